Background: an optimization exercise with open tools, aiming at small area, a short achievable clock period and few clock cycles per item. Do not read the settings as production practice.
Order is by start time. A run may have started before the one above it ended, and the first run may already hold edits.
Not every run is shown, and edits may drop behaviour that the tests do not exercise.
No run shown here included a check of the RTL's function; only the layout flow was run.

==> design.v <==
module ssb_sine_rom (
    input  wire        [6:0]  index,
    output reg  signed [11:0] value
);
  always @(*) begin
    case (index)
      7'd0  : value = 12'sd0;
      7'd1  : value = 12'sd50;
      7'd2  : value = 12'sd100;
      7'd3  : value = 12'sd150;
      7'd4  : value = 12'sd200;
      7'd5  : value = 12'sd249;
      7'd6  : value = 12'sd297;
      7'd7  : value = 12'sd345;
      7'd8  : value = 12'sd392;
      7'd9  : value = 12'sd438;
      7'd10 : value = 12'sd483;
      7'd11 : value = 12'sd526;
      7'd12 : value = 12'sd569;
      7'd13 : value = 12'sd610;
      7'd14 : value = 12'sd650;
      7'd15 : value = 12'sd688;
      7'd16 : value = 12'sd724;
      7'd17 : value = 12'sd759;
      7'd18 : value = 12'sd792;
      7'd19 : value = 12'sd822;
      7'd20 : value = 12'sd851;
      7'd21 : value = 12'sd878;
      7'd22 : value = 12'sd903;
      7'd23 : value = 12'sd926;
      7'd24 : value = 12'sd946;
      7'd25 : value = 12'sd964;
      7'd26 : value = 12'sd980;
      7'd27 : value = 12'sd993;
      7'd28 : value = 12'sd1004;
      7'd29 : value = 12'sd1013;
      7'd30 : value = 12'sd1019;
      7'd31 : value = 12'sd1023;
      7'd32 : value = 12'sd1024;
      7'd33 : value = 12'sd1023;
      7'd34 : value = 12'sd1019;
      7'd35 : value = 12'sd1013;
      7'd36 : value = 12'sd1004;
      7'd37 : value = 12'sd993;
      7'd38 : value = 12'sd980;
      7'd39 : value = 12'sd964;
      7'd40 : value = 12'sd946;
      7'd41 : value = 12'sd926;
      7'd42 : value = 12'sd903;
      7'd43 : value = 12'sd878;
      7'd44 : value = 12'sd851;
      7'd45 : value = 12'sd822;
      7'd46 : value = 12'sd792;
      7'd47 : value = 12'sd759;
      7'd48 : value = 12'sd724;
      7'd49 : value = 12'sd688;
      7'd50 : value = 12'sd650;
      7'd51 : value = 12'sd610;
      7'd52 : value = 12'sd569;
      7'd53 : value = 12'sd526;
      7'd54 : value = 12'sd483;
      7'd55 : value = 12'sd438;
      7'd56 : value = 12'sd392;
      7'd57 : value = 12'sd345;
      7'd58 : value = 12'sd297;
      7'd59 : value = 12'sd249;
      7'd60 : value = 12'sd200;
      7'd61 : value = 12'sd150;
      7'd62 : value = 12'sd100;
      7'd63 : value = 12'sd50;
      7'd64 : value = 12'sd0;
      7'd65 : value = -12'sd50;
      7'd66 : value = -12'sd100;
      7'd67 : value = -12'sd150;
      7'd68 : value = -12'sd200;
      7'd69 : value = -12'sd249;
      7'd70 : value = -12'sd297;
      7'd71 : value = -12'sd345;
      7'd72 : value = -12'sd392;
      7'd73 : value = -12'sd438;
      7'd74 : value = -12'sd483;
      7'd75 : value = -12'sd526;
      7'd76 : value = -12'sd569;
      7'd77 : value = -12'sd610;
      7'd78 : value = -12'sd650;
      7'd79 : value = -12'sd688;
      7'd80 : value = -12'sd724;
      7'd81 : value = -12'sd759;
      7'd82 : value = -12'sd792;
      7'd83 : value = -12'sd822;
      7'd84 : value = -12'sd851;
      7'd85 : value = -12'sd878;
      7'd86 : value = -12'sd903;
      7'd87 : value = -12'sd926;
      7'd88 : value = -12'sd946;
      7'd89 : value = -12'sd964;
      7'd90 : value = -12'sd980;
      7'd91 : value = -12'sd993;
      7'd92 : value = -12'sd1004;
      7'd93 : value = -12'sd1013;
      7'd94 : value = -12'sd1019;
      7'd95 : value = -12'sd1023;
      7'd96 : value = -12'sd1024;
      7'd97 : value = -12'sd1023;
      7'd98 : value = -12'sd1019;
      7'd99 : value = -12'sd1013;
      7'd100: value = -12'sd1004;
      7'd101: value = -12'sd993;
      7'd102: value = -12'sd980;
      7'd103: value = -12'sd964;
      7'd104: value = -12'sd946;
      7'd105: value = -12'sd926;
      7'd106: value = -12'sd903;
      7'd107: value = -12'sd878;
      7'd108: value = -12'sd851;
      7'd109: value = -12'sd822;
      7'd110: value = -12'sd792;
      7'd111: value = -12'sd759;
      7'd112: value = -12'sd724;
      7'd113: value = -12'sd688;
      7'd114: value = -12'sd650;
      7'd115: value = -12'sd610;
      7'd116: value = -12'sd569;
      7'd117: value = -12'sd526;
      7'd118: value = -12'sd483;
      7'd119: value = -12'sd438;
      7'd120: value = -12'sd392;
      7'd121: value = -12'sd345;
      7'd122: value = -12'sd297;
      7'd123: value = -12'sd249;
      7'd124: value = -12'sd200;
      7'd125: value = -12'sd150;
      7'd126: value = -12'sd100;
      7'd127: value = -12'sd50;
      default: value = 12'sd0;
    endcase
  end
endmodule
module ssb_dds (
    input  wire        clk,
    input  wire        rst,
    input  wire        req_valid,
    output wire        req_ready,
    input  wire [2:0]  req_var,
    input  wire [8:0]  req_pass,
    input  wire [11:0] req_idx,
    output reg         rsp_valid,
    input  wire        rsp_ready,
    output reg  [15:0] rsp_word,
    output reg  [7:0]  rsp_sample,
    output reg         rsp_err
);
  localparam [8:0] NUM_PASSES = 9'd313;
  wire advance = !rsp_valid || rsp_ready;
  assign req_ready = advance;
  reg        s1_valid;
  reg [2:0]  s1_var;
  reg [8:0]  s1_pass;
  reg [11:0] s1_idx;
  always @(posedge clk) begin
    if (rst) begin
      s1_valid <= 1'b0;
    end else if (advance) begin
      s1_valid <= req_valid;
    end
  end
  always @(posedge clk) begin
    if (advance) begin
      s1_var  <= req_var;
      s1_pass <= req_pass;
      s1_idx  <= req_idx;
    end
  end
  wire        s1_phase     = s1_var[2];
  wire        s1_ramp_up   = s1_var[1];
  wire        s1_ramp_down = s1_var[0];
  wire [20:0] s1_pos       = {s1_pass, 12'd0} + {9'd0, s1_idx};   
  wire [6:0]  s1_sig_idx   = s1_pos[20:16] + {s1_phase, 6'd0};
  wire [6:0]  s1_sig_cos_idx = s1_sig_idx + 7'd32;
  wire [14:0] s1_car_idx   = {s1_idx, 3'd0};                      
  wire [6:0]  s1_car_sin_idx = s1_car_idx[6:0];
  wire [6:0]  s1_car_cos_idx = s1_car_idx[6:0] + 7'd32;
  wire        s1_in_ramp_up   = s1_ramp_up   && (s1_pass < 9'd128);
  wire        s1_in_ramp_down = s1_ramp_down && (s1_pass > 9'd185);
  wire [8:0]  s1_down_pass    = 9'd312 - s1_pass;
  wire [6:0]  s1_env_idx      = s1_in_ramp_up ? {2'd0, s1_pass[6:2]}
                                              : {2'd0, s1_down_pass[6:2]};
  wire        s1_full_scale   = !s1_in_ramp_up && !s1_in_ramp_down;
  wire        s1_err          = (s1_pass >= NUM_PASSES);
  wire signed [11:0] t_sig_sin, t_sig_cos, t_car_sin, t_car_cos, t_env;
  ssb_sine_rom u_rom_sig_sin (.index(s1_sig_idx),     .value(t_sig_sin));
  ssb_sine_rom u_rom_sig_cos (.index(s1_sig_cos_idx), .value(t_sig_cos));
  ssb_sine_rom u_rom_car_sin (.index(s1_car_sin_idx), .value(t_car_sin));
  ssb_sine_rom u_rom_car_cos (.index(s1_car_cos_idx), .value(t_car_cos));
  ssb_sine_rom u_rom_env     (.index(s1_env_idx),     .value(t_env));
  reg               s2_valid;
  reg               s2_err;
  reg signed [11:0] s2_sig_sin, s2_sig_cos, s2_car_sin, s2_car_cos;
  reg signed [11:0] s2_mag;
  always @(posedge clk) begin
    if (rst) begin
      s2_valid <= 1'b0;
    end else if (advance) begin
      s2_valid <= s1_valid;
    end
  end
  always @(posedge clk) begin
    if (advance) begin
      s2_err     <= s1_err;
      s2_sig_sin <= t_sig_sin;
      s2_sig_cos <= -t_sig_cos;
      s2_car_sin <= t_car_sin;
      s2_car_cos <= -t_car_cos;
      s2_mag     <= s1_full_scale ? 12'sd1024 : t_env;
    end
  end
  wire signed [23:0] s2_prod_a = s2_car_sin * s2_sig_cos;
  wire signed [23:0] s2_prod_b = s2_car_cos * s2_sig_sin;
  wire signed [23:0] s2_num    = s2_prod_a - s2_prod_b;
  wire signed [23:0] s2_num_rz = s2_num + (s2_num[23] ? 24'sd1023 : 24'sd0);
  wire signed [11:0] s2_mix    = s2_num_rz[21:10];
  reg               s3_valid;
  reg               s3_err;
  reg signed [11:0] s3_mix;
  reg signed [11:0] s3_mag;
  always @(posedge clk) begin
    if (rst) begin
      s3_valid <= 1'b0;
    end else if (advance) begin
      s3_valid <= s2_valid;
    end
  end
  always @(posedge clk) begin
    if (advance) begin
      s3_err <= s2_err;
      s3_mix <= s2_mix;
      s3_mag <= s2_mag;
    end
  end
  wire signed [23:0] s3_prod      = s3_mix * s3_mag;
  wire signed [23:0] s3_prod_rz   = s3_prod + (s3_prod[23] ? 24'sd1023 : 24'sd0);
  wire signed [11:0] s3_scaled    = s3_prod_rz[21:10];
  wire signed [11:0] s3_scaled_rz = s3_scaled + (s3_scaled[11] ? 12'sd7 : 12'sd0);
  wire signed [11:0] s3_u         = (s3_scaled_rz >>> 3) + 12'sd127;
  wire [7:0] s3_sample = s3_err         ? 8'd0   :
                         (s3_u < 0)     ? 8'd0   :
                         (s3_u > 255)   ? 8'd255 :
                                          s3_u[7:0];
  wire [6:0]  s3_v    = s3_sample[7:1];
  wire [15:0] s3_word = {1'b0, s3_v[6], 6'd0, s3_v[5], 1'b0, s3_v[4], 1'b0,
                         s3_v[3:0]};
  always @(posedge clk) begin
    if (rst) begin
      rsp_valid <= 1'b0;
    end else if (advance) begin
      rsp_valid <= s3_valid;
    end
  end
  always @(posedge clk) begin
    if (advance) begin
      rsp_err    <= s3_err;
      rsp_sample <= s3_sample;
      rsp_word   <= s3_word;
    end
  end
endmodule
==> run.sh <==
#!/bin/bash
# synth_recipe.tcl (not shown) runs the flow's synth.tcl, then flattens the netlist and writes it again
# the make line also repeats each setting of config.mk as NAME=value (left out here)
make -C /OpenROAD-flow-scripts/flow DESIGN_CONFIG=/design/flow/config.mk WORK_HOME=/design/flow/orfs CLKGATE_MAP_FILE= SYNTH_SCRIPT=/design/flow/synth_recipe.tcl finish
==> config.mk <==
export PLATFORM = sky130hd
export DESIGN_NAME = ssb_dds
export DESIGN_NICKNAME = ssb_dds
export VERILOG_FILES = /design/flow/design.v
export SDC_FILE = /design/flow/constraint.sdc
export NUM_CORES = 4
export LEC_CHECK = 0
export CAP_MARGIN = 20
export CORE_MARGIN = 2
export CORE_UTILIZATION = 40
export PLACE_DENSITY = 0.6
export SLEW_MARGIN = 20
==> constraint.sdc <==
create_clock -name core_clock -period 11.0 [get_ports {clk}]
set_input_delay 2.2000 -clock core_clock [delete_from_list [all_inputs] [get_ports {clk}]]
set_output_delay 2.2000 -clock core_clock [all_outputs]
set_load 0.01 [all_outputs]
==> results of run 1 <==
per-layer routing:
layer,part of all wire,GRT usage,wire (um),vias up
met5,0,0,0,-
met4,0.021,0.0492,1110,0
met3,0.034,0.0195,1810,77
met2,0.51,0.332,27000,373
met1,0.44,0.237,23400,8331
li1,-,-,-,7775
worst paths after layout:
path	start	endpoint	slack, ns	cells past startpoint
min reg2reg	s2_mag[1]	s3_mag[1]	0.42	0
min	s2_mag[1]	s3_mag[1]	0.42	0
max reg2reg	s3_mix[11]	rsp_sample[1]	0.70	38
max	s3_mix[11]	rsp_sample[1]	0.70	38
layout make-up:
type	instances	area, um^2
tap	765	957
inverter	441	1660
fill	5628	33100
clock buffer	9	225
multi-input combinational	1811	18000
clock inverter	7	80.1
timing repair buffer	59	546
sequential	109	3230
cells by family after synthesis:
group	Yosys count
flops	109
simple gates	726
xor+xnor	104
mux	20
other cells	1
buf+inv	573
fa+ha+maj	615
compound gates	337
flip-flops by register name, indices dropped and copies added, names as in the netlist:
| name | flops |
|---|---|
| rsp_err | 1 |
| rsp_sample | 8 |
| rsp_valid | 1 |
| s1_idx | 4 |
| s1_pass | 9 |
| s1_valid | 1 |
| s1_var | 3 |
| s2_car_cos | 11 |
| s2_car_sin | 10 |
| s2_err | 1 |
| s2_mag | 11 |
| s2_sig_cos | 12 |
| s2_sig_sin | 11 |
| s2_valid | 1 |
| s3_err | 1 |
| s3_mag | 11 |
| s3_mix | 12 |
| s3_valid | 1 |
placed cells by master (no fill, tap or decap), types with 8 or more instances in the layout:
cell type and n:
xor2_1 28, nor2b_1 19, edfxtp_1 105, o21ai_0 81, nand2b_1 25, ha_1 192
clkbuf_16 9, buf_4 20, a221oi_1 10, clkdlybuf4s50_1 37, nand3_1 33, and3_1 14
nor3_1 31, a31oi_1 13, xnor2_1 73, a211oi_1 12, o211ai_1 20, a21o_1 16
inv_1 440, mux2i_1 8, nand4_1 10, nand2_1 271, nor2_1 88, fa_1 422
conb_1 9, a21oi_1 94, and2_1 193
repair_timing:
action | in CTS | in global routing
resized for setup | 0 | 3
setup endpoints to repair | 0 | 8
setup buffers | 0 | 12
through the flow:
stage                     instances  setup WS [ns]  utilization  hold slack (ns)
after global placement         3173          0.422        0.421            0.405
final                          3201          0.705        0.428            0.420
after global routing           3201         0.0267        0.428            0.430
after detailed placement       3173          0.321        0.421            0.405
after CTS                      3189          0.286        0.426            0.422
after floorplan                2493           1.42            -            0.400
==> results.sh, run 1 <==
export IMPL_status="timing/DRC/antenna clean"
export IMPL_diodes=0
export IMPL_synth_xor_area_frac=0.0392
export IMPL_startpoint_type="register"
export IMPL_rows=88
export IMPL_drc=0
export IMPL_grt_pass1_wl_um=90000
export IMPL_report_final_slew_viol_count=0
export IMPL_wl_per_cell_um=16.7
export IMPL_synth_cells=2485
export IMPL_drive_above_1_share=0.0357
export IMPL_maxSlewHeadroom=0.314
export IMPL_cts_tree="built"
export IMPL_ioPinCount=55
export IMPL_die_area_um2=60500
export IMPL_ys_types=99
export IMPL_cts_sinks=109
export IMPL_worst_ep_required_time_ns=11.13
export IMPL_ys_warn_count=2
export IMPL_drt_iter0_drc=984
export IMPL_syn_cell_area_um2=23400
export IMPL_ys_seq_area_frac=0.138
export IMPL_fin_crit_ns=10.30
export IMPL_maxCapViolations=0
export IMPL_drt_total_wl_um=53300
export IMPL_finalSetupTns_ns=0
export IMPL_synth_fa_ha_area_frac=0.464
export IMPL_clock_fmax_mhz=97.1
export IMPL_ys_ff_latch=109
export IMPL_tightestPinTransition_ns=1.02
export IMPL_yosys_area_share_simple=0.155
export IMPL_drt_pass1_iter_count=6
export IMPL_vias=16600
export IMPL_synth_flop_cell="edfxtp_1"
export IMPL_coreArea_um2=57800
export IMPL_final_period_utilization=0.936
export IMPL_place_area_um2=24300
export IMPL_grt_overflow_total=0
export IMPL_die_h_um=246
export IMPL_numCtsBuffers=9
export IMPL_grt_usage=0.185
export IMPL_crit_family="adder cells"
export IMPL_io_buffers=37
export IMPL_antenna_left=0
export IMPL_clk_path_buf_depth=2
export IMPL_vias_per_cell=5.17
export IMPL_synth_area_leaders="fa_1 36%, edfxtp_1 13%, ha_1 10%, inv_1 7.0%, and2_1 5.2%"
export IMPL_finalSetupViolCount=0
export IMPL_crit_arrival_ns=10.42
export IMPL_holdCritPathClass="reg -> reg"
export IMPL_yosysMostFrequentCell="inv_1"
export IMPL_area_delta_synth_final_pct=5.54
export IMPL_place_gp_congestion=0.876
export IMPL_synth_compound_area_share=0.0973
export IMPL_hold_violations=0
export IMPL_fin_area_um2=24700
export IMPL_rsz0062_at_grt="no"
export IMPL_cts_root_buffer="clkbuf_16"
export IMPL_synth_top_cell_area_share=0.361
export IMPL_die_w_um=246
export IMPL_end_kind="register"
export IMPL_crit_top_cell="inv_1"
export IMPL_cp_slowest_cell="fa_1"
export IMPL_antenna_found_initial=0
export IMPL_synth_common_cells="440 x inv_1, 423 x fa_1, 271 x nand2_1"
export IMPL_synth_edf_count=105
export IMPL_max_stage_delay_ns=0.61
export IMPL_first_global_vias=17800
export IMPL_path_clk_slew_ns=0.07
export IMPL_async_reset_ff_frac=0
export IMPL_start_util=0.405
export IMPL_yosys_area_top_type="fa_1"
export IMPL_muxShareOfSynthArea=0.0117
export IMPL_fin_nets=3074
export IMPL_dpl_hpwl_um=44600
export IMPL_clk_latency_ns=0.39
export IMPL_h_tree_depth=3
export IMPL_crit_buf_inv=6
export IMPL_syn_area_per_cell_um2=9.43
export IMPL_cp_max_fo=7
export IMPL_grt_max_degree=98
export IMPL_synth_comb_area_leader="adder cells"
export IMPL_hold_buffers=0
export IMPL_crit_type="reg -> reg"
export IMPL_finClkSkew_ns=0.0115
Power of run 1 is not shown: default switching activity piles up to over one toggle a cycle in this logic, so the estimate is an artifact.
==> run 2, diff against run 1 <==
==> design.v (replaced) <==
module ssb_sine_rom (
    input  wire [1:0] mode,
    input  wire [5:0] field,
    input  wire [2:0] c,
    output reg  [7:0] q,
    output reg        neg
);
  always @(*) begin
    case ({mode, field, c})
      11'd0: begin q = 8'd0; neg = 1'b0; end
      11'd1: begin q = 8'd49; neg = 1'b1; end
      11'd2: begin q = 8'd90; neg = 1'b1; end
      11'd3: begin q = 8'd118; neg = 1'b1; end
      11'd4: begin q = 8'd128; neg = 1'b1; end
      11'd5: begin q = 8'd118; neg = 1'b1; end
      11'd6: begin q = 8'd90; neg = 1'b1; end
      11'd7: begin q = 8'd49; neg = 1'b1; end
      11'd8: begin q = 8'd6; neg = 1'b0; end
      11'd9: begin q = 8'd43; neg = 1'b1; end
      11'd10: begin q = 8'd85; neg = 1'b1; end
      11'd11: begin q = 8'd115; neg = 1'b1; end
      11'd12: begin q = 8'd127; neg = 1'b1; end
      11'd13: begin q = 8'd120; neg = 1'b1; end
      11'd14: begin q = 8'd94; neg = 1'b1; end
      11'd15: begin q = 8'd54; neg = 1'b1; end
      11'd16: begin q = 8'd12; neg = 1'b0; end
      11'd17: begin q = 8'd37; neg = 1'b1; end
      11'd18: begin q = 8'd81; neg = 1'b1; end
      11'd19: begin q = 8'd112; neg = 1'b1; end
      11'd20: begin q = 8'd127; neg = 1'b1; end
      11'd21: begin q = 8'd122; neg = 1'b1; end
      11'd22: begin q = 8'd98; neg = 1'b1; end
      11'd23: begin q = 8'd60; neg = 1'b1; end
      11'd24: begin q = 8'd18; neg = 1'b0; end
      11'd25: begin q = 8'd31; neg = 1'b1; end
      11'd26: begin q = 8'd76; neg = 1'b1; end
      11'd27: begin q = 8'd109; neg = 1'b1; end
      11'd28: begin q = 8'd126; neg = 1'b1; end
      11'd29: begin q = 8'd124; neg = 1'b1; end
      11'd30: begin q = 8'd102; neg = 1'b1; end
      11'd31: begin q = 8'd65; neg = 1'b1; end
      11'd32: begin q = 8'd25; neg = 1'b0; end
      11'd33: begin q = 8'd24; neg = 1'b1; end
      11'd34: begin q = 8'd71; neg = 1'b1; end
      11'd35: begin q = 8'd106; neg = 1'b1; end
      11'd36: begin q = 8'd125; neg = 1'b1; end
      11'd37: begin q = 8'd125; neg = 1'b1; end
      11'd38: begin q = 8'd106; neg = 1'b1; end
      11'd39: begin q = 8'd71; neg = 1'b1; end
      11'd40: begin q = 8'd31; neg = 1'b0; end
      11'd41: begin q = 8'd18; neg = 1'b1; end
      11'd42: begin q = 8'd65; neg = 1'b1; end
      11'd43: begin q = 8'd102; neg = 1'b1; end
      11'd44: begin q = 8'd124; neg = 1'b1; end
      11'd45: begin q = 8'd126; neg = 1'b1; end
      11'd46: begin q = 8'd109; neg = 1'b1; end
      11'd47: begin q = 8'd76; neg = 1'b1; end
      11'd48: begin q = 8'd37; neg = 1'b0; end
      11'd49: begin q = 8'd12; neg = 1'b1; end
      11'd50: begin q = 8'd60; neg = 1'b1; end
      11'd51: begin q = 8'd98; neg = 1'b1; end
      11'd52: begin q = 8'd122; neg = 1'b1; end
      11'd53: begin q = 8'd127; neg = 1'b1; end
      11'd54: begin q = 8'd112; neg = 1'b1; end
      11'd55: begin q = 8'd81; neg = 1'b1; end
      11'd56: begin q = 8'd43; neg = 1'b0; end
      11'd57: begin q = 8'd6; neg = 1'b1; end
      11'd58: begin q = 8'd54; neg = 1'b1; end
      11'd59: begin q = 8'd94; neg = 1'b1; end
      11'd60: begin q = 8'd120; neg = 1'b1; end
      11'd61: begin q = 8'd127; neg = 1'b1; end
      11'd62: begin q = 8'd115; neg = 1'b1; end
      11'd63: begin q = 8'd85; neg = 1'b1; end
      11'd64: begin q = 8'd49; neg = 1'b0; end
      11'd65: begin q = 8'd0; neg = 1'b0; end
      11'd66: begin q = 8'd48; neg = 1'b1; end
      11'd67: begin q = 8'd90; neg = 1'b1; end
      11'd68: begin q = 8'd118; neg = 1'b1; end
      11'd69: begin q = 8'd128; neg = 1'b1; end
      11'd70: begin q = 8'd118; neg = 1'b1; end
      11'd71: begin q = 8'd90; neg = 1'b1; end
      11'd72: begin q = 8'd54; neg = 1'b0; end
      11'd73: begin q = 8'd6; neg = 1'b0; end
      11'd74: begin q = 8'd43; neg = 1'b1; end
      11'd75: begin q = 8'd85; neg = 1'b1; end
      11'd76: begin q = 8'd115; neg = 1'b1; end
      11'd77: begin q = 8'd127; neg = 1'b1; end
      11'd78: begin q = 8'd120; neg = 1'b1; end
      11'd79: begin q = 8'd94; neg = 1'b1; end
      11'd80: begin q = 8'd60; neg = 1'b0; end
      11'd81: begin q = 8'd12; neg = 1'b0; end
      11'd82: begin q = 8'd37; neg = 1'b1; end
      11'd83: begin q = 8'd81; neg = 1'b1; end
      11'd84: begin q = 8'd112; neg = 1'b1; end
      11'd85: begin q = 8'd127; neg = 1'b1; end
      11'd86: begin q = 8'd122; neg = 1'b1; end
      11'd87: begin q = 8'd98; neg = 1'b1; end
      11'd88: begin q = 8'd65; neg = 1'b0; end
      11'd89: begin q = 8'd18; neg = 1'b0; end
      11'd90: begin q = 8'd31; neg = 1'b1; end
      11'd91: begin q = 8'd76; neg = 1'b1; end
      11'd92: begin q = 8'd109; neg = 1'b1; end
      11'd93: begin q = 8'd126; neg = 1'b1; end
      11'd94: begin q = 8'd124; neg = 1'b1; end
      11'd95: begin q = 8'd102; neg = 1'b1; end
      11'd96: begin q = 8'd71; neg = 1'b0; end
      11'd97: begin q = 8'd24; neg = 1'b0; end
      11'd98: begin q = 8'd24; neg = 1'b1; end
      11'd99: begin q = 8'd71; neg = 1'b1; end
      11'd100: begin q = 8'd106; neg = 1'b1; end
      11'd101: begin q = 8'd125; neg = 1'b1; end
      11'd102: begin q = 8'd125; neg = 1'b1; end
      11'd103: begin q = 8'd106; neg = 1'b1; end
      11'd104: begin q = 8'd76; neg = 1'b0; end
      11'd105: begin q = 8'd31; neg = 1'b0; end
      11'd106: begin q = 8'd18; neg = 1'b1; end
      11'd107: begin q = 8'd65; neg = 1'b1; end
      11'd108: begin q = 8'd102; neg = 1'b1; end
      11'd109: begin q = 8'd124; neg = 1'b1; end
      11'd110: begin q = 8'd126; neg = 1'b1; end
      11'd111: begin q = 8'd109; neg = 1'b1; end
      11'd112: begin q = 8'd81; neg = 1'b0; end
      11'd113: begin q = 8'd37; neg = 1'b0; end
      11'd114: begin q = 8'd12; neg = 1'b1; end
      11'd115: begin q = 8'd60; neg = 1'b1; end
      11'd116: begin q = 8'd99; neg = 1'b1; end
      11'd117: begin q = 8'd122; neg = 1'b1; end
      11'd118: begin q = 8'd127; neg = 1'b1; end
      11'd119: begin q = 8'd112; neg = 1'b1; end
      11'd120: begin q = 8'd86; neg = 1'b0; end
      11'd121: begin q = 8'd43; neg = 1'b0; end
      11'd122: begin q = 8'd6; neg = 1'b1; end
      11'd123: begin q = 8'd54; neg = 1'b1; end
      11'd124: begin q = 8'd94; neg = 1'b1; end
      11'd125: begin q = 8'd120; neg = 1'b1; end
      11'd126: begin q = 8'd127; neg = 1'b1; end
      11'd127: begin q = 8'd115; neg = 1'b1; end
      11'd128: begin q = 8'd90; neg = 1'b0; end
      11'd129: begin q = 8'd48; neg = 1'b0; end
      11'd130: begin q = 8'd0; neg = 1'b0; end
      11'd131: begin q = 8'd48; neg = 1'b1; end
      11'd132: begin q = 8'd90; neg = 1'b1; end
      11'd133: begin q = 8'd118; neg = 1'b1; end
      11'd134: begin q = 8'd127; neg = 1'b1; end
      11'd135: begin q = 8'd118; neg = 1'b1; end
      11'd136: begin q = 8'd94; neg = 1'b0; end
      11'd137: begin q = 8'd54; neg = 1'b0; end
      11'd138: begin q = 8'd6; neg = 1'b0; end
      11'd139: begin q = 8'd43; neg = 1'b1; end
      11'd140: begin q = 8'd86; neg = 1'b1; end
      11'd141: begin q = 8'd115; neg = 1'b1; end
      11'd142: begin q = 8'd127; neg = 1'b1; end
      11'd143: begin q = 8'd120; neg = 1'b1; end
      11'd144: begin q = 8'd99; neg = 1'b0; end
      11'd145: begin q = 8'd60; neg = 1'b0; end
      11'd146: begin q = 8'd12; neg = 1'b0; end
      11'd147: begin q = 8'd37; neg = 1'b1; end
      11'd148: begin q = 8'd81; neg = 1'b1; end
      11'd149: begin q = 8'd112; neg = 1'b1; end
      11'd150: begin q = 8'd127; neg = 1'b1; end
      11'd151: begin q = 8'd122; neg = 1'b1; end
      11'd152: begin q = 8'd102; neg = 1'b0; end
      11'd153: begin q = 8'd65; neg = 1'b0; end
      11'd154: begin q = 8'd18; neg = 1'b0; end
      11'd155: begin q = 8'd31; neg = 1'b1; end
      11'd156: begin q = 8'd76; neg = 1'b1; end
      11'd157: begin q = 8'd109; neg = 1'b1; end
      11'd158: begin q = 8'd126; neg = 1'b1; end
      11'd159: begin q = 8'd124; neg = 1'b1; end
      11'd512: begin q = 8'd0; neg = 1'b0; end
      11'd513: begin q = 8'd0; neg = 1'b0; end
      11'd514: begin q = 8'd0; neg = 1'b0; end
      11'd515: begin q = 8'd0; neg = 1'b0; end
      11'd516: begin q = 8'd0; neg = 1'b0; end
      11'd517: begin q = 8'd0; neg = 1'b0; end
      11'd518: begin q = 8'd0; neg = 1'b0; end
      11'd519: begin q = 8'd0; neg = 1'b0; end
      11'd520: begin q = 8'd0; neg = 1'b0; end
      11'd521: begin q = 8'd2; neg = 1'b1; end
      11'd522: begin q = 8'd4; neg = 1'b1; end
      11'd523: begin q = 8'd5; neg = 1'b1; end
      11'd524: begin q = 8'd6; neg = 1'b1; end
      11'd525: begin q = 8'd5; neg = 1'b1; end
      11'd526: begin q = 8'd4; neg = 1'b1; end
      11'd527: begin q = 8'd2; neg = 1'b1; end
      11'd528: begin q = 8'd0; neg = 1'b0; end
      11'd529: begin q = 8'd4; neg = 1'b1; end
      11'd530: begin q = 8'd8; neg = 1'b1; end
      11'd531: begin q = 8'd11; neg = 1'b1; end
      11'd532: begin q = 8'd12; neg = 1'b1; end
      11'd533: begin q = 8'd11; neg = 1'b1; end
      11'd534: begin q = 8'd8; neg = 1'b1; end
      11'd535: begin q = 8'd4; neg = 1'b1; end
      11'd536: begin q = 8'd0; neg = 1'b0; end
      11'd537: begin q = 8'd7; neg = 1'b1; end
      11'd538: begin q = 8'd13; neg = 1'b1; end
      11'd539: begin q = 8'd17; neg = 1'b1; end
      11'd540: begin q = 8'd18; neg = 1'b1; end
      11'd541: begin q = 8'd17; neg = 1'b1; end
      11'd542: begin q = 8'd13; neg = 1'b1; end
      11'd543: begin q = 8'd7; neg = 1'b1; end
      11'd544: begin q = 8'd1; neg = 1'b0; end
      11'd545: begin q = 8'd8; neg = 1'b1; end
      11'd546: begin q = 8'd16; neg = 1'b1; end
      11'd547: begin q = 8'd22; neg = 1'b1; end
      11'd548: begin q = 8'd24; neg = 1'b1; end
      11'd549: begin q = 8'd23; neg = 1'b1; end
      11'd550: begin q = 8'd18; neg = 1'b1; end
      11'd551: begin q = 8'd10; neg = 1'b1; end
      11'd552: begin q = 8'd1; neg = 1'b0; end
      11'd553: begin q = 8'd10; neg = 1'b1; end
      11'd554: begin q = 8'd20; neg = 1'b1; end
      11'd555: begin q = 8'd28; neg = 1'b1; end
      11'd556: begin q = 8'd31; neg = 1'b1; end
      11'd557: begin q = 8'd29; neg = 1'b1; end
      11'd558: begin q = 8'd23; neg = 1'b1; end
      11'd559: begin q = 8'd13; neg = 1'b1; end
      11'd560: begin q = 8'd1; neg = 1'b0; end
      11'd561: begin q = 8'd12; neg = 1'b1; end
      11'd562: begin q = 8'd24; neg = 1'b1; end
      11'd563: begin q = 8'd33; neg = 1'b1; end
      11'd564: begin q = 8'd37; neg = 1'b1; end
      11'd565: begin q = 8'd34; neg = 1'b1; end
      11'd566: begin q = 8'd27; neg = 1'b1; end
      11'd567: begin q = 8'd15; neg = 1'b1; end
      11'd568: begin q = 8'd2; neg = 1'b0; end
      11'd569: begin q = 8'd14; neg = 1'b1; end
      11'd570: begin q = 8'd28; neg = 1'b1; end
      11'd571: begin q = 8'd38; neg = 1'b1; end
      11'd572: begin q = 8'd43; neg = 1'b1; end
      11'd573: begin q = 8'd40; neg = 1'b1; end
      11'd574: begin q = 8'd31; neg = 1'b1; end
      11'd575: begin q = 8'd18; neg = 1'b1; end
      11'd576: begin q = 8'd4; neg = 1'b0; end
      11'd577: begin q = 8'd14; neg = 1'b1; end
      11'd578: begin q = 8'd31; neg = 1'b1; end
      11'd579: begin q = 8'd43; neg = 1'b1; end
      11'd580: begin q = 8'd48; neg = 1'b1; end
      11'd581: begin q = 8'd46; neg = 1'b1; end
      11'd582: begin q = 8'd37; neg = 1'b1; end
      11'd583: begin q = 8'd23; neg = 1'b1; end
      11'd584: begin q = 8'd5; neg = 1'b0; end
      11'd585: begin q = 8'd15; neg = 1'b1; end
      11'd586: begin q = 8'd34; neg = 1'b1; end
      11'd587: begin q = 8'd48; neg = 1'b1; end
      11'd588: begin q = 8'd54; neg = 1'b1; end
      11'd589: begin q = 8'd52; neg = 1'b1; end
      11'd590: begin q = 8'd42; neg = 1'b1; end
      11'd591: begin q = 8'd25; neg = 1'b1; end
      11'd592: begin q = 8'd5; neg = 1'b0; end
      11'd593: begin q = 8'd17; neg = 1'b1; end
      11'd594: begin q = 8'd38; neg = 1'b1; end
      11'd595: begin q = 8'd53; neg = 1'b1; end
      11'd596: begin q = 8'd60; neg = 1'b1; end
      11'd597: begin q = 8'd57; neg = 1'b1; end
      11'd598: begin q = 8'd46; neg = 1'b1; end
      11'd599: begin q = 8'd28; neg = 1'b1; end
      11'd600: begin q = 8'd6; neg = 1'b0; end
      11'd601: begin q = 8'd19; neg = 1'b1; end
      11'd602: begin q = 8'd41; neg = 1'b1; end
      11'd603: begin q = 8'd57; neg = 1'b1; end
      11'd604: begin q = 8'd65; neg = 1'b1; end
      11'd605: begin q = 8'd62; neg = 1'b1; end
      11'd606: begin q = 8'd50; neg = 1'b1; end
      11'd607: begin q = 8'd30; neg = 1'b1; end
      11'd608: begin q = 8'd10; neg = 1'b0; end
      11'd609: begin q = 8'd17; neg = 1'b1; end
      11'd610: begin q = 8'd42; neg = 1'b1; end
      11'd611: begin q = 8'd60; neg = 1'b1; end
      11'd612: begin q = 8'd70; neg = 1'b1; end
      11'd613: begin q = 8'd68; neg = 1'b1; end
      11'd614: begin q = 8'd57; neg = 1'b1; end
      11'd615: begin q = 8'd36; neg = 1'b1; end
      11'd616: begin q = 8'd11; neg = 1'b0; end
      11'd617: begin q = 8'd18; neg = 1'b1; end
      11'd618: begin q = 8'd45; neg = 1'b1; end
      11'd619: begin q = 8'd65; neg = 1'b1; end
      11'd620: begin q = 8'd75; neg = 1'b1; end
      11'd621: begin q = 8'd73; neg = 1'b1; end
      11'd622: begin q = 8'd61; neg = 1'b1; end
      11'd623: begin q = 8'd39; neg = 1'b1; end
      11'd624: begin q = 8'd11; neg = 1'b0; end
      11'd625: begin q = 8'd19; neg = 1'b1; end
      11'd626: begin q = 8'd48; neg = 1'b1; end
      11'd627: begin q = 8'd69; neg = 1'b1; end
      11'd628: begin q = 8'd80; neg = 1'b1; end
      11'd629: begin q = 8'd78; neg = 1'b1; end
      11'd630: begin q = 8'd65; neg = 1'b1; end
      11'd631: begin q = 8'd41; neg = 1'b1; end
      11'd632: begin q = 8'd12; neg = 1'b0; end
      11'd633: begin q = 8'd20; neg = 1'b1; end
      11'd634: begin q = 8'd51; neg = 1'b1; end
      11'd635: begin q = 8'd73; neg = 1'b1; end
      11'd636: begin q = 8'd85; neg = 1'b1; end
      11'd637: begin q = 8'd83; neg = 1'b1; end
      11'd638: begin q = 8'd69; neg = 1'b1; end
      11'd639: begin q = 8'd44; neg = 1'b1; end
      11'd640: begin q = 8'd17; neg = 1'b0; end
      11'd641: begin q = 8'd17; neg = 1'b1; end
      11'd642: begin q = 8'd50; neg = 1'b1; end
      11'd643: begin q = 8'd75; neg = 1'b1; end
      11'd644: begin q = 8'd88; neg = 1'b1; end
      11'd645: begin q = 8'd88; neg = 1'b1; end
      11'd646: begin q = 8'd75; neg = 1'b1; end
      11'd647: begin q = 8'd50; neg = 1'b1; end
      11'd648: begin q = 8'd18; neg = 1'b0; end
      11'd649: begin q = 8'd18; neg = 1'b1; end
      11'd650: begin q = 8'd52; neg = 1'b1; end
      11'd651: begin q = 8'd78; neg = 1'b1; end
      11'd652: begin q = 8'd93; neg = 1'b1; end
      11'd653: begin q = 8'd93; neg = 1'b1; end
      11'd654: begin q = 8'd78; neg = 1'b1; end
      11'd655: begin q = 8'd52; neg = 1'b1; end
      11'd656: begin q = 8'd19; neg = 1'b0; end
      11'd657: begin q = 8'd19; neg = 1'b1; end
      11'd658: begin q = 8'd54; neg = 1'b1; end
      11'd659: begin q = 8'd82; neg = 1'b1; end
      11'd660: begin q = 8'd97; neg = 1'b1; end
      11'd661: begin q = 8'd97; neg = 1'b1; end
      11'd662: begin q = 8'd82; neg = 1'b1; end
      11'd663: begin q = 8'd55; neg = 1'b1; end
      11'd664: begin q = 8'd20; neg = 1'b0; end
      11'd665: begin q = 8'd19; neg = 1'b1; end
      11'd666: begin q = 8'd56; neg = 1'b1; end
      11'd667: begin q = 8'd85; neg = 1'b1; end
      11'd668: begin q = 8'd100; neg = 1'b1; end
      11'd669: begin q = 8'd100; neg = 1'b1; end
      11'd670: begin q = 8'd85; neg = 1'b1; end
      11'd671: begin q = 8'd57; neg = 1'b1; end
      11'd672: begin q = 8'd25; neg = 1'b0; end
      11'd673: begin q = 8'd15; neg = 1'b1; end
      11'd674: begin q = 8'd54; neg = 1'b1; end
      11'd675: begin q = 8'd85; neg = 1'b1; end
      11'd676: begin q = 8'd103; neg = 1'b1; end
      11'd677: begin q = 8'd105; neg = 1'b1; end
      11'd678: begin q = 8'd91; neg = 1'b1; end
      11'd679: begin q = 8'd63; neg = 1'b1; end
      11'd680: begin q = 8'd26; neg = 1'b0; end
      11'd681: begin q = 8'd16; neg = 1'b1; end
      11'd682: begin q = 8'd56; neg = 1'b1; end
      11'd683: begin q = 8'd88; neg = 1'b1; end
      11'd684: begin q = 8'd106; neg = 1'b1; end
      11'd685: begin q = 8'd108; neg = 1'b1; end
      11'd686: begin q = 8'd94; neg = 1'b1; end
      11'd687: begin q = 8'd65; neg = 1'b1; end
      11'd688: begin q = 8'd27; neg = 1'b0; end
      11'd689: begin q = 8'd16; neg = 1'b1; end
      11'd690: begin q = 8'd57; neg = 1'b1; end
      11'd691: begin q = 8'd90; neg = 1'b1; end
      11'd692: begin q = 8'd109; neg = 1'b1; end
      11'd693: begin q = 8'd111; neg = 1'b1; end
      11'd694: begin q = 8'd96; neg = 1'b1; end
      11'd695: begin q = 8'd67; neg = 1'b1; end
      11'd696: begin q = 8'd28; neg = 1'b0; end
      11'd697: begin q = 8'd16; neg = 1'b1; end
      11'd698: begin q = 8'd59; neg = 1'b1; end
      11'd699: begin q = 8'd92; neg = 1'b1; end
      11'd700: begin q = 8'd112; neg = 1'b1; end
      11'd701: begin q = 8'd114; neg = 1'b1; end
      11'd702: begin q = 8'd99; neg = 1'b1; end
      11'd703: begin q = 8'd68; neg = 1'b1; end
      11'd704: begin q = 8'd34; neg = 1'b0; end
      11'd705: begin q = 8'd11; neg = 1'b1; end
      11'd706: begin q = 8'd55; neg = 1'b1; end
      11'd707: begin q = 8'd91; neg = 1'b1; end
      11'd708: begin q = 8'd113; neg = 1'b1; end
      11'd709: begin q = 8'd117; neg = 1'b1; end
      11'd710: begin q = 8'd104; neg = 1'b1; end
      11'd711: begin q = 8'd74; neg = 1'b1; end
      11'd712: begin q = 8'd34; neg = 1'b0; end
      11'd713: begin q = 8'd11; neg = 1'b1; end
      11'd714: begin q = 8'd56; neg = 1'b1; end
      11'd715: begin q = 8'd93; neg = 1'b1; end
      11'd716: begin q = 8'd115; neg = 1'b1; end
      11'd717: begin q = 8'd119; neg = 1'b1; end
      11'd718: begin q = 8'd106; neg = 1'b1; end
      11'd719: begin q = 8'd76; neg = 1'b1; end
      11'd720: begin q = 8'd35; neg = 1'b0; end
      11'd721: begin q = 8'd11; neg = 1'b1; end
      11'd722: begin q = 8'd57; neg = 1'b1; end
      11'd723: begin q = 8'd94; neg = 1'b1; end
      11'd724: begin q = 8'd117; neg = 1'b1; end
      11'd725: begin q = 8'd121; neg = 1'b1; end
      11'd726: begin q = 8'd107; neg = 1'b1; end
      11'd727: begin q = 8'd77; neg = 1'b1; end
      11'd728: begin q = 8'd36; neg = 1'b0; end
      11'd729: begin q = 8'd12; neg = 1'b1; end
      11'd730: begin q = 8'd58; neg = 1'b1; end
      11'd731: begin q = 8'd95; neg = 1'b1; end
      11'd732: begin q = 8'd118; neg = 1'b1; end
      11'd733: begin q = 8'd123; neg = 1'b1; end
      11'd734: begin q = 8'd109; neg = 1'b1; end
      11'd735: begin q = 8'd78; neg = 1'b1; end
      11'd736: begin q = 8'd42; neg = 1'b0; end
      11'd737: begin q = 8'd6; neg = 1'b1; end
      11'd738: begin q = 8'd53; neg = 1'b1; end
      11'd739: begin q = 8'd92; neg = 1'b1; end
      11'd740: begin q = 8'd118; neg = 1'b1; end
      11'd741: begin q = 8'd125; neg = 1'b1; end
      11'd742: begin q = 8'd113; neg = 1'b1; end
      11'd743: begin q = 8'd84; neg = 1'b1; end
      11'd744: begin q = 8'd42; neg = 1'b0; end
      11'd745: begin q = 8'd6; neg = 1'b1; end
      11'd746: begin q = 8'd54; neg = 1'b1; end
      11'd747: begin q = 8'd93; neg = 1'b1; end
      11'd748: begin q = 8'd119; neg = 1'b1; end
      11'd749: begin q = 8'd126; neg = 1'b1; end
      11'd750: begin q = 8'd114; neg = 1'b1; end
      11'd751: begin q = 8'd84; neg = 1'b1; end
      11'd752: begin q = 8'd42; neg = 1'b0; end
      11'd753: begin q = 8'd6; neg = 1'b1; end
      11'd754: begin q = 8'd54; neg = 1'b1; end
      11'd755: begin q = 8'd94; neg = 1'b1; end
      11'd756: begin q = 8'd119; neg = 1'b1; end
      11'd757: begin q = 8'd127; neg = 1'b1; end
      11'd758: begin q = 8'd115; neg = 1'b1; end
      11'd759: begin q = 8'd85; neg = 1'b1; end
      11'd760: begin q = 8'd43; neg = 1'b0; end
      11'd761: begin q = 8'd6; neg = 1'b1; end
      11'd762: begin q = 8'd54; neg = 1'b1; end
      11'd763: begin q = 8'd94; neg = 1'b1; end
      11'd764: begin q = 8'd120; neg = 1'b1; end
      11'd765: begin q = 8'd127; neg = 1'b1; end
      11'd766: begin q = 8'd115; neg = 1'b1; end
      11'd767: begin q = 8'd85; neg = 1'b1; end
      11'd1024: begin q = 8'd0; neg = 1'b0; end
      11'd1025: begin q = 8'd0; neg = 1'b0; end
      11'd1026: begin q = 8'd0; neg = 1'b0; end
      11'd1027: begin q = 8'd0; neg = 1'b0; end
      11'd1028: begin q = 8'd0; neg = 1'b0; end
      11'd1029: begin q = 8'd0; neg = 1'b0; end
      11'd1030: begin q = 8'd0; neg = 1'b0; end
      11'd1031: begin q = 8'd0; neg = 1'b0; end
      11'd1032: begin q = 8'd5; neg = 1'b0; end
      11'd1033: begin q = 8'd3; neg = 1'b0; end
      11'd1034: begin q = 8'd0; neg = 1'b0; end
      11'd1035: begin q = 8'd1; neg = 1'b1; end
      11'd1036: begin q = 8'd3; neg = 1'b1; end
      11'd1037: begin q = 8'd5; neg = 1'b1; end
      11'd1038: begin q = 8'd6; neg = 1'b1; end
      11'd1039: begin q = 8'd6; neg = 1'b1; end
      11'd1040: begin q = 8'd9; neg = 1'b0; end
      11'd1041: begin q = 8'd5; neg = 1'b0; end
      11'd1042: begin q = 8'd1; neg = 1'b0; end
      11'd1043: begin q = 8'd3; neg = 1'b1; end
      11'd1044: begin q = 8'd7; neg = 1'b1; end
      11'd1045: begin q = 8'd11; neg = 1'b1; end
      11'd1046: begin q = 8'd12; neg = 1'b1; end
      11'd1047: begin q = 8'd11; neg = 1'b1; end
      11'd1048: begin q = 8'd14; neg = 1'b0; end
      11'd1049: begin q = 8'd8; neg = 1'b0; end
      11'd1050: begin q = 8'd1; neg = 1'b0; end
      11'd1051: begin q = 8'd5; neg = 1'b1; end
      11'd1052: begin q = 8'd11; neg = 1'b1; end
      11'd1053: begin q = 8'd16; neg = 1'b1; end
      11'd1054: begin q = 8'd18; neg = 1'b1; end
      11'd1055: begin q = 8'd17; neg = 1'b1; end
      11'd1056: begin q = 8'd19; neg = 1'b0; end
      11'd1057: begin q = 8'd11; neg = 1'b0; end
      11'd1058: begin q = 8'd2; neg = 1'b0; end
      11'd1059: begin q = 8'd7; neg = 1'b1; end
      11'd1060: begin q = 8'd15; neg = 1'b1; end
      11'd1061: begin q = 8'd22; neg = 1'b1; end
      11'd1062: begin q = 8'd24; neg = 1'b1; end
      11'd1063: begin q = 8'd23; neg = 1'b1; end
      11'd1064: begin q = 8'd24; neg = 1'b0; end
      11'd1065: begin q = 8'd14; neg = 1'b0; end
      11'd1066: begin q = 8'd3; neg = 1'b0; end
      11'd1067: begin q = 8'd9; neg = 1'b1; end
      11'd1068: begin q = 8'd19; neg = 1'b1; end
      11'd1069: begin q = 8'd27; neg = 1'b1; end
      11'd1070: begin q = 8'd30; neg = 1'b1; end
      11'd1071: begin q = 8'd29; neg = 1'b1; end
      11'd1072: begin q = 8'd27; neg = 1'b0; end
      11'd1073: begin q = 8'd15; neg = 1'b0; end
      11'd1074: begin q = 8'd1; neg = 1'b0; end
      11'd1075: begin q = 8'd12; neg = 1'b1; end
      11'd1076: begin q = 8'd24; neg = 1'b1; end
      11'd1077: begin q = 8'd33; neg = 1'b1; end
      11'd1078: begin q = 8'd37; neg = 1'b1; end
      11'd1079: begin q = 8'd34; neg = 1'b1; end
      11'd1080: begin q = 8'd31; neg = 1'b0; end
      11'd1081: begin q = 8'd18; neg = 1'b0; end
      11'd1082: begin q = 8'd2; neg = 1'b0; end
      11'd1083: begin q = 8'd14; neg = 1'b1; end
      11'd1084: begin q = 8'd28; neg = 1'b1; end
      11'd1085: begin q = 8'd38; neg = 1'b1; end
      11'd1086: begin q = 8'd43; neg = 1'b1; end
      11'd1087: begin q = 8'd40; neg = 1'b1; end
      11'd1088: begin q = 8'd36; neg = 1'b0; end
      11'd1089: begin q = 8'd20; neg = 1'b0; end
      11'd1090: begin q = 8'd2; neg = 1'b0; end
      11'd1091: begin q = 8'd16; neg = 1'b1; end
      11'd1092: begin q = 8'd32; neg = 1'b1; end
      11'd1093: begin q = 8'd44; neg = 1'b1; end
      11'd1094: begin q = 8'd48; neg = 1'b1; end
      11'd1095: begin q = 8'd46; neg = 1'b1; end
      11'd1096: begin q = 8'd40; neg = 1'b0; end
      11'd1097: begin q = 8'd23; neg = 1'b0; end
      11'd1098: begin q = 8'd2; neg = 1'b0; end
      11'd1099: begin q = 8'd18; neg = 1'b1; end
      11'd1100: begin q = 8'd36; neg = 1'b1; end
      11'd1101: begin q = 8'd49; neg = 1'b1; end
      11'd1102: begin q = 8'd54; neg = 1'b1; end
      11'd1103: begin q = 8'd51; neg = 1'b1; end
      11'd1104: begin q = 8'd42; neg = 1'b0; end
      11'd1105: begin q = 8'd23; neg = 1'b0; end
      11'd1106: begin q = 8'd0; neg = 1'b0; end
      11'd1107: begin q = 8'd23; neg = 1'b1; end
      11'd1108: begin q = 8'd42; neg = 1'b1; end
      11'd1109: begin q = 8'd55; neg = 1'b1; end
      11'd1110: begin q = 8'd60; neg = 1'b1; end
      11'd1111: begin q = 8'd55; neg = 1'b1; end
      11'd1112: begin q = 8'd46; neg = 1'b0; end
      11'd1113: begin q = 8'd25; neg = 1'b0; end
      11'd1114: begin q = 8'd0; neg = 1'b0; end
      11'd1115: begin q = 8'd25; neg = 1'b1; end
      11'd1116: begin q = 8'd46; neg = 1'b1; end
      11'd1117: begin q = 8'd60; neg = 1'b1; end
      11'd1118: begin q = 8'd65; neg = 1'b1; end
      11'd1119: begin q = 8'd60; neg = 1'b1; end
      11'd1120: begin q = 8'd50; neg = 1'b0; end
      11'd1121: begin q = 8'd27; neg = 1'b0; end
      11'd1122: begin q = 8'd0; neg = 1'b0; end
      11'd1123: begin q = 8'd27; neg = 1'b1; end
      11'd1124: begin q = 8'd50; neg = 1'b1; end
      11'd1125: begin q = 8'd65; neg = 1'b1; end
      11'd1126: begin q = 8'd71; neg = 1'b1; end
      11'd1127: begin q = 8'd65; neg = 1'b1; end
      11'd1128: begin q = 8'd53; neg = 1'b0; end
      11'd1129: begin q = 8'd29; neg = 1'b0; end
      11'd1130: begin q = 8'd0; neg = 1'b0; end
      11'd1131: begin q = 8'd29; neg = 1'b1; end
      11'd1132: begin q = 8'd53; neg = 1'b1; end
      11'd1133: begin q = 8'd70; neg = 1'b1; end
      11'd1134: begin q = 8'd76; neg = 1'b1; end
      11'd1135: begin q = 8'd70; neg = 1'b1; end
      11'd1136: begin q = 8'd54; neg = 1'b0; end
      11'd1137: begin q = 8'd27; neg = 1'b0; end
      11'd1138: begin q = 8'd3; neg = 1'b1; end
      11'd1139: begin q = 8'd34; neg = 1'b1; end
      11'd1140: begin q = 8'd60; neg = 1'b1; end
      11'd1141: begin q = 8'd76; neg = 1'b1; end
      11'd1142: begin q = 8'd81; neg = 1'b1; end
      11'd1143: begin q = 8'd73; neg = 1'b1; end
      11'd1144: begin q = 8'd57; neg = 1'b0; end
      11'd1145: begin q = 8'd28; neg = 1'b0; end
      11'd1146: begin q = 8'd4; neg = 1'b1; end
      11'd1147: begin q = 8'd36; neg = 1'b1; end
      11'd1148: begin q = 8'd63; neg = 1'b1; end
      11'd1149: begin q = 8'd80; neg = 1'b1; end
      11'd1150: begin q = 8'd85; neg = 1'b1; end
      11'd1151: begin q = 8'd77; neg = 1'b1; end
      11'd1152: begin q = 8'd60; neg = 1'b0; end
      11'd1153: begin q = 8'd30; neg = 1'b0; end
      11'd1154: begin q = 8'd4; neg = 1'b1; end
      11'd1155: begin q = 8'd38; neg = 1'b1; end
      11'd1156: begin q = 8'd67; neg = 1'b1; end
      11'd1157: begin q = 8'd85; neg = 1'b1; end
      11'd1158: begin q = 8'd90; neg = 1'b1; end
      11'd1159: begin q = 8'd81; neg = 1'b1; end
      11'd1160: begin q = 8'd63; neg = 1'b0; end
      11'd1161: begin q = 8'd31; neg = 1'b0; end
      11'd1162: begin q = 8'd4; neg = 1'b1; end
      11'd1163: begin q = 8'd40; neg = 1'b1; end
      11'd1164: begin q = 8'd70; neg = 1'b1; end
      11'd1165: begin q = 8'd89; neg = 1'b1; end
      11'd1166: begin q = 8'd94; neg = 1'b1; end
      11'd1167: begin q = 8'd85; neg = 1'b1; end
      11'd1168: begin q = 8'd62; neg = 1'b0; end
      11'd1169: begin q = 8'd28; neg = 1'b0; end
      11'd1170: begin q = 8'd9; neg = 1'b1; end
      11'd1171: begin q = 8'd46; neg = 1'b1; end
      11'd1172: begin q = 8'd76; neg = 1'b1; end
      11'd1173: begin q = 8'd94; neg = 1'b1; end
      11'd1174: begin q = 8'd98; neg = 1'b1; end
      11'd1175: begin q = 8'd87; neg = 1'b1; end
      11'd1176: begin q = 8'd65; neg = 1'b0; end
      11'd1177: begin q = 8'd29; neg = 1'b0; end
      11'd1178: begin q = 8'd10; neg = 1'b1; end
      11'd1179: begin q = 8'd48; neg = 1'b1; end
      11'd1180: begin q = 8'd79; neg = 1'b1; end
      11'd1181: begin q = 8'd98; neg = 1'b1; end
      11'd1182: begin q = 8'd102; neg = 1'b1; end
      11'd1183: begin q = 8'd90; neg = 1'b1; end
      11'd1184: begin q = 8'd67; neg = 1'b0; end
      11'd1185: begin q = 8'd30; neg = 1'b0; end
      11'd1186: begin q = 8'd10; neg = 1'b1; end
      11'd1187: begin q = 8'd50; neg = 1'b1; end
      11'd1188: begin q = 8'd82; neg = 1'b1; end
      11'd1189: begin q = 8'd101; neg = 1'b1; end
      11'd1190: begin q = 8'd105; neg = 1'b1; end
      11'd1191: begin q = 8'd93; neg = 1'b1; end
      11'd1192: begin q = 8'd69; neg = 1'b0; end
      11'd1193: begin q = 8'd31; neg = 1'b0; end
      11'd1194: begin q = 8'd10; neg = 1'b1; end
      11'd1195: begin q = 8'd51; neg = 1'b1; end
      11'd1196: begin q = 8'd84; neg = 1'b1; end
      11'd1197: begin q = 8'd105; neg = 1'b1; end
      11'd1198: begin q = 8'd109; neg = 1'b1; end
      11'd1199: begin q = 8'd96; neg = 1'b1; end
      11'd1200: begin q = 8'd67; neg = 1'b0; end
      11'd1201: begin q = 8'd27; neg = 1'b0; end
      11'd1202: begin q = 8'd16; neg = 1'b1; end
      11'd1203: begin q = 8'd57; neg = 1'b1; end
      11'd1204: begin q = 8'd90; neg = 1'b1; end
      11'd1205: begin q = 8'd109; neg = 1'b1; end
      11'd1206: begin q = 8'd111; neg = 1'b1; end
      11'd1207: begin q = 8'd96; neg = 1'b1; end
      11'd1208: begin q = 8'd68; neg = 1'b0; end
      11'd1209: begin q = 8'd28; neg = 1'b0; end
      11'd1210: begin q = 8'd16; neg = 1'b1; end
      11'd1211: begin q = 8'd59; neg = 1'b1; end
      11'd1212: begin q = 8'd92; neg = 1'b1; end
      11'd1213: begin q = 8'd112; neg = 1'b1; end
      11'd1214: begin q = 8'd114; neg = 1'b1; end
      11'd1215: begin q = 8'd99; neg = 1'b1; end
      11'd1216: begin q = 8'd70; neg = 1'b0; end
      11'd1217: begin q = 8'd28; neg = 1'b0; end
      11'd1218: begin q = 8'd17; neg = 1'b1; end
      11'd1219: begin q = 8'd60; neg = 1'b1; end
      11'd1220: begin q = 8'd94; neg = 1'b1; end
      11'd1221: begin q = 8'd114; neg = 1'b1; end
      11'd1222: begin q = 8'd116; neg = 1'b1; end
      11'd1223: begin q = 8'd101; neg = 1'b1; end
      11'd1224: begin q = 8'd71; neg = 1'b0; end
      11'd1225: begin q = 8'd29; neg = 1'b0; end
      11'd1226: begin q = 8'd17; neg = 1'b1; end
      11'd1227: begin q = 8'd61; neg = 1'b1; end
      11'd1228: begin q = 8'd96; neg = 1'b1; end
      11'd1229: begin q = 8'd116; neg = 1'b1; end
      11'd1230: begin q = 8'd119; neg = 1'b1; end
      11'd1231: begin q = 8'd103; neg = 1'b1; end
      11'd1232: begin q = 8'd68; neg = 1'b0; end
      11'd1233: begin q = 8'd23; neg = 1'b0; end
      11'd1234: begin q = 8'd23; neg = 1'b1; end
      11'd1235: begin q = 8'd67; neg = 1'b1; end
      11'd1236: begin q = 8'd101; neg = 1'b1; end
      11'd1237: begin q = 8'd119; neg = 1'b1; end
      11'd1238: begin q = 8'd119; neg = 1'b1; end
      11'd1239: begin q = 8'd101; neg = 1'b1; end
      11'd1240: begin q = 8'd68; neg = 1'b0; end
      11'd1241: begin q = 8'd24; neg = 1'b0; end
      11'd1242: begin q = 8'd24; neg = 1'b1; end
      11'd1243: begin q = 8'd68; neg = 1'b1; end
      11'd1244: begin q = 8'd103; neg = 1'b1; end
      11'd1245: begin q = 8'd121; neg = 1'b1; end
      11'd1246: begin q = 8'd121; neg = 1'b1; end
      11'd1247: begin q = 8'd103; neg = 1'b1; end
      11'd1248: begin q = 8'd69; neg = 1'b0; end
      11'd1249: begin q = 8'd24; neg = 1'b0; end
      11'd1250: begin q = 8'd24; neg = 1'b1; end
      11'd1251: begin q = 8'd69; neg = 1'b1; end
      11'd1252: begin q = 8'd104; neg = 1'b1; end
      11'd1253: begin q = 8'd122; neg = 1'b1; end
      11'd1254: begin q = 8'd122; neg = 1'b1; end
      11'd1255: begin q = 8'd104; neg = 1'b1; end
      11'd1256: begin q = 8'd70; neg = 1'b0; end
      11'd1257: begin q = 8'd24; neg = 1'b0; end
      11'd1258: begin q = 8'd24; neg = 1'b1; end
      11'd1259: begin q = 8'd70; neg = 1'b1; end
      11'd1260: begin q = 8'd105; neg = 1'b1; end
      11'd1261: begin q = 8'd124; neg = 1'b1; end
      11'd1262: begin q = 8'd124; neg = 1'b1; end
      11'd1263: begin q = 8'd105; neg = 1'b1; end
      11'd1264: begin q = 8'd65; neg = 1'b0; end
      11'd1265: begin q = 8'd18; neg = 1'b0; end
      11'd1266: begin q = 8'd30; neg = 1'b1; end
      11'd1267: begin q = 8'd75; neg = 1'b1; end
      11'd1268: begin q = 8'd109; neg = 1'b1; end
      11'd1269: begin q = 8'd125; neg = 1'b1; end
      11'd1270: begin q = 8'd123; neg = 1'b1; end
      11'd1271: begin q = 8'd102; neg = 1'b1; end
      11'd1272: begin q = 8'd65; neg = 1'b0; end
      11'd1273: begin q = 8'd18; neg = 1'b0; end
      11'd1274: begin q = 8'd30; neg = 1'b1; end
      11'd1275: begin q = 8'd76; neg = 1'b1; end
      11'd1276: begin q = 8'd109; neg = 1'b1; end
      11'd1277: begin q = 8'd126; neg = 1'b1; end
      11'd1278: begin q = 8'd123; neg = 1'b1; end
      11'd1279: begin q = 8'd102; neg = 1'b1; end
      11'd1280: begin q = 8'd0; neg = 1'b0; end
      11'd1281: begin q = 8'd0; neg = 1'b0; end
      11'd1282: begin q = 8'd0; neg = 1'b0; end
      11'd1283: begin q = 8'd0; neg = 1'b0; end
      11'd1284: begin q = 8'd0; neg = 1'b0; end
      11'd1285: begin q = 8'd0; neg = 1'b0; end
      11'd1286: begin q = 8'd0; neg = 1'b0; end
      11'd1287: begin q = 8'd0; neg = 1'b0; end
      11'd1288: begin q = 8'd5; neg = 1'b0; end
      11'd1289: begin q = 8'd3; neg = 1'b0; end
      11'd1290: begin q = 8'd0; neg = 1'b0; end
      11'd1291: begin q = 8'd1; neg = 1'b1; end
      11'd1292: begin q = 8'd3; neg = 1'b1; end
      11'd1293: begin q = 8'd5; neg = 1'b1; end
      11'd1294: begin q = 8'd6; neg = 1'b1; end
      11'd1295: begin q = 8'd6; neg = 1'b1; end
      11'd1296: begin q = 8'd10; neg = 1'b0; end
      11'd1297: begin q = 8'd6; neg = 1'b0; end
      11'd1298: begin q = 8'd1; neg = 1'b0; end
      11'd1299: begin q = 8'd3; neg = 1'b1; end
      11'd1300: begin q = 8'd7; neg = 1'b1; end
      11'd1301: begin q = 8'd10; neg = 1'b1; end
      11'd1302: begin q = 8'd12; neg = 1'b1; end
      11'd1303: begin q = 8'd12; neg = 1'b1; end
      11'd1304: begin q = 8'd14; neg = 1'b0; end
      11'd1305: begin q = 8'd8; neg = 1'b0; end
      11'd1306: begin q = 8'd1; neg = 1'b0; end
      11'd1307: begin q = 8'd5; neg = 1'b1; end
      11'd1308: begin q = 8'd11; neg = 1'b1; end
      11'd1309: begin q = 8'd16; neg = 1'b1; end
      11'd1310: begin q = 8'd18; neg = 1'b1; end
      11'd1311: begin q = 8'd17; neg = 1'b1; end
      11'd1312: begin q = 8'd19; neg = 1'b0; end
      11'd1313: begin q = 8'd11; neg = 1'b0; end
      11'd1314: begin q = 8'd2; neg = 1'b0; end
      11'd1315: begin q = 8'd7; neg = 1'b1; end
      11'd1316: begin q = 8'd15; neg = 1'b1; end
      11'd1317: begin q = 8'd22; neg = 1'b1; end
      11'd1318: begin q = 8'd24; neg = 1'b1; end
      11'd1319: begin q = 8'd23; neg = 1'b1; end
      11'd1320: begin q = 8'd24; neg = 1'b0; end
      11'd1321: begin q = 8'd14; neg = 1'b0; end
      11'd1322: begin q = 8'd3; neg = 1'b0; end
      11'd1323: begin q = 8'd9; neg = 1'b1; end
      11'd1324: begin q = 8'd19; neg = 1'b1; end
      11'd1325: begin q = 8'd27; neg = 1'b1; end
      11'd1326: begin q = 8'd30; neg = 1'b1; end
      11'd1327: begin q = 8'd29; neg = 1'b1; end
      11'd1328: begin q = 8'd28; neg = 1'b0; end
      11'd1329: begin q = 8'd17; neg = 1'b0; end
      11'd1330: begin q = 8'd3; neg = 1'b0; end
      11'd1331: begin q = 8'd10; neg = 1'b1; end
      11'd1332: begin q = 8'd23; neg = 1'b1; end
      11'd1333: begin q = 8'd32; neg = 1'b1; end
      11'd1334: begin q = 8'd36; neg = 1'b1; end
      11'd1335: begin q = 8'd35; neg = 1'b1; end
      11'd1336: begin q = 8'd31; neg = 1'b0; end
      11'd1337: begin q = 8'd18; neg = 1'b0; end
      11'd1338: begin q = 8'd2; neg = 1'b0; end
      11'd1339: begin q = 8'd14; neg = 1'b1; end
      11'd1340: begin q = 8'd28; neg = 1'b1; end
      11'd1341: begin q = 8'd38; neg = 1'b1; end
      11'd1342: begin q = 8'd43; neg = 1'b1; end
      11'd1343: begin q = 8'd40; neg = 1'b1; end
      11'd1344: begin q = 8'd36; neg = 1'b0; end
      11'd1345: begin q = 8'd20; neg = 1'b0; end
      11'd1346: begin q = 8'd2; neg = 1'b0; end
      11'd1347: begin q = 8'd16; neg = 1'b1; end
      11'd1348: begin q = 8'd32; neg = 1'b1; end
      11'd1349: begin q = 8'd44; neg = 1'b1; end
      11'd1350: begin q = 8'd48; neg = 1'b1; end
      11'd1351: begin q = 8'd46; neg = 1'b1; end
      11'd1352: begin q = 8'd40; neg = 1'b0; end
      11'd1353: begin q = 8'd23; neg = 1'b0; end
      11'd1354: begin q = 8'd2; neg = 1'b0; end
      11'd1355: begin q = 8'd18; neg = 1'b1; end
      11'd1356: begin q = 8'd36; neg = 1'b1; end
      11'd1357: begin q = 8'd49; neg = 1'b1; end
      11'd1358: begin q = 8'd54; neg = 1'b1; end
      11'd1359: begin q = 8'd51; neg = 1'b1; end
      11'd1360: begin q = 8'd44; neg = 1'b0; end
      11'd1361: begin q = 8'd25; neg = 1'b0; end
      11'd1362: begin q = 8'd2; neg = 1'b0; end
      11'd1363: begin q = 8'd20; neg = 1'b1; end
      11'd1364: begin q = 8'd40; neg = 1'b1; end
      11'd1365: begin q = 8'd54; neg = 1'b1; end
      11'd1366: begin q = 8'd60; neg = 1'b1; end
      11'd1367: begin q = 8'd56; neg = 1'b1; end
      11'd1368: begin q = 8'd46; neg = 1'b0; end
      11'd1369: begin q = 8'd25; neg = 1'b0; end
      11'd1370: begin q = 8'd0; neg = 1'b0; end
      11'd1371: begin q = 8'd25; neg = 1'b1; end
      11'd1372: begin q = 8'd46; neg = 1'b1; end
      11'd1373: begin q = 8'd60; neg = 1'b1; end
      11'd1374: begin q = 8'd65; neg = 1'b1; end
      11'd1375: begin q = 8'd60; neg = 1'b1; end
      11'd1376: begin q = 8'd50; neg = 1'b0; end
      11'd1377: begin q = 8'd27; neg = 1'b0; end
      11'd1378: begin q = 8'd0; neg = 1'b0; end
      11'd1379: begin q = 8'd27; neg = 1'b1; end
      11'd1380: begin q = 8'd50; neg = 1'b1; end
      11'd1381: begin q = 8'd65; neg = 1'b1; end
      11'd1382: begin q = 8'd71; neg = 1'b1; end
      11'd1383: begin q = 8'd65; neg = 1'b1; end
      11'd1384: begin q = 8'd53; neg = 1'b0; end
      11'd1385: begin q = 8'd29; neg = 1'b0; end
      11'd1386: begin q = 8'd0; neg = 1'b0; end
      11'd1387: begin q = 8'd29; neg = 1'b1; end
      11'd1388: begin q = 8'd53; neg = 1'b1; end
      11'd1389: begin q = 8'd70; neg = 1'b1; end
      11'd1390: begin q = 8'd76; neg = 1'b1; end
      11'd1391: begin q = 8'd70; neg = 1'b1; end
      11'd1392: begin q = 8'd57; neg = 1'b0; end
      11'd1393: begin q = 8'd31; neg = 1'b0; end
      11'd1394: begin q = 8'd0; neg = 1'b0; end
      11'd1395: begin q = 8'd31; neg = 1'b1; end
      11'd1396: begin q = 8'd57; neg = 1'b1; end
      11'd1397: begin q = 8'd75; neg = 1'b1; end
      11'd1398: begin q = 8'd81; neg = 1'b1; end
      11'd1399: begin q = 8'd75; neg = 1'b1; end
      11'd1400: begin q = 8'd57; neg = 1'b0; end
      11'd1401: begin q = 8'd28; neg = 1'b0; end
      11'd1402: begin q = 8'd4; neg = 1'b1; end
      11'd1403: begin q = 8'd36; neg = 1'b1; end
      11'd1404: begin q = 8'd63; neg = 1'b1; end
      11'd1405: begin q = 8'd80; neg = 1'b1; end
      11'd1406: begin q = 8'd85; neg = 1'b1; end
      11'd1407: begin q = 8'd77; neg = 1'b1; end
      11'd1408: begin q = 8'd60; neg = 1'b0; end
      11'd1409: begin q = 8'd30; neg = 1'b0; end
      11'd1410: begin q = 8'd4; neg = 1'b1; end
      11'd1411: begin q = 8'd38; neg = 1'b1; end
      11'd1412: begin q = 8'd67; neg = 1'b1; end
      11'd1413: begin q = 8'd85; neg = 1'b1; end
      11'd1414: begin q = 8'd90; neg = 1'b1; end
      11'd1415: begin q = 8'd81; neg = 1'b1; end
      11'd1416: begin q = 8'd63; neg = 1'b0; end
      11'd1417: begin q = 8'd31; neg = 1'b0; end
      11'd1418: begin q = 8'd4; neg = 1'b1; end
      11'd1419: begin q = 8'd40; neg = 1'b1; end
      11'd1420: begin q = 8'd70; neg = 1'b1; end
      11'd1421: begin q = 8'd89; neg = 1'b1; end
      11'd1422: begin q = 8'd94; neg = 1'b1; end
      11'd1423: begin q = 8'd85; neg = 1'b1; end
      11'd1424: begin q = 8'd66; neg = 1'b0; end
      11'd1425: begin q = 8'd33; neg = 1'b0; end
      11'd1426: begin q = 8'd4; neg = 1'b1; end
      11'd1427: begin q = 8'd42; neg = 1'b1; end
      11'd1428: begin q = 8'd73; neg = 1'b1; end
      11'd1429: begin q = 8'd93; neg = 1'b1; end
      11'd1430: begin q = 8'd98; neg = 1'b1; end
      11'd1431: begin q = 8'd89; neg = 1'b1; end
      11'd1432: begin q = 8'd65; neg = 1'b0; end
      11'd1433: begin q = 8'd29; neg = 1'b0; end
      11'd1434: begin q = 8'd10; neg = 1'b1; end
      11'd1435: begin q = 8'd48; neg = 1'b1; end
      11'd1436: begin q = 8'd79; neg = 1'b1; end
      11'd1437: begin q = 8'd98; neg = 1'b1; end
      11'd1438: begin q = 8'd102; neg = 1'b1; end
      11'd1439: begin q = 8'd90; neg = 1'b1; end
      11'd1440: begin q = 8'd67; neg = 1'b0; end
      11'd1441: begin q = 8'd30; neg = 1'b0; end
      11'd1442: begin q = 8'd10; neg = 1'b1; end
      11'd1443: begin q = 8'd50; neg = 1'b1; end
      11'd1444: begin q = 8'd82; neg = 1'b1; end
      11'd1445: begin q = 8'd101; neg = 1'b1; end
      11'd1446: begin q = 8'd105; neg = 1'b1; end
      11'd1447: begin q = 8'd93; neg = 1'b1; end
      11'd1448: begin q = 8'd69; neg = 1'b0; end
      11'd1449: begin q = 8'd31; neg = 1'b0; end
      11'd1450: begin q = 8'd10; neg = 1'b1; end
      11'd1451: begin q = 8'd51; neg = 1'b1; end
      11'd1452: begin q = 8'd84; neg = 1'b1; end
      11'd1453: begin q = 8'd105; neg = 1'b1; end
      11'd1454: begin q = 8'd109; neg = 1'b1; end
      11'd1455: begin q = 8'd96; neg = 1'b1; end
      11'd1456: begin q = 8'd71; neg = 1'b0; end
      11'd1457: begin q = 8'd32; neg = 1'b0; end
      11'd1458: begin q = 8'd11; neg = 1'b1; end
      11'd1459: begin q = 8'd53; neg = 1'b1; end
      11'd1460: begin q = 8'd87; neg = 1'b1; end
      11'd1461: begin q = 8'd108; neg = 1'b1; end
      11'd1462: begin q = 8'd112; neg = 1'b1; end
      11'd1463: begin q = 8'd99; neg = 1'b1; end
      11'd1464: begin q = 8'd68; neg = 1'b0; end
      11'd1465: begin q = 8'd28; neg = 1'b0; end
      11'd1466: begin q = 8'd16; neg = 1'b1; end
      11'd1467: begin q = 8'd59; neg = 1'b1; end
      11'd1468: begin q = 8'd92; neg = 1'b1; end
      11'd1469: begin q = 8'd112; neg = 1'b1; end
      11'd1470: begin q = 8'd114; neg = 1'b1; end
      11'd1471: begin q = 8'd99; neg = 1'b1; end
      11'd1472: begin q = 8'd70; neg = 1'b0; end
      11'd1473: begin q = 8'd28; neg = 1'b0; end
      11'd1474: begin q = 8'd17; neg = 1'b1; end
      11'd1475: begin q = 8'd60; neg = 1'b1; end
      11'd1476: begin q = 8'd94; neg = 1'b1; end
      11'd1477: begin q = 8'd114; neg = 1'b1; end
      11'd1478: begin q = 8'd116; neg = 1'b1; end
      11'd1479: begin q = 8'd101; neg = 1'b1; end
      11'd1480: begin q = 8'd71; neg = 1'b0; end
      11'd1481: begin q = 8'd29; neg = 1'b0; end
      11'd1482: begin q = 8'd17; neg = 1'b1; end
      11'd1483: begin q = 8'd61; neg = 1'b1; end
      11'd1484: begin q = 8'd96; neg = 1'b1; end
      11'd1485: begin q = 8'd116; neg = 1'b1; end
      11'd1486: begin q = 8'd119; neg = 1'b1; end
      11'd1487: begin q = 8'd103; neg = 1'b1; end
      11'd1488: begin q = 8'd72; neg = 1'b0; end
      11'd1489: begin q = 8'd29; neg = 1'b0; end
      11'd1490: begin q = 8'd17; neg = 1'b1; end
      11'd1491: begin q = 8'd62; neg = 1'b1; end
      11'd1492: begin q = 8'd98; neg = 1'b1; end
      11'd1493: begin q = 8'd118; neg = 1'b1; end
      11'd1494: begin q = 8'd121; neg = 1'b1; end
      11'd1495: begin q = 8'd105; neg = 1'b1; end
      11'd1496: begin q = 8'd68; neg = 1'b0; end
      11'd1497: begin q = 8'd24; neg = 1'b0; end
      11'd1498: begin q = 8'd24; neg = 1'b1; end
      11'd1499: begin q = 8'd68; neg = 1'b1; end
      11'd1500: begin q = 8'd103; neg = 1'b1; end
      11'd1501: begin q = 8'd121; neg = 1'b1; end
      11'd1502: begin q = 8'd121; neg = 1'b1; end
      11'd1503: begin q = 8'd103; neg = 1'b1; end
      11'd1504: begin q = 8'd69; neg = 1'b0; end
      11'd1505: begin q = 8'd24; neg = 1'b0; end
      11'd1506: begin q = 8'd24; neg = 1'b1; end
      11'd1507: begin q = 8'd69; neg = 1'b1; end
      11'd1508: begin q = 8'd104; neg = 1'b1; end
      11'd1509: begin q = 8'd122; neg = 1'b1; end
      11'd1510: begin q = 8'd122; neg = 1'b1; end
      11'd1511: begin q = 8'd104; neg = 1'b1; end
      11'd1512: begin q = 8'd70; neg = 1'b0; end
      11'd1513: begin q = 8'd24; neg = 1'b0; end
      11'd1514: begin q = 8'd24; neg = 1'b1; end
      11'd1515: begin q = 8'd70; neg = 1'b1; end
      11'd1516: begin q = 8'd105; neg = 1'b1; end
      11'd1517: begin q = 8'd124; neg = 1'b1; end
      11'd1518: begin q = 8'd124; neg = 1'b1; end
      11'd1519: begin q = 8'd105; neg = 1'b1; end
      11'd1520: begin q = 8'd70; neg = 1'b0; end
      11'd1521: begin q = 8'd24; neg = 1'b0; end
      11'd1522: begin q = 8'd24; neg = 1'b1; end
      11'd1523: begin q = 8'd70; neg = 1'b1; end
      11'd1524: begin q = 8'd105; neg = 1'b1; end
      11'd1525: begin q = 8'd124; neg = 1'b1; end
      11'd1526: begin q = 8'd124; neg = 1'b1; end
      11'd1527: begin q = 8'd105; neg = 1'b1; end
      11'd1528: begin q = 8'd65; neg = 1'b0; end
      11'd1529: begin q = 8'd18; neg = 1'b0; end
      11'd1530: begin q = 8'd30; neg = 1'b1; end
      11'd1531: begin q = 8'd76; neg = 1'b1; end
      11'd1532: begin q = 8'd109; neg = 1'b1; end
      11'd1533: begin q = 8'd126; neg = 1'b1; end
      11'd1534: begin q = 8'd123; neg = 1'b1; end
      11'd1535: begin q = 8'd102; neg = 1'b1; end
      default: begin q = 8'bx; neg = 1'bx; end
    endcase
  end
endmodule
module ssb_dds (
    input  wire        clk,
    input  wire        rst,
    input  wire        req_valid,
    output wire        req_ready,
    input  wire [2:0]  req_var,
    input  wire [8:0]  req_pass,
    input  wire [11:0] req_idx,
    output reg         rsp_valid,
    input  wire        rsp_ready,
    output wire [15:0] rsp_word,
    output reg  [7:0]  rsp_sample,
    output reg         rsp_err
);
  reg        sk_valid;
  wire       adv = !sk_valid;
  assign req_ready = adv;
  reg        s1_valid;
  reg [2:0]  s1_var;
  reg [8:0]  s1_pass;
  reg [3:0]  s1_c;
  always @(posedge clk) begin
    if (rst) begin
      s1_valid <= 1'b0;
    end else if (adv) begin
      s1_valid <= req_valid;
    end
  end
  always @(posedge clk) begin
    if (adv) begin
      s1_var  <= req_var;
      s1_pass <= req_pass;
      s1_c    <= req_idx[3:0];
    end
  end
  wire       s1_phase   = s1_var[2];
  wire       s1_err     = (s1_pass >= 9'd313);
  wire       s1_in_up   = s1_var[1] && (s1_pass < 9'd128);
  wire       s1_in_down = s1_var[0] && (s1_pass > 9'd185);
  wire [8:0] s1_down    = 9'd312 - s1_pass;           
  wire       s1_z       = (s1_pass[1:0] == 2'd0);
  wire [1:0] s1_mode  = s1_in_up ? 2'd1 : s1_in_down ? 2'd2 : 2'd0;
  wire [5:0] s1_field = s1_in_up   ? {1'b0, s1_pass[6:2]} :
                        s1_in_down ? {s1_z, s1_down[6:2]} :
                                     {1'b0, s1_pass[8:4]};
  wire [7:0] s1_q;
  wire       s1_rom_neg;
  ssb_sine_rom u_rom (.mode(s1_mode), .field(s1_field), .c(s1_c[2:0]),
                      .q(s1_q), .neg(s1_rom_neg));
  wire       s1_neg = s1_rom_neg ^ s1_c[3] ^ s1_phase;
  wire [7:0] s1_up_val  = s1_q + 8'd127;
  wire [7:0] s1_dn_val  = s1_q[7] ? 8'd0 : {1'b0, ~s1_q[6:0]};
  wire [7:0] s1_sample  = s1_err ? 8'd0 : s1_neg ? s1_dn_val : s1_up_val;
  reg [7:0] sk_sample;
  reg       sk_err;
  wire      out_free = !rsp_valid || rsp_ready;
  always @(posedge clk) begin
    if (rst) begin
      rsp_valid <= 1'b0;
      sk_valid  <= 1'b0;
    end else if (sk_valid) begin
      if (rsp_ready) sk_valid <= 1'b0;
    end else if (out_free) begin
      rsp_valid <= s1_valid;
    end else if (s1_valid) begin
      sk_valid  <= 1'b1;
    end
  end
  always @(posedge clk) begin
    if (out_free) begin
      rsp_sample <= sk_valid ? sk_sample : s1_sample;
      rsp_err    <= sk_valid ? sk_err    : s1_err;
    end
    if (adv && !out_free) begin
      sk_sample <= s1_sample;
      sk_err    <= s1_err;
    end
  end
  assign rsp_word = {1'b0, rsp_sample[7], 6'd0, rsp_sample[6], 1'b0,
                     rsp_sample[5], 1'b0, rsp_sample[4:1]};
endmodule
==> results.sh, run 2 <==
export IMPL_status="aborted with a tool error"
export IMPL_stop_stage="synthesis"
export IMPL_first_error="ERROR: TCL interpreter returned an error: Source files actually used in the design:"
export IMPL_ys_warn_count=2

-- port drivers added, routing unchanged --
The flow's constraints put no driver on any port. The routed layout listed below was extracted and timed again, unchanged, in two steps.
Step 1 (the two cells are an assumption about what drives the block):
set clk [get_ports {clk}]
set_driving_cell -lib_cell sky130_fd_sc_hd__clkbuf_16 $clk
set_driving_cell -lib_cell sky130_fd_sc_hd__buf_2 [delete_from_list [all_inputs] $clk]
Step 2, shift: input delay + t, output delay - t, t = (earliest + latest rising clock arrival at the registers) / 2. This alone moves slack from input paths to output paths.
Slacks: ideal / step 1 / step 2; pairs: ideal / step 1.
run: run 1
t, ns: 0.440
slack for setup (ns): 0.705 / 0.705 / 0.705
worst setup path at the end: register to register
cell pins on the clock port's net: 1
After both steps setup and hold are still met in run 1. The setup slack of run 1 moves by 0.000 ns with the drivers and by 0.000 ns with both steps.
